From an optimization exercise on the open Yosys and OpenROAD flow, aimed at a short achievable clock period and few clock cycles; shortcuts taken in it are not production practice. Where RTL was checked, it was by simulation tests only, not by an equivalence proof against the original. The runs stand in the order in which they began. Some may have run side by side, so a run need not build on the results above it, and the first need not be the original design. Some runs may be left out. An edit can pass the tests and still lose a function that they never use. For runs 1 to 3, only the layout was checked, not whether the RTL still works. The clock port is modelled as an ideal driver; clocking choices that lean on that would not hold on a real chip.

--- flow/config.mk ---
export PLATFORM = sky130hd
export DESIGN_NAME = pxd_engine
export DESIGN_NICKNAME = pxd_engine
export VERILOG_FILES = /design/flow/design.v
export SDC_FILE = /design/flow/constraint.sdc
export NUM_CORES = 4
export LEC_CHECK = 0
export CAP_MARGIN = 20
export CORE_MARGIN = 2
export CORE_UTILIZATION = 40
export SLEW_MARGIN = 20
--- flow/constraint.sdc ---
create_clock -name core_clock -period 7.0 [get_ports {clk}]
set_input_delay 1.4000 -clock core_clock [delete_from_list [all_inputs] [get_ports {clk}]]
set_output_delay 1.4000 -clock core_clock [all_outputs]
set_load 0.01 [all_outputs]
--- flow/design.v ---
module pxd_engine (
    input  wire        clk,
    input  wire        rst,
    input  wire        start,
    input  wire [71:0] cft,         
    input  wire [15:0] plen,        
    output wire        idle,
    output reg         done,
    output reg  [1:0]  err,         
    output reg  [16:0] out_len,
    input  wire        in_valid,
    input  wire [7:0]  in_data,
    output reg         in_ready,
    output reg         mem_we,
    output wire [15:0] mem_waddr,
    output reg  [7:0]  mem_wdata,
    output wire        mem_re,
    output wire [15:0] mem_raddr,
    input  wire [7:0]  mem_rdata
);
    localparam S_IDLE = 3'd0;
    localparam S_CMD  = 3'd1;    
    localparam S_OP   = 3'd2;    
    localparam S_NP2  = 3'd3;    
    localparam S_SEQ2 = 3'd4;    
    localparam S_RD   = 3'd5;    
    localparam S_WR   = 3'd6;    
    localparam E_OK    = 2'd0;
    localparam E_UNDER = 2'd1;
    localparam E_TRUNC = 2'd2;
    localparam E_RANGE = 2'd3;
    reg [2:0]  state;
    reg [71:0] cft_r;
    reg [15:0] plen_r;
    reg [15:0] pc;           
    reg [16:0] olen;         
    reg [7:0]  cmdb;         
    reg [3:0]  opn;          
    reg [3:0]  seq_hi;       
    reg [3:0]  seq_lo;       
    reg [15:0] src;          
    reg [4:0]  rem;          
    reg [7:0]  np_b1;        
    wire more = (pc != plen_r);
    wire take = in_valid & in_ready;
    assign idle      = (state == S_IDLE);
    assign mem_waddr = olen[15:0];
    assign mem_re    = (state == S_RD);
    assign mem_raddr = src;
    wire [3:0] hi = in_data[7:4];
    wire [3:0] lo = in_data[3:0];
    reg        flag_hit;
    reg [3:0]  flag_idx;
    integer    i;
    always @(*) begin
        flag_hit = 1'b0;
        flag_idx = 4'd0;
        for (i = 8; i >= 0; i = i - 1) begin
            if (cft_r[8*i +: 8] == {4'd0, hi}) begin
                flag_hit = 1'b1;
                flag_idx = i[3:0];
            end
        end
    end
    wire [3:0] lp1 = lo + 4'd1;
    wire [3:0] lm1 = lo - 4'd1;
    reg  [15:0] pat;         
    reg         pat_bad;
    always @(*) begin
        pat_bad = 1'b0;
        case (flag_idx)
            4'd0: pat = {lo,  lo,  lo,  lo };
            4'd1: begin pat = {lo,  lp1, lp1, lp1}; pat_bad = (lo == 4'd15); end
            4'd2: begin pat = {lo,  lm1, lo,  lo }; pat_bad = (lo == 4'd0);  end
            4'd3: begin pat = {lo,  lo,  lm1, lo }; pat_bad = (lo == 4'd0);  end
            4'd4: begin pat = {lo,  lo,  lo,  lm1}; pat_bad = (lo == 4'd0);  end
            4'd5: begin pat = {lo,  lm1, lm1, lm1}; pat_bad = (lo == 4'd0);  end
            4'd6: begin pat = {lo,  lp1, lo,  lo }; pat_bad = (lo == 4'd15); end
            4'd7: begin pat = {lo,  lo,  lp1, lo }; pat_bad = (lo == 4'd15); end
            default: begin pat = {lo, lo, lo, lp1}; pat_bad = (lo == 4'd15); end
        endcase
    end
    wire cmd_bit = cmdb[3'd7 - opn[2:0]];
    wire [12:0] bdist    = 13'd4096 - {1'b0, seq_lo, in_data};    
    wire        under   = (olen < {4'd0, bdist});
    wire [16:0] src_new = olen - {4'd0, bdist};
    always @(*) begin
        in_ready  = 1'b0;
        mem_we    = 1'b0;
        mem_wdata = 8'd0;
        case (state)
            S_CMD:  in_ready = more;
            S_OP:   begin
                in_ready = more && (opn != 4'd8);
                if (take) begin
                    if (cmd_bit) begin
                        mem_we    = 1'b1;
                        mem_wdata = in_data;
                    end else if (flag_hit && !pat_bad) begin
                        mem_we    = 1'b1;
                        mem_wdata = pat[15:8];
                    end
                end
            end
            S_NP2:  begin
                mem_we    = 1'b1;
                mem_wdata = np_b1;
            end
            S_SEQ2: in_ready = more;
            S_WR:   begin
                mem_we    = 1'b1;
                mem_wdata = mem_rdata;
            end
            default: ;
        endcase
    end
    always @(posedge clk) begin
        if (rst) begin
            state   <= S_IDLE;
            done    <= 1'b0;
            err     <= E_OK;
            out_len <= 17'd0;
        end else begin
            done <= 1'b0;
            case (state)
                S_IDLE: begin
                    if (start) begin
                        cft_r  <= cft;
                        plen_r <= plen;
                        pc     <= 16'd0;
                        olen   <= 17'd0;
                        state  <= S_CMD;
                    end
                end
                S_CMD: begin
                    if (!more) begin
                        done    <= 1'b1;
                        err     <= E_OK;
                        out_len <= olen;
                        state   <= S_IDLE;
                    end else if (take) begin
                        cmdb  <= in_data;
                        opn   <= 4'd0;
                        pc    <= pc + 16'd1;
                        state <= S_OP;
                    end
                end
                S_OP: begin
                    if (opn == 4'd8) begin
                        state <= S_CMD;
                    end else if (!more) begin
                        done    <= 1'b1;
                        err     <= E_OK;
                        out_len <= olen;
                        state   <= S_IDLE;
                    end else if (take) begin
                        pc  <= pc + 16'd1;
                        opn <= opn + 4'd1;
                        if (cmd_bit) begin
                            olen <= olen + 17'd1;
                        end else if (flag_hit) begin
                            if (pat_bad) begin
                                done    <= 1'b1;
                                err     <= E_RANGE;
                                out_len <= olen;
                                state   <= S_IDLE;
                            end else begin
                                np_b1 <= pat[7:0];
                                olen  <= olen + 17'd1;
                                state <= S_NP2;
                            end
                        end else begin
                            seq_hi <= hi;
                            seq_lo <= lo;
                            state  <= S_SEQ2;
                        end
                    end
                end
                S_NP2: begin
                    olen  <= olen + 17'd1;
                    state <= S_OP;
                end
                S_SEQ2: begin
                    if (!more) begin
                        done    <= 1'b1;
                        err     <= E_TRUNC;
                        out_len <= olen;
                        state   <= S_IDLE;
                    end else if (take) begin
                        pc <= pc + 16'd1;
                        if (under) begin
                            done    <= 1'b1;
                            err     <= E_UNDER;
                            out_len <= olen;
                            state   <= S_IDLE;
                        end else begin
                            src   <= src_new[15:0];
                            rem   <= {1'b0, seq_hi} + 5'd3;
                            state <= S_RD;
                        end
                    end
                end
                S_RD: begin
                    state <= S_WR;
                end
                S_WR: begin
                    olen <= olen + 17'd1;
                    src  <= src + 16'd1;
                    rem  <= rem - 5'd1;
                    if (rem == 5'd1)
                        state <= S_OP;
                    else
                        state <= S_RD;
                end
                default: state <= S_IDLE;
            endcase
        end
    end
endmodule
--- flow/run.sh ---
#!/bin/bash
# synth_recipe.tcl (not shown) runs the flow's synth.tcl, then flattens the netlist and writes it again
# the make line also repeats each setting of config.mk as NAME=value (left out here)
make -C /OpenROAD-flow-scripts/flow DESIGN_CONFIG=/design/flow/config.mk WORK_HOME=/design/flow/orfs CLKGATE_MAP_FILE= SYNTH_SCRIPT=/design/flow/synth_recipe.tcl finish
==> results.txt, run 1 <==
----------------------------------------------------
[Cells and area]
  Final antenna diode count ... 0
  Flip-flop and latch area ... 0.00557 mm^2
  Share of layout cells above drive strength 1 ... 8.17%
  Nets ... approximately 1.2k
  Synth-to-Final Area Change ... 25.5%
  Area used by multi-input combinational logic ... approximately 0.0045 mm^2
  Most frequent standard cell in the layout excluding fill and tap cells ... clkdlybuf4s50_1
  Top library cells by usage in the layout, fill and taps aside ... clkdlybuf4s50_1 (171), edfxtp_1 (170), nor2_1 (123)
  # fillers ... 2,380

[Worst setup path]
  Cell occurring most often along the worst timing path ... clkdlybuf4s50_1
  CP max stage cell ... clkdlybuf4s50_1
  Crit-path max FO ... 10
  Delay of the slowest cell on the worst path ... around 0.94 ns
  Data required time of the worst path ... 5.60 ns
  CP Class ... input pin to output port
  Crit path capture type ... output port
  Buf+Inv Stages, Crit Path ... 2
  Critical path, cell by cell ... clkdlybuf4s50_1 > xor2_1 > nor3_1 > and3_1 > nor2_1 > o21ai_0 > or2_1 > a2111oi_0 > a21oi_1 > o21ai_1 > clkdlybuf4s50_1
  Data arrival, critical path ... approximately 5.3 ns
  Kind of start point of the critical path ... input pin
  CP top delay family ... buffers and inverters

[Timing]
  Final setup skew ... 0.0129 ns
  Setup TNS ... 0 ns
  RSZ-0062 raised after global routing ... false
  Relative max-transition margin ... 34.5%
  Pins over their slew limit ... 0
  Worst-margin pin slew ... 0.972 ns
  Minimum clock period after layout ... 6.71 ns
  Final Hold Vio Count ... 0
  # setup viols final ... 0
  Fraction of the cycle the final worst path needs ... 95.8%
  Peak clock frequency supported by timing ... 149 MHz

[Clocking]
  Post-cts resize count ... 0
  TritonCTS clock tree ... built
  TritonCTS Sinks ... 193
  Number of clock buffers inserted by TritonCTS ... 17
  Insertion delay to the later sink of the worst-skew pair ... 0.44 ns
  Number of buffers inserted by hold repair at cts ... 0
  Clock-pin slew on the worst setup and hold paths ... 0.08 ns
  Number of buffers inserted by post-CTS setup repair ... 0
  H-tree Lvls ... 4
  Root Buffer ... clkbuf_16
  CTS max path bufs ... 2

[Floorplanning]
  Floorplan die height ... between 150 and 200 um
  Area inside the core boundary ... 0.0258 mm^2
  Standard-cell rows ... 59
  Die outline area ... between 0.02 and 0.03 mm^2
  Io pins ... 172
  DIE WIDTH ... 165 um
  Effective utilization at floorplan ... 40.3%

[Place]
  Weighted congestion at the end of routability-driven global placement ... approximately 0.9
  Half-perimeter wire length after detailed placement ... ~19,000 um
  Count of port buffers added during placement ... 171

[Drt]
  Routed WL ... 25,500 um
  Post-route ant nets ... 0
  Average detailed-routed wire length per instance ... ~17 um
  Total vias in the final route ... ~7.6k
  # DRC ... 0
  Number of search-and-repair iterations in the first detailed-routing pass ... 5
  DRC violation total after the first TritonRoute iteration ... between 500 and 600
  Vias per inst ... 5.22

[GRT]
  Global-route wire length before repair ... 40,100 um
  GRT Overall Usage ... 19.0%
  Number of global-route vias before repair ... 7,472
  Largest net degree at the start of global routing ... 59
  Grt ovf ... 0
  Antenna violations before repair ... 0

[Logic synthesis]
  Number of flops mapped to enable cells by yosys ... 170
  Most common flop cell mapped by yosys ... edfxtp_1
  Post-synthesis cell area ... approximately 0.010 mm^2
  Synth Warn # ... 1
  Synthesized netlist net count ... 1,077
  Count of cell types in the netlist ... between 70 and 80
  Number of cells produced by synthesis ... roughly 950
  Sequential fraction of the synthesis area ... between 50% and 60%
  #FFs+latches synth ... 193
  Post-Syn Area per Cell ... ~11 um^2
  Async set-reset flop share out of synthesis ... 0%

[Hold path]
  Type of the most critical hold path ... flip-flop to flip-flop

[Run status]
  Outcome ... finished clean

[Job]
  Max-cap violations ... 0

----------------------------------------------------
[worst register-to-register path: cells and delay by family (launching register included)]
family / cells / cell delay, ns
buffers and inverters: 1 / 0.21
AO/OA/AOI/OAI: 4 / 1.04
XOR/XNOR: 1 / 0.20
multiplexers: 1 / 0.23
AND/OR/NAND/NOR: 6 / 1.64
adder cells (fa/ha/maj): 1 / 0.31
flip-flops: 1 / 0.39
[state kept, by name, summed over array words and instances, names as in the netlist, 5 cells and up]
register  count
out_len      17
olen         17
src          16
np_b1         8
cft_r        72
pc           16
cmdb          8
rem           5
plen_r       16
[logic make-up (layout without fill, tap and decap cells)]
kind of cell / after synthesis / count (layout) / share of synthesized area [%]
muxes: 27 / 27 / 2.87
and+or+nand+nor: 344 / 344 / 16.5
buffers and inverters: 77 / 258 / 3.99
adders and majority gates: 24 / 24 / 2.95
AOI/OAI and AO/OA: 152 / 152 / 9.58
DFF: 193 / 193 / 53.4
xor gates and xnor gates: 128 / 128 / 10.8
[metrics by stage]
stage               util (%)  hold WS (ns)  setup slack, ns  cell area, um^2  instances
floorplan                  -         0.492             1.43            10400        945
global placement        48.4         0.467            0.261            12500       1429
detailed placement      48.4         0.471            0.245            12500       1429
CTS                     50.6         0.482            0.283            13100       1461
global route            50.6         0.495           0.0396            13100       1461
finish                  50.6         0.481            0.293            13100       1461
[cell type report]
type	instances	share of cell area, %
Tap cell	335	3.20
Clock buffer	18	3.28
Inverter	24	0.689
Sequential cell	193	42.5
Multi-Input combinational cell	675	34.2
Clock inverter	14	1.13
Timing Repair Buffer	202	15.0
[per-layer routing]
| layer | global-route usage, % | routed length (um) | part of all wire [%] |
|---|---|---|---|
| met4 | 5.84 | 428 | 1.7 |
| met1 | 25.0 | 11500 | 45 |
| met3 | 4.02 | 1280 | 5.0 |
| met5 | 0 | 0 | 0 |
| met2 | 31.7 | 12300 | 48 |
[cell usage after synthesis (6+ instances only)]
cell	n	share of area, %
mux2i_1	22	2.1
nor4_1	17	1.0
o211ai_1	6	0.43
a21oi_1	43	2.1
nor3b_1	6	0.43
nand2_1	63	2.3
dfxtp_1	23	4.4
xnor2_1	39	3.3
o21ai_0	32	1.5
and4_1	6	0.50
nand2b_1	6	0.36
clkbuf_1	23	0.83
nor2_1	123	4.4
a22o_1	8	0.67
nand3_1	34	1.6
ha_1	23	2.8
nor3_1	25	1.2
xor2_1	89	7.5
buf_4	19	1.4
inv_1	24	0.86
o22ai_1	6	0.36
and3_1	15	0.90
and2_1	7	0.42
edfxtp_1	170	49
nand4_1	10	0.60
[final timing paths]
path / slack [ns] / start / cells after the start / to
max: 0.29 / in_data[7] / 11 / mem_wdata[0]
max reg2reg: 2.89 / seq_lo[0]$_DFFE_PP_ / 14 / out_len[3]$_SDFFE_PP0P_
min: 0.48 / err[0]$_SDFFE_PP0P_ / 2 / err[0]$_SDFFE_PP0P_
min reg2reg: 0.48 / err[0]$_SDFFE_PP0P_ / 2 / err[0]$_SDFFE_PP0P_
Power of run 1 is not shown: the default activity estimate is doubtful for this run.
==> run 2: changes to the inputs <==
==> flow/design.v (replaced) <==
module pxd_engine (
    input  wire        clk,
    input  wire        rst,
    input  wire        start,
    input  wire [71:0] cft,         
    input  wire [15:0] plen,        
    output wire        idle,
    output reg         done,
    output reg  [1:0]  err,         
    output reg  [16:0] out_len,
    input  wire        in_valid,
    input  wire [7:0]  in_data,
    output reg         in_ready,
    output reg         mem_we,
    output reg  [15:0] mem_waddr,
    output reg  [7:0]  mem_wdata,
    output wire        mem_re,
    output wire [15:0] mem_raddr,
    input  wire [7:0]  mem_rdata
);
    localparam E_OK    = 2'd0;
    localparam E_UNDER = 2'd1;
    localparam E_TRUNC = 2'd2;
    localparam E_RANGE = 2'd3;
    localparam K_LIT = 2'd0;    
    localparam K_MEM = 2'd1;    
    localparam K_H0  = 2'd2;    
    localparam K_H1  = 2'd3;    
    localparam P_CMD = 2'd0;
    localparam P_OP  = 2'd1;
    localparam P_SQ2 = 2'd2;
    localparam QD = 16;         
    reg        idle_r;
    assign idle = idle_r;
    reg [71:0] cft_r;
    reg [8:0]  cmatch [0:15];   
    reg [8:0]  lut    [0:15];   
    integer v, i;
    reg       f_hit;
    reg [3:0] f_idx;
    always @(posedge clk) begin
        if (idle_r)
            cft_r <= cft;
        for (v = 0; v < 16; v = v + 1)
            for (i = 0; i < 9; i = i + 1)
                cmatch[v][i] <= (cft_r[8*i +: 8] == v[7:0]);
        for (v = 0; v < 16; v = v + 1) begin
            f_hit = 1'b0;
            f_idx = 4'd0;
            for (i = 8; i >= 0; i = i - 1)
                if (cmatch[v][i]) begin
                    f_hit = 1'b1;
                    f_idx = i[3:0];
                end
            lut[v][8] <= f_hit;
            lut[v][7] <= f_hit && (f_idx == 4'd1 || f_idx == 4'd6);
            lut[v][6] <= f_hit && (f_idx == 4'd2 || f_idx == 4'd5);
            lut[v][5] <= f_hit && (f_idx == 4'd1 || f_idx == 4'd7);
            lut[v][4] <= f_hit && (f_idx == 4'd3 || f_idx == 4'd5);
            lut[v][3] <= f_hit && (f_idx == 4'd1 || f_idx == 4'd8);
            lut[v][2] <= f_hit && (f_idx == 4'd4 || f_idx == 4'd5);
            lut[v][1] <= f_hit && (f_idx == 4'd1 || f_idx >= 4'd6);
            lut[v][0] <= f_hit && (f_idx >= 4'd2 && f_idx <= 4'd5);
        end
    end
    reg [15:0] rem;             
    reg        rem_z;           
    reg        rem_1;           
    wire       take = in_valid & in_ready;
    reg        b_v;
    reg        b_last;
    reg [7:0]  b_q;
    wire [8:0] lrow = lut[b_q[7:4]];
    wire [3:0] bl   = b_q[3:0];
    wire [3:0] blp  = bl + 4'd1;
    wire [3:0] blm  = bl - 4'd1;
    wire [3:0] n1   = lrow[7] ? blp : lrow[6] ? blm : bl;
    wire [3:0] n2   = lrow[5] ? blp : lrow[4] ? blm : bl;
    wire [3:0] n3   = lrow[3] ? blp : lrow[2] ? blm : bl;
    wire       pbad = (lrow[1] && bl == 4'd15) || (lrow[0] && bl == 4'd0);
    reg        c_v;
    reg        c_last;
    reg [7:0]  c_q;
    reg        c_hit;
    reg        c_bad;
    reg [15:0] c_pat;
    reg [1:0]  pst;
    reg [7:0]  cmd;             
    reg [2:0]  opn;             
    reg [3:0]  sq_hi;
    reg [3:0]  sq_lo;
    reg [16:0] olen;            
    reg        fe_end;          
    reg        fe_err;          
    reg [1:0]  fe_code;
    wire [11:0] sx     = {sq_lo, c_q};                  
    wire [17:0] osum   = {1'b0, olen} + {6'd0, sx};
    wire        under  = (osum[17:12] == 6'd0);         
    wire [15:0] src    = olen[15:0] + {4'hF, sx};       
    wire        go     = c_v && !fe_err && !fe_end;
    reg         n_push;
    reg  [1:0]  n_kind;
    reg  [4:0]  n_len;
    reg  [15:0] n_data;
    reg  [4:0]  n_add;          
    reg         n_err;
    reg  [1:0]  n_code;
    reg         n_end;
    reg         n_opdone;
    reg  [1:0]  n_pst;
    always @(*) begin
        n_push   = 1'b0;
        n_kind   = K_LIT;
        n_len    = 5'd1;
        n_data   = {c_q, c_q};
        n_add    = 5'd0;
        n_err    = 1'b0;
        n_code   = E_OK;
        n_end    = 1'b0;
        n_opdone = 1'b0;
        n_pst    = pst;
        case (pst)
            P_CMD: begin
                n_pst = P_OP;
                n_end = c_last;
            end
            P_OP: begin
                if (cmd[7]) begin
                    n_push   = 1'b1;
                    n_add    = 5'd1;
                    n_opdone = 1'b1;
                    n_end    = c_last;
                end else if (c_hit) begin
                    n_len    = 5'd2;
                    n_data   = c_pat;
                    if (c_bad) begin
                        n_err  = 1'b1;
                        n_code = E_RANGE;
                    end else begin
                        n_push   = 1'b1;
                        n_add    = 5'd2;
                        n_opdone = 1'b1;
                        n_end    = c_last;
                    end
                end else begin
                    if (c_last) begin
                        n_err  = 1'b1;
                        n_code = E_TRUNC;
                    end else begin
                        n_pst = P_SQ2;
                    end
                end
            end
            default: begin
                n_len  = {1'b0, sq_hi} + 5'd3;
                n_data = src;
                n_kind = (sx == 12'hFFF) ? K_H0 : (sx == 12'hFFE) ? K_H1 : K_MEM;
                if (under) begin
                    n_err  = 1'b1;
                    n_code = E_UNDER;
                end else begin
                    n_push   = 1'b1;
                    n_add    = {1'b0, sq_hi} + 5'd3;
                    n_opdone = 1'b1;
                    n_end    = c_last;
                    n_pst    = P_OP;
                end
            end
        endcase
        if (n_opdone && opn == 3'd7)
            n_pst = P_CMD;
    end
    wire push = go && n_push;
    reg [QD-1:0] qv;            
    reg [1:0]    qk [0:QD-1];
    reg [4:0]    ql [0:QD-1];
    reg [15:0]   qd [0:QD-1];
    reg          q0_last;       
    wire pop = qv[0] && q0_last;
    assign mem_re    = qv[0] && (qk[0] == K_MEM);
    assign mem_raddr = qd[0];
    reg        w_v;
    reg [1:0]  w_k;
    reg [7:0]  w_lit;
    reg [7:0]  h0, h1;
    reg [15:0] wptr;
    wire [7:0] wbyte = (w_k == K_MEM) ? mem_rdata :
                       (w_k == K_H0)  ? h0 :
                       (w_k == K_H1)  ? h1 : w_lit;
    wire done_n = fe_err || (fe_end && !qv[0]);
    integer k;
    always @(posedge clk) begin
        if (idle_r) begin
            rem   <= plen;
            rem_z <= (plen == 16'd0);
            rem_1 <= (plen == 16'd1);
        end else if (take) begin
            rem   <= rem - 16'd1;
            rem_z <= rem_1;
            rem_1 <= (rem == 16'd2);
        end
        b_q    <= in_data;
        b_last <= rem_1;
        c_q    <= b_q;
        c_last <= b_last;
        c_hit  <= lrow[8];
        c_bad  <= pbad;
        c_pat  <= {bl, n1, n2, n3};
        if (idle_r) begin
            pst    <= P_CMD;
            opn    <= 3'd0;
            olen   <= 17'd0;
            fe_code <= E_OK;
        end else if (go) begin
            pst <= n_pst;
            if (pst == P_CMD) begin
                cmd <= c_q;
                opn <= 3'd0;
            end else if (pst == P_OP) begin
                sq_hi <= c_q[7:4];
                sq_lo <= c_q[3:0];
            end
            if (n_opdone) begin
                cmd <= {cmd[6:0], 1'b0};
                opn <= opn + 3'd1;
            end
            olen <= olen + {12'd0, n_add};
            if (n_err)
                fe_code <= n_code;
        end
        for (k = 0; k < QD; k = k + 1) begin
            if (pop) begin
                if (k + 1 < QD && qv[k + 1]) begin
                    qk[k] <= qk[k + 1];
                    ql[k] <= ql[k + 1];
                    qd[k] <= qd[k + 1];
                end else begin
                    qk[k] <= n_kind;
                    ql[k] <= n_len;
                    qd[k] <= n_data;
                end
            end else if (!qv[k]) begin
                qk[k] <= n_kind;
                ql[k] <= n_len;
                qd[k] <= n_data;
            end else if (k == 0) begin
                ql[0] <= ql[0] - 5'd1;
                if (qk[0] == K_MEM)
                    qd[0] <= qd[0] + 16'd1;
                else
                    qd[0] <= {qd[0][7:0], 8'd0};
            end
        end
        if (pop)
            q0_last <= qv[1] ? (ql[1] == 5'd1) : (n_len == 5'd1);
        else if (!qv[0])
            q0_last <= (n_len == 5'd1);
        else
            q0_last <= (ql[0] == 5'd2);
        w_k   <= qk[0];
        w_lit <= qd[0][15:8];
        if (w_v) begin
            h0 <= wbyte;
            h1 <= h0;
        end
        mem_wdata <= wbyte;
        mem_waddr <= wptr;
        if (idle_r)
            wptr <= 16'd0;
        else if (w_v)
            wptr <= wptr + 16'd1;
        out_len <= olen;
        err     <= fe_code;
        if (rst) begin
            idle_r   <= 1'b1;
            done     <= 1'b0;
            in_ready <= 1'b0;
            b_v      <= 1'b0;
            c_v      <= 1'b0;
            fe_end   <= 1'b0;
            fe_err   <= 1'b0;
            qv       <= {QD{1'b0}};
            w_v      <= 1'b0;
            mem_we   <= 1'b0;
        end else if (idle_r) begin
            done     <= 1'b0;
            b_v      <= 1'b0;
            c_v      <= 1'b0;
            fe_err   <= 1'b0;
            qv       <= {QD{1'b0}};
            w_v      <= 1'b0;
            mem_we   <= w_v;
            if (start) begin
                idle_r   <= 1'b0;
                in_ready <= (plen != 16'd0);
                fe_end   <= (plen == 16'd0);
            end else begin
                in_ready <= 1'b0;
                fe_end   <= 1'b0;
            end
        end else begin
            b_v    <= take;
            c_v    <= b_v;
            mem_we <= w_v;
            w_v    <= qv[0];
            if (go && n_err)
                fe_err <= 1'b1;
            if (go && n_end && !n_err)
                fe_end <= 1'b1;
            if (pop && !push)
                qv <= {1'b0, qv[QD-1:1]};
            else if (push && !pop)
                qv <= {qv[QD-2:0], 1'b1};
            in_ready <= !(take ? rem_1 : rem_z) && !qv[QD-5] && !fe_err;
            if (done_n) begin
                done     <= 1'b1;
                idle_r   <= 1'b1;
                in_ready <= 1'b0;
                qv       <= {QD{1'b0}};
                w_v      <= 1'b0;
            end
        end
    end
endmodule
==> run 2 against run 1 <==
Compared with the run above: count of clock-buffer cells in the layout increased by 136; synthesized cell count grew to 4.0 times the previous value; critical path depth increased by 7; utilization down 3.8 points; setup slack better by 1.5 ns; sequential share of layout area increased by 4.0 points; non-clock buffer count rose by 1; flip-flop and latch count grew 736; critical path type is now flip-flop to flip-flop; critical endpoint is now olen[14]$_SDFFE_PP0P_.
==> results.txt, run 2 <==
----------------------------------------------------
[Run status]
  Outcome ... finished clean

[Clocking]
  CTS max path bufs ... 3 (+1)
  Number of buffers inserted by post-CTS setup repair ... 0 (unchanged)
  H-tree Lvls ... 3 (-1)
  TritonCTS Sinks ... 929 (+380%)
  Clock-pin slew on the worst setup and hold paths ... 0.06 ns (-0.02 ns)
  Insertion delay to the later sink of the worst-skew pair ... 0.69 ns (+0.25 ns)
  Root Buffer ... clkbuf_16
  TritonCTS clock tree ... built
  Post-cts resize count ... 0 (unchanged)
  Number of buffers inserted by hold repair at cts ... 0 (unchanged)
  Number of clock buffers inserted by TritonCTS ... 99 (+82)

[Place]
  Post-placement cell area ... 0.0393 mm^2 (+210%)
  Half-perimeter wire length after detailed placement ... 66,500 um (+250%)
  Worst slack at placement ... 1.97 ns (+1.72 ns)
  Weighted congestion at the end of routability-driven global placement ... 0.889 (-1.6%)
  Count of port buffers added during placement ... 171 (unchanged)

[Cells and area]
  Most flops, register ... qd
  Most frequent standard cell in the layout excluding fill and tap cells ... dfxtp_1
  Registers with the most flip-flops ... qd x256, cmatch x144, lut x144
  Final antenna diode count ... 0 (unchanged)
  Final instance area ... 0.0427 mm^2 (+230%)
  Top library cells by usage in the layout, fill and taps aside ... dfxtp_1 (789), nor2_1 (593), a21oi_1 (400)
  Synth-to-Final Area Change ... 16.4%
  Number of flip-flops under the largest register name ... 256 (+260%)
  Nets ... 4,042 (+220%)
  Share of layout cells above drive strength 1 ... 7.55% (-0.62 points)

[Worst setup path]
  Length in cells of the worst reg-to-reg path ... 18 (+4)
  Data required time of the worst path ... 7.53 ns (+1.93 ns)
  Data arrival, critical path ... 5.72 ns (+0.41 ns)
  Crit path capture type ... flip-flop
  Kind of start point of the critical path ... flip-flop
  Crit-path max FO ... 5 (-5)
  CP Class ... flip-flop to flip-flop

[GRT]
  Largest net degree at the start of global routing ... 155 (+160%)
  Number of global-route vias before repair ... 25.5k (+240%)
  GRT Overall Usage ... 20.0% (+0.91 points)
  Antenna violations before repair ... 3 (+3)
  Global-route wire length before repair ... 148,000 um (+270%)
  Grt ovf ... 0 (unchanged)

[Timing]
  RSZ-0062 raised after global routing ... false
  Relative max-transition margin ... 23.8% (-11 points)
  Minimum clock period after layout ... 5.19 ns (-1.52 ns)
  Setup TNS ... 0 ns (unchanged)
  Post-layout worst setup margin ... 1.81 ns (+1.52 ns)
  Peak clock frequency supported by timing ... 193 MHz (+29%)
  Final-layout worst hold slack ... 0.326 ns (-0.155 ns)
  Final Hold Vio Count ... 0 (unchanged)
  Worst-margin pin slew ... 1.13 ns (+0.161 ns)
  Final setup skew ... 0.0275 ns (+0.0147 ns)
  Fraction of the cycle the final worst path needs ... 74.1% (-22 points)
  # setup viols final ... 0 (unchanged)
  Pins over their slew limit ... 0 (unchanged)

[Drt]
  Vias per inst ... 5.29 (+1.3%)
  Routed WL ... 95,400 um (+270%)
  Total vias in the final route ... 27.3k (+260%)
  DRC violation total after the first TritonRoute iteration ... 2,196 (+290%)
  Post-route ant nets ... 0 (unchanged)
  Average detailed-routed wire length per instance ... 18.4 um (+5.5%)
  Number of search-and-repair iterations in the first detailed-routing pass ... 6 (+1)
  # DRC ... 0 (unchanged)

[Logic synthesis]
  Synthesized netlist net count ... 3,961 (+270%)
  Number of cells produced by synthesis ... 3,820 (+300%)
  Cell types with the highest counts after synthesis ... dfxtp_1 (806), nor2_1 (593), a21oi_1 (405), mux2i_1 (288), nand2_1 (263)
  Most common flop cell mapped by yosys ... dfxtp_1
  Post-Syn Area per Cell ... 9.60 um^2 (-13%)
  Sequential fraction of the synthesis area ... 54.1% (+0.66 points)
  Synth Warn # ... 7 (+6)
  Post-synthesis cell area ... 0.0367 mm^2 (+250%)
  #FFs+latches synth ... 929 (+380%)
  Largest area contributor in the netlist ... dfxtp_1
  Count of cell types in the netlist ... 79 (+1.3%)
  Number of flops mapped to enable cells by yosys ... 123 (-28%)
  Async set-reset flop share out of synthesis ... 0% (unchanged)
  Ranking of synthesized cells by area ... dfxtp_1 (44%), edfxtp_1 (10%), mux2i_1 (7.9%), nor2_1 (6.1%), a21oi_1 (5.5%)
  Most numerous cell in the Yosys netlist ... dfxtp_1
  Fraction of post-synthesis cell area in the top cell type by area ... 44.0% (-5.0 points)

[Floorplanning]
  Effective utilization at floorplan ... 40.2% (-0.14 points)
  Area inside the core boundary ... 0.0912 mm^2 (+250%)
  Standard-cell rows ... 111 (+88%)
  Io pins ... 172 (unchanged)
  Floorplan die height ... 307 um (+85%)
  Die outline area ... 0.0942 mm^2 (+240%)
  DIE WIDTH ... 307 um (+85%)

[Job]
  Max-cap violations ... 0 (unchanged)

[Hold path]
  Type of the most critical hold path ... flip-flop to flip-flop
  Number of cells traversed by the worst hold path ... 0 (-2)

----------------------------------------------------
==> run 2: routing by layer <==
layer | vias to the layer above | global-route usage, % | wire length (um)
li1 | 13600 | - | -
met1 | 12900 | 26.4 | 43000
met2 | 675 | 32.8 | 44400
met3 | 169 | 3.33 | 4690
met4 | 2 | 7.24 | 3210
met5 | - | 0 | 13
==> run 2: per-stage QoR <==
| stage | util [%] | cells |
|---|---|---|
| 6_report | 46.8 | 5172 |
| 5_1_grt | 46.8 | 5172 |
| 4_1_cts | 46.8 | 5172 |
| 2_1_floorplan | - | 3820 |
| 3_3_place_gp | 43.1 | 4986 |
| 3_5_place_dp | 43.1 | 4986 |
==> run 2: final cells by class <==
| class | count | area (um^2) |
|---|---|---|
| sequential | 929 | 19900 |
| clock buffer | 154 | 2970 |
| fill | 8645 | 48600 |
| inverter | 72 | 278 |
| clock inverter | 32 | 392 |
| tap | 1186 | 1480 |
| timing repair buffer | 203 | 1960 |
| multi-input combinational | 2596 | 15800 |
==> run 2: worst paths after layout <==
kind / from / slack (ns) / endpoint
setup / recovery: c_pat[12]$_DFF_P_ / 1.81 / olen[14]$_SDFFE_PP0P_
hold / removal: b_last$_DFF_P_ / 0.33 / c_last$_DFF_P_
setup reg to reg: c_pat[12]$_DFF_P_ / 1.81 / olen[14]$_SDFFE_PP0P_
hold reg to reg: b_last$_DFF_P_ / 0.33 / c_last$_DFF_P_
==> run 2: cells by family (layout without fill, tap and decap cells) <==
kind of cell	after synthesis	after routing	share of synthesized area (%)
and+or+nand+nor	1270	1270	15.4
DFF	929	929	54.1
AOI/OAI and AO/OA	867	867	14.4
muxes	346	346	10.0
buffers and inverters	295	461	3.09
xor gates and xnor gates	80	80	1.91
adders and majority gates	33	33	1.17
==> run 2: critical path: stages, from the launching register on <==
cell	delay, ns
dfxtp_1	0.38
ha_1	0.26
fa_1	0.42
a21o_1	0.21
a221o_2	0.40
a2111oi_4	0.43
o21ai_1	0.15
a221o_1	0.41
a32o_1	0.29
ha_1	0.20
fa_1	0.42
a21o_1	0.18
a21oi_1	0.23
nor2b_1	0.07
o211ai_1	0.42
nor2_1	0.18
nand3_1	0.14
xor2_1	0.17
nor2_1	0.06
Power of run 2 is not shown: the default activity estimate is doubtful for this run.
==> run 3: changes to the inputs <==
--- a/flow/config.mk
+++ b/flow/config.mk
@@ -5,7 +5,9 @@
 export SDC_FILE = /design/flow/constraint.sdc
 export NUM_CORES = 4
 export LEC_CHECK = 0
+export ABC_CLOCK_PERIOD_IN_PS = 2000
 export CAP_MARGIN = 20
 export CORE_MARGIN = 2
 export CORE_UTILIZATION = 40
+export SETUP_SLACK_MARGIN = 4.5
 export SLEW_MARGIN = 20
==> run 3 against run 2 <==
Compared with the run above: cell count grew 3.1%; setup slack gained 0.85 ns; flip-flop and latch count is the same; still clean on timing, DRC and antenna; utilization grew 4.2 points; global-route usage grew 1.8 points; synthesized cell count is the same; sequential share of layout area shrank 3.5 points.
==> results.txt, run 3 <==
----------------------------------------------------
[Clocking]
  TritonCTS Sinks ... 929 (unchanged)
  Insertion delay to the later sink of the worst-skew pair ... 0.71 ns (+0.02 ns)
  Root Buffer ... clkbuf_16
  H-tree Lvls ... 3 (unchanged)
  Number of clock buffers inserted by TritonCTS ... 98 (-1.0%)
  Clock-pin slew on the worst setup and hold paths ... 0.06 ns (about the same)
  CTS max path bufs ... 3 (unchanged)
  TritonCTS clock tree ... built
  Number of buffers inserted by hold repair at cts ... 0 (unchanged)

[Cells and area]
  Nets ... 4,203 (+4.0%)
  Top library cells by usage in the layout, fill and taps aside ... dfxtp_1 (723), nor2_1 (571), a21oi_1 (347)
  Number of flip-flops under the largest register name ... 256 (unchanged)
  # fillers ... 8,106 (-6.2%)
  Share of layout cells above drive strength 1 ... 20.4% (+13 points)
  Registers with the most flip-flops ... qd x256, cmatch x144, lut x144
  Most frequent standard cell in the layout excluding fill and tap cells ... dfxtp_1
  Synth-to-Final Area Change ... 26.9%
  Most flops, register ... qd
  Utilization after layout ... 51.0% (+4.2 points)

[Hold path]
  Startpoint of the worst hold path ... b_last$_DFF_P_
  Type of the most critical hold path ... flip-flop to flip-flop

[Logic synthesis]
  Sequential fraction of the synthesis area ... 54.1% (unchanged)
  Async set-reset flop share out of synthesis ... 0% (unchanged)
  Most common flop cell mapped by yosys ... dfxtp_1
  Synthesized netlist net count ... 3,961 (unchanged)
  Post-synthesis cell area ... 0.0367 mm^2 (unchanged)
  Fraction of post-synthesis cell area in the top cell type by area ... 44.0% (unchanged)
  Ranking of synthesized cells by area ... dfxtp_1 (44%), edfxtp_1 (10%), mux2i_1 (7.9%), nor2_1 (6.1%), a21oi_1 (5.5%)
  Post-Syn Area per Cell ... 9.60 um^2 (unchanged)
  Synth Warn # ... 7 (unchanged)
  #FFs+latches synth ... 929 (unchanged)
  Largest area contributor in the netlist ... dfxtp_1
  Most numerous cell in the Yosys netlist ... dfxtp_1
  Number of flops mapped to enable cells by yosys ... 123 (unchanged)
  Number of cells produced by synthesis ... 3,820 (unchanged)
  Count of cell types in the netlist ... 79 (unchanged)
  Cell types with the highest counts after synthesis ... dfxtp_1 (806), nor2_1 (593), a21oi_1 (405), mux2i_1 (288), nand2_1 (263)

[Timing]
  Peak clock frequency supported by timing ... 231 MHz (+20%)
  RSZ-0062 raised after global routing ... true
  Worst-margin pin slew ... 1.31 ns (+0.175 ns)
  Fraction of the cycle the final worst path needs ... 62.0% (-12 points)
  # setup viols final ... 0 (unchanged)
  Final setup skew ... 0.0514 ns (+0.0239 ns)
  Setup TNS ... 0 ns (unchanged)
  Relative max-transition margin ... 12.8% (-11 points)
  Minimum clock period after layout ... 4.34 ns (-0.849 ns)
  Pins over their slew limit ... 0 (unchanged)
  Final Hold Vio Count ... 0 (unchanged)

[Worst setup path]
  Kind of start point of the critical path ... flip-flop
  Critical path, cell by cell ... ha_4 > and3_1 > a221o_2 > a2111oi_4 > buf_4 > or4_4 > a221o_1 > a32o_2 > ha_4 > fa_2 > a21o_1 > a21oi_2 > nor2b_1 > o211ai_1 > buf_4 > buf_4 > buf_6 > or3_4 > a21oi_2
  Data required time of the worst path ... 7.54 ns (about the same)
  Startpoint of the most critical register-to-register path ... c_q[5]$_DFF_P_
  Crit path capture type ... flip-flop
  Crit-path max FO ... 6 (+1)
  Buf+Inv Stages, Crit Path ... 4 (+4)
  Delay of the slowest cell on the worst path ... 0.48 ns (+0.05 ns)
  CP top delay family ... compound AO/OA/AOI/OAI gates
  Cell occurring most often along the worst timing path ... buf_4
  CP max stage cell ... or4_4
  Critical path startpoint ... c_q[5]$_DFF_P_
  Data arrival, critical path ... 4.87 ns (-0.85 ns)
  CP Class ... flip-flop to flip-flop

[Floorplanning]
  Floorplan die height ... 307 um (unchanged)
  Die outline area ... 0.0942 mm^2 (unchanged)
  Io pins ... 172 (unchanged)
  DIE WIDTH ... 307 um (unchanged)
  Standard-cell rows ... 111 (unchanged)
  Area inside the core boundary ... 0.0912 mm^2 (unchanged)
  Effective utilization at floorplan ... 40.2% (unchanged)

[GRT]
  Grt ovf ... 0 (unchanged)
  Largest net degree at the start of global routing ... 127 (-18%)
  Global-route wire length before repair ... 159,000 um (+8.0%)
  Antenna violations before repair ... 3 (unchanged)
  GRT Overall Usage ... 21.7% (+1.8 points)
  Number of global-route vias before repair ... 26.9k (+5.4%)

[Drt]
  Routed WL ... 107,000 um (+12%)
  Total vias in the final route ... 29.1k (+6.4%)
  Number of search-and-repair iterations in the first detailed-routing pass ... 6 (unchanged)
  Vias per inst ... 5.46 (+3.2%)
  DRC violation total after the first TritonRoute iteration ... 2,129 (-3.1%)
  # DRC ... 0 (unchanged)
  Post-route ant nets ... 0 (unchanged)
  Average detailed-routed wire length per instance ... 20.1 um (+8.9%)

[Place]
  Half-perimeter wire length after detailed placement ... 66,100 um (-0.68%)
  Count of port buffers added during placement ... 171 (unchanged)
  Weighted congestion at the end of routability-driven global placement ... 0.892 (+0.35%)

[Job]
  Max-cap violations ... 0 (unchanged)

[Run status]
  Outcome ... finished clean

----------------------------------------------------
==> run 3: logic make-up (layout without fill, tap and decap cells) <==
logic type	after synthesis	in the layout	share of synthesized area, %
DFF	929	929	54.1
other	0	1	0
adders and majority gates	33	33	1.17
xor gates and xnor gates	80	80	1.91
buffers and inverters	295	607	3.09
and+or+nand+nor	1270	1272	15.4
muxes	346	346	10.0
AOI/OAI and AO/OA	867	878	14.4
==> run 3: path summary, 6_finish.rpt <==
kind              slack [ns]                   end  cells past startpoint
setup / recovery        2.66  olen[8]$_SDFFE_PP0P_                     19
hold / removal          0.33        c_last$_DFF_P_                      0
setup reg to reg        2.66  olen[8]$_SDFFE_PP0P_                     19
hold reg to reg         0.33        c_last$_DFF_P_                      0
==> run 3: layout make-up <==
type	count	area, um^2	share of cell area, %
antenna	1	2.50	0.00538
clock buffer	150	2970	6.39
clock inverter	33	428	0.919
inverter	72	294	0.632
multi-input combinational	2609	17700	38.0
sequential	929	20000	43.0
tap	1186	1480	3.19
timing repair buffer	351	3680	7.91
timing repair inverter	1	8.76	0.0188
==> run 3: repair_timing <==
action	4_1_cts	5_1_grt
gates cloned	18	6
setup buffers	110	28
resized for setup	644	244
setup endpoints to repair	425	447
pin swaps	71	54
==> run 3: stage by stage <==
stage                     setup WS (ns)  instances  hold slack [ns]  instance area (um^2)
after detailed placement           2.31       4986            0.315                 39500
after global placement             2.31       4986            0.314                 39500
after CTS                          2.68       5297            0.331                 45200
after global routing               2.52       5331            0.334                 46500
after floorplan                    2.86       3820            0.310                 36900
final                              2.66       5332            0.328                 46500
==> run 3: metal layers <==
layer	vias up	GRT usage, %	routed length, um
li1	14000	-	-
met1	13900	28.2	45500
met2	980	36.4	51100
met3	213	3.11	6250
met4	2	8.72	4170
met5	-	0	11
==> run 3: worst register-to-register path, stage by stage, from the launching register on <==
cell and delay (ns):
dfxtp_2 0.36, ha_4 0.32, and3_1 0.25, a221o_2 0.23, a2111oi_4 0.09, buf_4 0.16, or4_4 0.48, a221o_1 0.42
a32o_2 0.30, ha_4 0.16, fa_2 0.34, a21o_1 0.19, a21oi_2 0.17, nor2b_1 0.07, o211ai_1 0.15, buf_4 0.16
buf_4 0.11, buf_6 0.09, or3_4 0.10, a21oi_2 0.04
Power of run 3 is not shown: the default activity estimate is doubtful for this run.
==> run 4: changes to the inputs <==
--- a/flow/design.v
+++ b/flow/design.v
@@ -14,7 +14,7 @@
     output reg         mem_we,
     output reg  [15:0] mem_waddr,
     output reg  [7:0]  mem_wdata,
-    output wire        mem_re,
+    output reg         mem_re,
     output wire [15:0] mem_raddr,
     input  wire [7:0]  mem_rdata
 );
@@ -32,7 +32,6 @@
     localparam QD = 16;         
     reg        idle_r;
     assign idle = idle_r;
-    reg [71:0] cft_r;
     reg [8:0]  cmatch [0:15];   
     reg [8:0]  lut    [0:15];   
     integer v, i;
@@ -40,10 +39,9 @@
     reg [3:0] f_idx;
     always @(posedge clk) begin
         if (idle_r)
-            cft_r <= cft;
-        for (v = 0; v < 16; v = v + 1)
-            for (i = 0; i < 9; i = i + 1)
-                cmatch[v][i] <= (cft_r[8*i +: 8] == v[7:0]);
+            for (v = 0; v < 16; v = v + 1)
+                for (i = 0; i < 9; i = i + 1)
+                    cmatch[v][i] <= (cft[8*i +: 8] == v[7:0]);
         for (v = 0; v < 16; v = v + 1) begin
             f_hit = 1'b0;
             f_idx = 4'd0;
@@ -63,6 +61,17 @@
             lut[v][0] <= f_hit && (f_idx >= 4'd2 && f_idx <= 4'd5);
         end
     end
+    reg [1:0]  pst;
+    reg [7:0]  cmd;             
+    reg [2:0]  opn;             
+    reg [3:0]  sq_hi;
+    reg [3:0]  sq_lo;
+    reg [16:0] olen;            
+    reg        fe_end;          
+    reg        fe_err;          
+    reg [1:0]  fe_code;
+    reg        c_v;
+    reg [7:0]  c_q;
     reg [15:0] rem;             
     reg        rem_z;           
     reg        rem_1;           
@@ -78,25 +87,19 @@
     wire [3:0] n2   = lrow[5] ? blp : lrow[4] ? blm : bl;
     wire [3:0] n3   = lrow[3] ? blp : lrow[2] ? blm : bl;
     wire       pbad = (lrow[1] && bl == 4'd15) || (lrow[0] && bl == 4'd0);
-    reg        c_v;
+    wire [3:0]  hi_s   = c_v ? c_q[7:4] : sq_hi;
+    wire [3:0]  lo_s   = c_v ? c_q[3:0] : sq_lo;
+    wire [11:0] sx     = {lo_s, b_q};                   
+    wire [12:0] s12    = {1'b0, olen[11:0]} + {1'b0, sx};
+    wire [3:0]  ohm1   = olen[15:12] - 4'd1;
     reg        c_last;
-    reg [7:0]  c_q;
+    reg        c_under;         
+    reg [15:0] c_src;           
+    reg [1:0]  c_sk;            
+    reg [4:0]  c_slen;          
     reg        c_hit;
     reg        c_bad;
     reg [15:0] c_pat;
-    reg [1:0]  pst;
-    reg [7:0]  cmd;             
-    reg [2:0]  opn;             
-    reg [3:0]  sq_hi;
-    reg [3:0]  sq_lo;
-    reg [16:0] olen;            
-    reg        fe_end;          
-    reg        fe_err;          
-    reg [1:0]  fe_code;
-    wire [11:0] sx     = {sq_lo, c_q};                  
-    wire [17:0] osum   = {1'b0, olen} + {6'd0, sx};
-    wire        under  = (osum[17:12] == 6'd0);         
-    wire [15:0] src    = olen[15:0] + {4'hF, sx};       
     wire        go     = c_v && !fe_err && !fe_end;
     reg         n_push;
     reg  [1:0]  n_kind;
@@ -133,12 +136,12 @@
                 end else if (c_hit) begin
                     n_len    = 5'd2;
                     n_data   = c_pat;
+                    n_add    = 5'd2;
                     if (c_bad) begin
                         n_err  = 1'b1;
                         n_code = E_RANGE;
                     end else begin
                         n_push   = 1'b1;
-                        n_add    = 5'd2;
                         n_opdone = 1'b1;
                         n_end    = c_last;
                     end
@@ -152,15 +155,15 @@
                 end
             end
             default: begin
-                n_len  = {1'b0, sq_hi} + 5'd3;
-                n_data = src;
-                n_kind = (sx == 12'hFFF) ? K_H0 : (sx == 12'hFFE) ? K_H1 : K_MEM;
-                if (under) begin
+                n_len  = c_slen;
+                n_data = c_src;
+                n_kind = c_sk;
+                n_add  = c_slen;
+                if (c_under) begin
                     n_err  = 1'b1;
                     n_code = E_UNDER;
                 end else begin
                     n_push   = 1'b1;
-                    n_add    = {1'b0, sq_hi} + 5'd3;
                     n_opdone = 1'b1;
                     n_end    = c_last;
                     n_pst    = P_OP;
@@ -177,7 +180,7 @@
     reg [15:0]   qd [0:QD-1];
     reg          q0_last;       
     wire pop = qv[0] && q0_last;
-    assign mem_re    = qv[0] && (qk[0] == K_MEM);
+    wire [1:0] qk0_nx = (pop ? qv[1] : qv[0]) ? (pop ? qk[1] : qk[0]) : n_kind;
     assign mem_raddr = qd[0];
     reg        w_v;
     reg [1:0]  w_k;
@@ -206,6 +209,10 @@
         c_hit  <= lrow[8];
         c_bad  <= pbad;
         c_pat  <= {bl, n1, n2, n3};
+        c_under <= !s12[12] && (olen[16:12] == 5'd0);
+        c_src   <= {s12[12] ? olen[15:12] : ohm1, s12[11:0]};
+        c_sk    <= (sx == 12'hFFF) ? K_H0 : (sx == 12'hFFE) ? K_H1 : K_MEM;
+        c_slen  <= {1'b0, hi_s} + 5'd3;
         if (idle_r) begin
             pst    <= P_CMD;
             opn    <= 3'd0;
@@ -282,7 +289,9 @@
             qv       <= {QD{1'b0}};
             w_v      <= 1'b0;
             mem_we   <= 1'b0;
+            mem_re   <= 1'b0;
         end else if (idle_r) begin
+            mem_re   <= 1'b0;
             done     <= 1'b0;
             b_v      <= 1'b0;
             c_v      <= 1'b0;
@@ -303,6 +312,8 @@
             c_v    <= b_v;
             mem_we <= w_v;
             w_v    <= qv[0];
+            mem_re <= (qk0_nx == K_MEM) &&
+                      (pop ? (qv[1] || push) : (qv[0] || push));
             if (go && n_err)
                 fe_err <= 1'b1;
             if (go && n_end && !n_err)
@@ -318,6 +329,7 @@
                 in_ready <= 1'b0;
                 qv       <= {QD{1'b0}};
                 w_v      <= 1'b0;
+                mem_re   <= 1'b0;
             end
         end
     end
--- a/flow/config.mk
+++ b/flow/config.mk
@@ -5,7 +5,7 @@
 export SDC_FILE = /design/flow/constraint.sdc
 export NUM_CORES = 4
 export LEC_CHECK = 0
-export ABC_CLOCK_PERIOD_IN_PS = 2000
+export ABC_CLOCK_PERIOD_IN_PS = 2500
 export CAP_MARGIN = 20
 export CORE_MARGIN = 2
 export CORE_UTILIZATION = 40
==> run 4 against run 3 <==
Compared with the run above: non-clock buffer count is 89 lower; still clean on timing, DRC and antenna; synthesized cell count grew 2.0%; area after synthesis down 0.35%; utilization down 2.9 points; critical path depth shrank 18; setup slack gained 1.7 ns.
==> results.txt, run 4 <==
----------------------------------------------------
[Run status]
  Outcome ... finished clean

[Cells and area]
  Number of flip-flops under the largest register name ... 256 (unchanged)
  Utilization after layout ... 48.1% (-2.9 points)
  Share of layout cells above drive strength 1 ... 12.9% (-7.5 points)
  Top library cells by usage in the layout, fill and taps aside ... nor2_1 (734), dfxtp_1 (620), a21oi_1 (363)
  # fillers ... 8,496 (+4.8%)
  Final antenna diode count ... 0 (-1)
  Most flops, register ... qd
  Most frequent standard cell in the layout excluding fill and tap cells ... nor2_1
  Flip-flop and latch area ... 0.0198 mm^2 (-1.3%)
  Area used by multi-input combinational logic ... 0.0163 mm^2 (-7.9%)
  Cell Count, Final, Fillers Out ... 5,272 (-1.1%)
  Registers with the most flip-flops ... qd x256, cmatch x144, lut x144
  Nets ... 4,170 (-0.79%)
  Synth-to-Final Area Change ... 18.7%

[Clocking]
  TritonCTS Sinks ... 882 (-5.1%)
  H-tree Lvls ... 3 (unchanged)
  Root Buffer ... clkbuf_16
  TritonCTS clock tree ... built
  Insertion delay to the later sink of the worst-skew pair ... 0.64 ns (-0.07 ns)
  CTS max path bufs ... 3 (unchanged)
  Clock-pin slew on the worst setup and hold paths ... 0.06 ns (about the same)
  Number of clock buffers inserted by TritonCTS ... 92 (-6.1%)

[Floorplanning]
  Floorplan die height ... 306 um (-0.17%)
  Standard-cell rows ... 110 (-0.90%)
  Effective utilization at floorplan ... 40.5% (+0.29 points)
  Die outline area ... 0.0938 mm^2 (-0.34%)
  Io pins ... 172 (unchanged)
  DIE WIDTH ... 306 um (-0.17%)
  Area inside the core boundary ... 0.0903 mm^2 (-1.1%)

[GRT]
  Antenna violations before repair ... 1 (-2)
  Global-route wire length before repair ... 148,000 um (-6.8%)
  Grt ovf ... 0 (unchanged)
  Number of global-route vias before repair ... 25.6k (-5.0%)
  Largest net degree at the start of global routing ... 162 (+28%)
  GRT Overall Usage ... 20.0% (-1.8 points)

[Logic synthesis]
  Compound-cell area share of the yosys netlist ... 13.5% (-0.90 points)
  Most numerous cell in the Yosys netlist ... nor2_1
  Synthesized netlist net count ... 4,041 (+2.0%)
  Adder-cell share of the synthesized area ... 1.31% (+0.14 points)
  Parity-gate share of the synthesized area counting xor and xnor cells ... 1.77% (-0.14 points)
  Number of flops mapped to enable cells by yosys ... 195 (+59%)
  Most common flop cell mapped by yosys ... dfxtp_1
  Number of cells produced by synthesis ... 3,896 (+2.0%)
  Largest area contributor in the netlist ... dfxtp_1
  Post-synthesis cell area ... 0.0366 mm^2 (-0.35%)
  Basic-gate share of the synthesized area counting and, or, nand and nor cells ... 17.7% (+2.3 points)
  Cell types with the highest counts after synthesis ... nor2_1 (736), dfxtp_1 (687), a21oi_1 (367), nand2_1 (282), mux2i_1 (232)
  Async set-reset flop share out of synthesis ... 0% (unchanged)
  Synth Warn # ... 7 (unchanged)
  Count of cell types in the netlist ... 77 (-2.5%)
  Sequential fraction of the synthesis area ... 53.6% (-0.41 points)
  Dominant combinational cell family by area after synthesis ... simple AND/OR/NAND/NOR gates
  Ranking of synthesized cells by area ... dfxtp_1 (38%), edfxtp_1 (16%), nor2_1 (7.6%), mux2i_1 (6.4%), a21oi_1 (5.0%)
  Fraction of post-synthesis cell area in the top cell type by area ... 37.6% (-6.4 points)
  #FFs+latches synth ... 882 (-5.1%)
  Mux cell area share after synthesis ... 8.92% (-1.1 points)
  Post-Syn Area per Cell ... 9.38 um^2 (-2.3%)

[Place]
  Placed cell count ... 5,048 (+1.2%)
  Weighted congestion at the end of routability-driven global placement ... 0.874 (-2.1%)
  Count of port buffers added during placement ... 171 (unchanged)
  Half-perimeter wire length after detailed placement ... 65,200 um (-1.3%)

[Hold path]
  Startpoint of the worst hold path ... fe_code[1]$_SDFFE_PP0P_
  Type of the most critical hold path ... flip-flop to flip-flop
  Number of cells traversed by the worst hold path ... 0 (unchanged)
  Worst hold path endpoint ... err[1]$_DFF_P_

[Timing]
  Relative max-transition margin ... 31.0% (+18 points)
  Worst-margin pin slew ... 1.03 ns (-0.273 ns)
  RSZ-0062 raised after global routing ... true
  Final Hold Vio Count ... 0 (unchanged)
  # setup viols final ... 0 (unchanged)
  Minimum clock period after layout ... 2.60 ns (-1.73 ns)
  Setup TNS ... 0 ns (unchanged)
  Peak clock frequency supported by timing ... 384 MHz (+67%)
  Final setup skew ... 0.0207 ns (-0.0307 ns)
  Pins over their slew limit ... 0 (unchanged)
  Fraction of the cycle the final worst path needs ... 37.2% (-25 points)

[Worst setup path]
  CP max stage cell ... dfxtp_4
  Length in cells of the worst reg-to-reg path ... 7 (-12)
  CP Class ... flip-flop to output port
  Reg-to-reg critical path endpoint ... c_pat[1]$_DFF_P_
  Critical path, cell by cell ... buf_6
  Stages on the worst setup path ... 1 (-18)
  Kind of start point of the critical path ... flip-flop
  Data arrival, critical path ... 1.20 ns (-3.67 ns)
  Data required time of the worst path ... 5.60 ns (-1.94 ns)
  CP top delay family ... flip-flops
  Buf+Inv Stages, Crit Path ... 1 (-3)
  Startpoint of the most critical register-to-register path ... b_q[4]$_DFF_P_
  Crit-path max FO ... 2 (-4)
  Delay of the slowest cell on the worst path ... 0.42 ns (-0.06 ns)
  Slack of the worst reg-to-reg path ... 4.51 ns (+1.85 ns)
  Crit path capture type ... output port

[Job]
  Max-cap violations ... 0 (unchanged)

[Drt]
  Average detailed-routed wire length per instance ... 18.4 um (-8.4%)
  Vias per inst ... 5.31 (-2.7%)
  Routed WL ... 97,000 um (-9.4%)
  # DRC ... 0 (unchanged)
  Post-route ant nets ... 0 (unchanged)
  Number of search-and-repair iterations in the first detailed-routing pass ... 7 (+1)
  Total vias in the final route ... 28.0k (-3.8%)
  DRC violation total after the first TritonRoute iteration ... 2,124 (-0.23%)

----------------------------------------------------
run 4: how the worst max path moves through the flow:
| stage | startpoint | to | slack [ns] |
|---|---|---|---|
| final | idle_r$_SDFF_PP1_ | idle | 4.40 |
| after detailed placement | pst[1]$_SDFFE_PP0P_ | qd[2][13]$_DFF_P_ | 3.46 |
| after CTS | idle_r$_SDFF_PP1_ | idle | 4.29 |
| after floorplan | idle_r$_SDFF_PP1_ | idle | 4.31 |
| after global placement | pst[1]$_SDFFE_PP0P_ | qd[4][13]$_DFF_P_ | 3.64 |
| after global routing | idle_r$_SDFF_PP1_ | idle | 4.33 |
run 4: kinds of logic (layout without fill, tap and decap cells):
logic type               count (synthesis)  count (layout)
AND/OR/NAND/NOR                       1458            1459
flip-flops                             882             882
AO/OA/AOI/OAI                          836             836
multiplexers                           305             305
buffers and inverters                  304             503
XOR/XNOR                                74              74
adder cells (fa/ha/maj)                 37              37
run 4: metrics by stage:
| step | instance area (um^2) | worst slack, ns | hold slack, ns |
|---|---|---|---|
| 6_report | 43400 | 4.40 | 0.353 |
| 5_1_grt | 43400 | 4.33 | 0.361 |
| 4_1_cts | 42900 | 4.29 | 0.354 |
| 3_5_place_dp | 39300 | 3.46 | 0.346 |
| 3_3_place_gp | 39300 | 3.64 | 0.325 |
| 2_1_floorplan | 36700 | 4.31 | 0.310 |
run 4: cell type report:
type                       count  area share [%]
sequential                   882            45.5
multi-input combinational   2711            37.5
clock buffer                 138            6.25
timing repair buffer         262            5.92
tap                         1176            3.39
inverter                      76           0.741
clock inverter                27           0.695
run 4: what timing repair did:
action                                  4_1_cts  5_1_grt
setup buffers                                32       21
gates resized for setup                     407       53
endpoints found under the setup margin      449      219
gates cloned                                  3        3
hold buffers                                  0        0
pin swaps                                     7        9
run 4: per-layer routing:
| metal | GRT usage (%) | vias up | share of wire (%) | wire, um |
|---|---|---|---|---|
| li1 | - | 14000 | - | - |
| met1 | 25.9 | 13100 | 44 | 42600 |
| met2 | 34.0 | 692 | 49 | 47200 |
| met3 | 2.80 | 168 | 4.1 | 3990 |
| met4 | 6.85 | 0 | 3.3 | 3230 |
| met5 | 0 | - | 0 | 0 |
Testbench counts for the RTL of run 4, summed over its fixed seeds: cycles 151,187.
Power of run 4 is not shown: the default activity estimate is doubtful for this run.
==> run 5: changes to the inputs <==
--- a/flow/design.v
+++ b/flow/design.v
@@ -29,24 +29,24 @@
     localparam P_CMD = 2'd0;
     localparam P_OP  = 2'd1;
     localparam P_SQ2 = 2'd2;
-    localparam QD = 16;         
-    reg        idle_r;
+    localparam QD = 12;         
+    reg        idle_r;          
+    reg        run;             
+    reg        nrdy;            
     assign idle = idle_r;
-    reg [8:0]  cmatch [0:15];   
-    reg [8:0]  lut    [0:15];   
+    reg [71:0] cft_r;
+    reg [8:0]  lut [0:15];      
     integer v, i;
     reg       f_hit;
     reg [3:0] f_idx;
     always @(posedge clk) begin
-        if (idle_r)
-            for (v = 0; v < 16; v = v + 1)
-                for (i = 0; i < 9; i = i + 1)
-                    cmatch[v][i] <= (cft[8*i +: 8] == v[7:0]);
+        if (!run)
+            cft_r <= cft;
         for (v = 0; v < 16; v = v + 1) begin
             f_hit = 1'b0;
             f_idx = 4'd0;
             for (i = 8; i >= 0; i = i - 1)
-                if (cmatch[v][i]) begin
+                if (cft_r[8*i +: 8] == v[7:0]) begin
                     f_hit = 1'b1;
                     f_idx = i[3:0];
                 end
@@ -75,11 +75,18 @@
     reg [15:0] rem;             
     reg        rem_z;           
     reg        rem_1;           
-    wire       take = in_valid & in_ready;
+    wire       take = in_valid & ~nrdy;
     reg        b_v;
     reg        b_last;
     reg [7:0]  b_q;
-    wire [8:0] lrow = lut[b_q[7:4]];
+    reg [15:0] b_oh;            
+    reg [8:0] lrow;
+    integer   u;
+    always @(*) begin
+        lrow = 9'd0;
+        for (u = 0; u < 16; u = u + 1)
+            lrow = lrow | (lut[u] & {9{b_oh[u]}});
+    end
     wire [3:0] bl   = b_q[3:0];
     wire [3:0] blp  = bl + 4'd1;
     wire [3:0] blm  = bl - 4'd1;
@@ -180,8 +187,8 @@
     reg [15:0]   qd [0:QD-1];
     reg          q0_last;       
     wire pop = qv[0] && q0_last;
-    wire [1:0] qk0_nx = (pop ? qv[1] : qv[0]) ? (pop ? qk[1] : qk[0]) : n_kind;
     assign mem_raddr = qd[0];
+    wire [1:0] qk0_nx = (pop ? qv[1] : qv[0]) ? (pop ? qk[1] : qk[0]) : n_kind;
     reg        w_v;
     reg [1:0]  w_k;
     reg [7:0]  w_lit;
@@ -191,9 +198,10 @@
                        (w_k == K_H0)  ? h0 :
                        (w_k == K_H1)  ? h1 : w_lit;
     wire done_n = fe_err || (fe_end && !qv[0]);
+    wire rdy_n  = !(take ? rem_1 : rem_z) && !qv[QD-5] && !fe_err;
     integer k;
     always @(posedge clk) begin
-        if (idle_r) begin
+        if (!run) begin
             rem   <= plen;
             rem_z <= (plen == 16'd0);
             rem_1 <= (plen == 16'd1);
@@ -203,6 +211,7 @@
             rem_1 <= (rem == 16'd2);
         end
         b_q    <= in_data;
+        b_oh   <= 16'd1 << in_data[7:4];
         b_last <= rem_1;
         c_q    <= b_q;
         c_last <= b_last;
@@ -213,7 +222,7 @@
         c_src   <= {s12[12] ? olen[15:12] : ohm1, s12[11:0]};
         c_sk    <= (sx == 12'hFFF) ? K_H0 : (sx == 12'hFFE) ? K_H1 : K_MEM;
         c_slen  <= {1'b0, hi_s} + 5'd3;
-        if (idle_r) begin
+        if (!run) begin
             pst    <= P_CMD;
             opn    <= 3'd0;
             olen   <= 17'd0;
@@ -272,64 +281,71 @@
         end
         mem_wdata <= wbyte;
         mem_waddr <= wptr;
-        if (idle_r)
+        if (!run)
             wptr <= 16'd0;
         else if (w_v)
             wptr <= wptr + 16'd1;
         out_len <= olen;
         err     <= fe_code;
+        if (!run) begin
+            b_v    <= 1'b0;
+            c_v    <= 1'b0;
+            fe_err <= 1'b0;
+            fe_end <= start && (plen == 16'd0);
+            qv     <= {QD{1'b0}};
+        end else begin
+            b_v    <= take;
+            c_v    <= b_v;
+            if (go && n_err)
+                fe_err <= 1'b1;
+            if (go && n_end && !n_err)
+                fe_end <= 1'b1;
+            if (done_n)
+                qv <= {QD{1'b0}};
+            else if (pop && !push)
+                qv <= {1'b0, qv[QD-1:1]};
+            else if (push && !pop)
+                qv <= {qv[QD-2:0], 1'b1};
+        end
         if (rst) begin
             idle_r   <= 1'b1;
+            run      <= 1'b0;
             done     <= 1'b0;
             in_ready <= 1'b0;
-            b_v      <= 1'b0;
-            c_v      <= 1'b0;
-            fe_end   <= 1'b0;
-            fe_err   <= 1'b0;
-            qv       <= {QD{1'b0}};
+            nrdy     <= 1'b1;
             w_v      <= 1'b0;
             mem_we   <= 1'b0;
             mem_re   <= 1'b0;
-        end else if (idle_r) begin
-            mem_re   <= 1'b0;
+        end else if (!run) begin
             done     <= 1'b0;
-            b_v      <= 1'b0;
-            c_v      <= 1'b0;
-            fe_err   <= 1'b0;
-            qv       <= {QD{1'b0}};
             w_v      <= 1'b0;
-            mem_we   <= w_v;
+            mem_we   <= 1'b0;
+            mem_re   <= 1'b0;
             if (start) begin
                 idle_r   <= 1'b0;
+                run      <= 1'b1;
                 in_ready <= (plen != 16'd0);
-                fe_end   <= (plen == 16'd0);
+                nrdy     <= (plen == 16'd0);
             end else begin
                 in_ready <= 1'b0;
-                fe_end   <= 1'b0;
+                nrdy     <= 1'b1;
             end
         end else begin
-            b_v    <= take;
-            c_v    <= b_v;
             mem_we <= w_v;
-            w_v    <= qv[0];
-            mem_re <= (qk0_nx == K_MEM) &&
-                      (pop ? (qv[1] || push) : (qv[0] || push));
-            if (go && n_err)
-                fe_err <= 1'b1;
-            if (go && n_end && !n_err)
-                fe_end <= 1'b1;
-            if (pop && !push)
-                qv <= {1'b0, qv[QD-1:1]};
-            else if (push && !pop)
-                qv <= {qv[QD-2:0], 1'b1};
-            in_ready <= !(take ? rem_1 : rem_z) && !qv[QD-5] && !fe_err;
             if (done_n) begin
                 done     <= 1'b1;
                 idle_r   <= 1'b1;
+                run      <= 1'b0;
                 in_ready <= 1'b0;
-                qv       <= {QD{1'b0}};
+                nrdy     <= 1'b1;
                 w_v      <= 1'b0;
                 mem_re   <= 1'b0;
+            end else begin
+                in_ready <= rdy_n;
+                nrdy     <= !rdy_n;
+                w_v      <= qv[0];
+                mem_re   <= (qk0_nx == K_MEM) &&
+                            (pop ? (qv[1] || push) : (qv[0] || push));
             end
         end
     end
==> flow/config.mk (replaced) <==
export PLATFORM = sky130hd
export DESIGN_NAME = pxd_engine
export DESIGN_NICKNAME = pxd_engine
export VERILOG_FILES = /design/flow/design.v
export SDC_FILE = /design/flow/constraint.sdc
export NUM_CORES = 4
export LEC_CHECK = 0
export ABC_CLOCK_PERIOD_IN_PS = 2000
export CAP_MARGIN = 20
export CORE_MARGIN = 2
export CORE_UTILIZATION = 55
export SETUP_SLACK_MARGIN = 5
export SLEW_MARGIN = 20
==> run 5 against run 4 <==
Compared with the run above: area after synthesis fell by 16%; via count rose by 5.8%; non-clock buffer count rose by 287; final area rose by 2.4%; maximum frequency rose by 2.6%; cell count fell by 14%; critical path depth rose by 8; sequential share of layout area fell by 9.4 points; first-iteration DRC count rose by 57%; die area fell by 38%.
==> results.txt, run 5 <==
----------------------------------------------------
[Timing]
  Setup TNS ... 0 ns (unchanged)
  Pins over their slew limit ... 0 (unchanged)
  Final setup skew ... 0.0254 ns (+0.00471 ns)
  # setup viols final ... 0 (unchanged)
  Final-layout worst hold slack ... 0.340 ns (-0.0134 ns)
  RSZ-0062 raised after global routing ... true
  Fraction of the cycle the final worst path needs ... 36.2% (-0.95 points)
  Peak clock frequency supported by timing ... 394 MHz (+2.6%)
  Final Hold Vio Count ... 0 (unchanged)
  Relative max-transition margin ... 32.2% (+1.2 points)
  Worst-margin pin slew ... 1.02 ns (-0.0178 ns)
  Minimum clock period after layout ... 2.54 ns (-0.0668 ns)

[Cells and area]
  Most frequent standard cell in the layout excluding fill and tap cells ... dfxtp_1
  Number of flip-flops under the largest register name ... 192 (-25%)
  Top library cells by usage in the layout, fill and taps aside ... dfxtp_1 (533), nor2_1 (345), nand2_1 (223)
  Registers with the most flip-flops ... qd x192, lut x144, cft_r x72
  Synth-to-Final Area Change ... 44.5%
  Utilization after layout ... 80.5% (+32 points)
  Final instance area ... 0.0444 mm^2 (+2.4%)
  Most flops, register ... qd
  Nets ... 3,869 (-7.2%)
  Share of layout cells above drive strength 1 ... 37.9% (+25 points)

[Worst setup path]
  Kind of start point of the critical path ... flip-flop
  CP max stage cell ... edfxtp_1
  Critical path, cell by cell ... buf_6 > buf_6 > or3_4 > buf_12 > buf_6 > o21bai_4 > buf_12 > o21ai_1 > mux2_2
  CP Class ... flip-flop to flip-flop
  CP top delay family ... buffers and inverters
  Buf+Inv Stages, Crit Path ... 5 (+4)
  Crit path capture type ... flip-flop
  Reg-to-reg critical path endpoint ... qd[6][14]$_DFF_P_
  Data arrival, critical path ... 3.05 ns (+1.85 ns)
  Data required time of the worst path ... 7.51 ns (+1.91 ns)
  Length in cells of the worst reg-to-reg path ... 9 (+2)
  Delay of the slowest cell on the worst path ... 0.52 ns (+0.10 ns)
  Cell occurring most often along the worst timing path ... buf_6
  Stages on the worst setup path ... 9 (+8)
  Slack of the worst reg-to-reg path ... 4.46 ns (-0.05 ns)
  Crit-path max FO ... 7 (+5)
  Startpoint of the most critical register-to-register path ... cmd[7]$_DFFE_PP_

[Logic synthesis]
  Number of flops mapped to enable cells by yosys ... 124 (-36%)
  Async set-reset flop share out of synthesis ... 0% (unchanged)
  Cell types with the highest counts after synthesis ... dfxtp_1 (608), nor2_1 (499), a21oi_1 (328), nand2_1 (258), clkbuf_1 (166)
  Number of cells produced by synthesis ... 3,289 (-16%)
  Most numerous cell in the Yosys netlist ... dfxtp_1
  Post-Syn Area per Cell ... 9.35 um^2 (-0.38%)
  Most common flop cell mapped by yosys ... dfxtp_1
  Synthesized netlist net count ... 3,434 (-15%)
  Sequential fraction of the synthesis area ... 51.7% (-1.9 points)
  Ranking of synthesized cells by area ... dfxtp_1 (40%), edfxtp_1 (12%), nor2_1 (6.1%), mux2i_1 (5.4%), a21oi_1 (5.3%)
  Count of cell types in the netlist ... 95 (+23%)
  Synth Warn # ... 6 (-1)
  Largest area contributor in the netlist ... dfxtp_1
  Fraction of post-synthesis cell area in the top cell type by area ... 39.6% (+2.0 points)
  Post-synthesis cell area ... 0.0307 mm^2 (-16%)
  #FFs+latches synth ... 732 (-17%)

[Clocking]
  Clock-pin slew on the worst setup and hold paths ... 0.06 ns (about the same)
  TritonCTS clock tree ... built
  TritonCTS Sinks ... 732 (-17%)
  Number of buffers inserted by hold repair at cts ... 0 (unchanged)
  Number of clock buffers inserted by TritonCTS ... 76 (-17%)
  CTS max path bufs ... 3 (unchanged)
  H-tree Lvls ... 3 (unchanged)
  Insertion delay to the later sink of the worst-skew pair ... 0.63 ns (about the same)
  Root Buffer ... clkbuf_16

[Floorplanning]
  Io pins ... 172 (unchanged)
  Area inside the core boundary ... 0.0552 mm^2 (-39%)
  Effective utilization at floorplan ... 55.7% (+15 points)
  DIE WIDTH ... 240 um (-22%)
  Die outline area ... 0.0578 mm^2 (-38%)
  Standard-cell rows ... 86 (-22%)
  Floorplan die height ... 240 um (-22%)

[Drt]
  Vias per inst ... 6.53 (+23%)
  Average detailed-routed wire length per instance ... 26.4 um (+44%)
  Number of search-and-repair iterations in the first detailed-routing pass ... 8 (+1)
  Post-route ant nets ... 0 (unchanged)
  Met3 routed WL ... 11,500 um (+190%)
  Routed WL ... 120,000 um (+24%)
  Routed met1 length ... 44,700 um (+4.9%)
  DR top layer ... met5
  # DRC ... 0 (unchanged)
  Total vias in the final route ... 29.6k (+5.8%)
  DRC violation total after the first TritonRoute iteration ... 3,343 (+57%)
  Total length of routed met2 wires ... 55,300 um (+17%)

[GRT]
  Largest net degree at the start of global routing ... 84 (-48%)
  GRT Overall Usage ... 36.5% (+17 points)
  Grt ovf ... 0 (unchanged)
  Antenna violations before repair ... 4 (+3)
  Number of global-route vias before repair ... 27.1k (+6.2%)
  Global-route wire length before repair ... 160,000 um (+8.0%)

[Hold path]
  Worst hold path endpoint ... c_last$_DFF_P_
  Startpoint of the worst hold path ... b_last$_DFF_P_
  Number of cells traversed by the worst hold path ... 0 (unchanged)
  Type of the most critical hold path ... flip-flop to flip-flop

[Place]
  Half-perimeter wire length after detailed placement ... 66,500 um (+2.0%)
  Post-placement cell area ... 0.0335 mm^2 (-15%)
  Count of port buffers added during placement ... 171 (unchanged)
  Weighted congestion at the end of routability-driven global placement ... 1.00 (+15%)

[Job]
  Max-cap violations ... 0 (unchanged)

[Run status]
  Outcome ... finished clean

----------------------------------------------------
-- run 5: cell types whose count changed after synthesis, moves of 36 or more --
| cell | delta |
|---|---|
| nor2_1 | -237 |
| dfxtp_1 | -79 |
| edfxtp_1 | -71 |
| o21ai_0 | -71 |
| mux2i_1 | -67 |
| a21oi_1 | -39 |
| nor3_1 | -36 |
-- run 5: kinds of logic (layout without fill, tap and decap cells) --
group | count (synthesis) | count (layout) | synth area share (%)
AO/OA/AOI/OAI | 783 | 783 | 15.7
XOR/XNOR | 81 | 81 | 2.31
adder cells (fa/ha/maj) | 37 | 37 | 1.55
buffers and inverters | 242 | 738 | 3.11
flip-flops | 732 | 732 | 51.7
multiplexers | 202 | 202 | 7.02
other | 0 | 2 | 0
AND/OR/NAND/NOR | 1212 | 1214 | 18.6
-- run 5: what timing repair did --
| item | in CTS | in global routing |
|---|---|---|
| setup endpoints to repair | 575 | 496 |
| resized for setup | 1159 | 527 |
| gates cloned | 16 | 6 |
| setup buffers | 225 | 104 |
| pin swaps | 238 | 249 |
-- run 5: final cells by class --
type | instances | area (um^2)
Fill cell | 3196 | 10800
Tap cell | 748 | 936
Clock inverter | 34 | 285
Clock buffer | 107 | 2190
Inverter | 46 | 224
Timing Repair Buffer | 549 | 5750
Antenna cell | 2 | 5.00
Timing Repair inverter | 2 | 17.5
Sequential cell | 732 | 16100
Multi-Input combinational cell | 2317 | 19000
-- run 5: layer usage --
layer  track usage (%)  vias up
met2              59.3     1881
met1              46.8    14400
li1                  -    12700
met3              6.36      567
met4              18.2        2
met5                 0        -
-- run 5: worst register-to-register path, cell delays in order, from the launching register on --
cell      delay, ns
edfxtp_1       0.52
buf_6          0.18
buf_6          0.11
or3_4          0.43
buf_12         0.16
buf_6          0.11
o21bai_4       0.26
buf_12         0.20
o21ai_1        0.13
mux2_2         0.33
-- run 5: metrics by stage --
stage               setup slack (ns)  instances
floorplan                       4.56       3289
global placement                3.29       4042
detailed placement              3.17       4042
CTS                             4.46       4424
global route                    4.42       4535
finish                          4.46       4537
-- run 5: worst max path at each step --
stage	slack, ns	start	to
6_report	4.46	cmd[7]$_DFFE_PP_	qd[6][14]$_DFF_P_
2_1_floorplan	4.56	cmd[7]$_DFFE_PP_	olen[5]$_SDFFE_PN0P_
4_1_cts	4.46	qd[0][9]$_DFF_P_	mem_raddr[9]
3_5_place_dp	3.17	q0_last$_DFF_P_	qd[9][14]$_DFF_P_
5_1_grt	4.42	cft_r[54]$_DFFE_PN_	lut[13][1]$_DFF_P_
3_3_place_gp	3.29	q0_last$_DFF_P_	qd[7][14]$_DFF_P_
Testbench counts for the RTL of run 5, summed over its fixed seeds: cycles 151,187.
Power of run 5 is not shown: the default activity estimate is doubtful for this run.
==> run 6: changes to the inputs <==
--- a/flow/design.v
+++ b/flow/design.v
@@ -34,19 +34,20 @@
     reg        run;             
     reg        nrdy;            
     assign idle = idle_r;
-    reg [71:0] cft_r;
+    reg [15:0] coh [0:8];       
     reg [8:0]  lut [0:15];      
     integer v, i;
     reg       f_hit;
     reg [3:0] f_idx;
     always @(posedge clk) begin
         if (!run)
-            cft_r <= cft;
+            for (i = 0; i < 9; i = i + 1)
+                coh[i] <= (cft[8*i+4 +: 4] == 4'd0) ? (16'd1 << cft[8*i +: 4]) : 16'd0;
         for (v = 0; v < 16; v = v + 1) begin
             f_hit = 1'b0;
             f_idx = 4'd0;
             for (i = 8; i >= 0; i = i - 1)
-                if (cft_r[8*i +: 8] == v[7:0]) begin
+                if (coh[i][v]) begin
                     f_hit = 1'b1;
                     f_idx = i[3:0];
                 end
@@ -99,11 +100,13 @@
     wire [11:0] sx     = {lo_s, b_q};                   
     wire [12:0] s12    = {1'b0, olen[11:0]} + {1'b0, sx};
     wire [3:0]  ohm1   = olen[15:12] - 4'd1;
+    wire [4:0]  slen_s = {1'b0, hi_s} + 5'd3;
     reg        c_last;
     reg        c_under;         
     reg [15:0] c_src;           
     reg [1:0]  c_sk;            
     reg [4:0]  c_slen;          
+    reg [16:0] c_solen;         
     reg        c_hit;
     reg        c_bad;
     reg [15:0] c_pat;
@@ -112,7 +115,7 @@
     reg  [1:0]  n_kind;
     reg  [4:0]  n_len;
     reg  [15:0] n_data;
-    reg  [4:0]  n_add;          
+    reg  [1:0]  n_add;          
     reg         n_err;
     reg  [1:0]  n_code;
     reg         n_end;
@@ -123,7 +126,7 @@
         n_kind   = K_LIT;
         n_len    = 5'd1;
         n_data   = {c_q, c_q};
-        n_add    = 5'd0;
+        n_add    = 2'd0;
         n_err    = 1'b0;
         n_code   = E_OK;
         n_end    = 1'b0;
@@ -137,13 +140,13 @@
             P_OP: begin
                 if (cmd[7]) begin
                     n_push   = 1'b1;
-                    n_add    = 5'd1;
+                    n_add    = 2'd1;
                     n_opdone = 1'b1;
                     n_end    = c_last;
                 end else if (c_hit) begin
                     n_len    = 5'd2;
                     n_data   = c_pat;
-                    n_add    = 5'd2;
+                    n_add    = 2'd2;
                     if (c_bad) begin
                         n_err  = 1'b1;
                         n_code = E_RANGE;
@@ -165,7 +168,6 @@
                 n_len  = c_slen;
                 n_data = c_src;
                 n_kind = c_sk;
-                n_add  = c_slen;
                 if (c_under) begin
                     n_err  = 1'b1;
                     n_code = E_UNDER;
@@ -180,15 +182,25 @@
         if (n_opdone && opn == 3'd7)
             n_pst = P_CMD;
     end
-    wire push = go && n_push;
+    wire push_n = go && n_push;
+    reg        s_v;
+    reg [1:0]  s_kind;
+    reg [4:0]  s_len;
+    reg [15:0] s_data;
     reg [QD-1:0] qv;            
     reg [1:0]    qk [0:QD-1];
     reg [4:0]    ql [0:QD-1];
     reg [15:0]   qd [0:QD-1];
     reg          q0_last;       
-    wire pop = qv[0] && q0_last;
-    assign mem_raddr = qd[0];
-    wire [1:0] qk0_nx = (pop ? qv[1] : qv[0]) ? (pop ? qk[1] : qk[0]) : n_kind;
+    reg [15:0]   raddr;         
+    wire push = s_v;
+    wire pop  = qv[0] && q0_last;
+    assign mem_raddr = raddr;
+    wire        q0_nv  = pop ? qv[1] : qv[0];           
+    wire [1:0]  qk0_nx = q0_nv ? (pop ? qk[1] : qk[0]) : s_kind;
+    wire [15:0] qd0_nx = pop ? (qv[1] ? qd[1] : s_data) :
+                         !qv[0] ? s_data :
+                         (qk[0] == K_MEM) ? qd[0] + 16'd1 : {qd[0][7:0], 8'd0};
     reg        w_v;
     reg [1:0]  w_k;
     reg [7:0]  w_lit;
@@ -197,7 +209,7 @@
     wire [7:0] wbyte = (w_k == K_MEM) ? mem_rdata :
                        (w_k == K_H0)  ? h0 :
                        (w_k == K_H1)  ? h1 : w_lit;
-    wire done_n = fe_err || (fe_end && !qv[0]);
+    wire done_n = fe_err || (fe_end && !qv[0] && !s_v);
     wire rdy_n  = !(take ? rem_1 : rem_z) && !qv[QD-5] && !fe_err;
     integer k;
     always @(posedge clk) begin
@@ -221,7 +233,8 @@
         c_under <= !s12[12] && (olen[16:12] == 5'd0);
         c_src   <= {s12[12] ? olen[15:12] : ohm1, s12[11:0]};
         c_sk    <= (sx == 12'hFFF) ? K_H0 : (sx == 12'hFFE) ? K_H1 : K_MEM;
-        c_slen  <= {1'b0, hi_s} + 5'd3;
+        c_slen  <= slen_s;
+        c_solen <= olen + {12'd0, slen_s};
         if (!run) begin
             pst    <= P_CMD;
             opn    <= 3'd0;
@@ -240,37 +253,41 @@
                 cmd <= {cmd[6:0], 1'b0};
                 opn <= opn + 3'd1;
             end
-            olen <= olen + {12'd0, n_add};
+            if (pst == P_SQ2)
+                olen <= c_solen;
+            else
+                olen <= olen + {15'd0, n_add};
             if (n_err)
                 fe_code <= n_code;
         end
+        s_kind <= n_kind;
+        s_len  <= n_len;
+        s_data <= n_data;
+        qd[0] <= qd0_nx;
+        raddr <= rst ? 16'd0 : qd0_nx;
         for (k = 0; k < QD; k = k + 1) begin
             if (pop) begin
                 if (k + 1 < QD && qv[k + 1]) begin
                     qk[k] <= qk[k + 1];
                     ql[k] <= ql[k + 1];
-                    qd[k] <= qd[k + 1];
+                    if (k > 0) qd[k] <= qd[k + 1];
                 end else begin
-                    qk[k] <= n_kind;
-                    ql[k] <= n_len;
-                    qd[k] <= n_data;
+                    qk[k] <= s_kind;
+                    ql[k] <= s_len;
+                    if (k > 0) qd[k] <= s_data;
                 end
             end else if (!qv[k]) begin
-                qk[k] <= n_kind;
-                ql[k] <= n_len;
-                qd[k] <= n_data;
+                qk[k] <= s_kind;
+                ql[k] <= s_len;
+                if (k > 0) qd[k] <= s_data;
             end else if (k == 0) begin
                 ql[0] <= ql[0] - 5'd1;
-                if (qk[0] == K_MEM)
-                    qd[0] <= qd[0] + 16'd1;
-                else
-                    qd[0] <= {qd[0][7:0], 8'd0};
             end
         end
         if (pop)
-            q0_last <= qv[1] ? (ql[1] == 5'd1) : (n_len == 5'd1);
+            q0_last <= qv[1] ? (ql[1] == 5'd1) : (s_len == 5'd1);
         else if (!qv[0])
-            q0_last <= (n_len == 5'd1);
+            q0_last <= (s_len == 5'd1);
         else
             q0_last <= (ql[0] == 5'd2);
         w_k   <= qk[0];
@@ -287,66 +304,33 @@
             wptr <= wptr + 16'd1;
         out_len <= olen;
         err     <= fe_code;
-        if (!run) begin
+        if (!run || done_n) begin
             b_v    <= 1'b0;
             c_v    <= 1'b0;
+            s_v    <= 1'b0;
             fe_err <= 1'b0;
-            fe_end <= start && (plen == 16'd0);
+            fe_end <= !run && start && (plen == 16'd0);
             qv     <= {QD{1'b0}};
         end else begin
             b_v    <= take;
             c_v    <= b_v;
+            s_v    <= push_n;
             if (go && n_err)
                 fe_err <= 1'b1;
             if (go && n_end && !n_err)
                 fe_end <= 1'b1;
-            if (done_n)
-                qv <= {QD{1'b0}};
-            else if (pop && !push)
+            if (pop && !push)
                 qv <= {1'b0, qv[QD-1:1]};
             else if (push && !pop)
                 qv <= {qv[QD-2:0], 1'b1};
         end
-        if (rst) begin
-            idle_r   <= 1'b1;
-            run      <= 1'b0;
-            done     <= 1'b0;
-            in_ready <= 1'b0;
-            nrdy     <= 1'b1;
-            w_v      <= 1'b0;
-            mem_we   <= 1'b0;
-            mem_re   <= 1'b0;
-        end else if (!run) begin
-            done     <= 1'b0;
-            w_v      <= 1'b0;
-            mem_we   <= 1'b0;
-            mem_re   <= 1'b0;
-            if (start) begin
-                idle_r   <= 1'b0;
-                run      <= 1'b1;
-                in_ready <= (plen != 16'd0);
-                nrdy     <= (plen == 16'd0);
-            end else begin
-                in_ready <= 1'b0;
-                nrdy     <= 1'b1;
-            end
-        end else begin
-            mem_we <= w_v;
-            if (done_n) begin
-                done     <= 1'b1;
-                idle_r   <= 1'b1;
-                run      <= 1'b0;
-                in_ready <= 1'b0;
-                nrdy     <= 1'b1;
-                w_v      <= 1'b0;
-                mem_re   <= 1'b0;
-            end else begin
-                in_ready <= rdy_n;
-                nrdy     <= !rdy_n;
-                w_v      <= qv[0];
-                mem_re   <= (qk0_nx == K_MEM) &&
-                            (pop ? (qv[1] || push) : (qv[0] || push));
-            end
-        end
+        idle_r   <= rst || (run ? done_n : !start);
+        run      <= !rst && (run ? !done_n : start);
+        done     <= !rst && run && done_n;
+        in_ready <= !rst && (run ? (!done_n && rdy_n) : (start && plen != 16'd0));
+        nrdy     <= rst || (run ? (done_n || !rdy_n) : !(start && plen != 16'd0));
+        mem_we   <= !rst && run && w_v;
+        w_v      <= !rst && run && !done_n && qv[0];
+        mem_re   <= !rst && run && !done_n && (qk0_nx == K_MEM) && (q0_nv || push);
     end
 endmodule
==> run 6 against run 5 <==
Compared with the run above: still clean on timing, DRC and antenna; non-clock buffer count is 293 lower; setup slack better by 0.068 ns; wire length decreased by 24%; area after synthesis grew 6.4%; largest cell class is now flip-flops and latches.
==> results.txt, run 6 <==
----------------------------------------------------
[Worst setup path]
  Crit path capture type ... output port
  CP Class ... flip-flop to output port
  Data arrival, critical path ... 1.07 ns (-1.98 ns)
  Data required time of the worst path ... 5.60 ns (-1.91 ns)
  Length in cells of the worst reg-to-reg path ... 12 (+3)
  Buf+Inv Stages, Crit Path ... 1 (-4)
  Kind of start point of the critical path ... flip-flop
  CP top delay family ... flip-flops
  Reg-to-reg critical path endpoint ... c_solen[16]$_DFF_P_
  Critical path startpoint ... out_len[16]$_DFF_P_
  Startpoint of the most critical register-to-register path ... c_v$_SDFF_PP0_
  Slack of the worst reg-to-reg path ... 4.59 ns (+0.13 ns)
  Delay of the slowest cell on the worst path ... 0.32 ns (-0.20 ns)
  CP max stage cell ... dfxtp_2
  Critical path, cell by cell ... buf_6
  Crit-path max FO ... 1 (-6)

[Cells and area]
  Most flops, register ... qd
  Top library cells by usage in the layout, fill and taps aside ... dfxtp_1 (604), nor2_1 (463), o22ai_1 (256)
  Nets ... 3,578 (-7.5%)
  Synth-to-Final Area Change ... 22.3%
  # fillers ... 4,470 (+40%)
  Cell Count, Final, Fillers Out ... 4,273 (-5.8%)
  Share of layout cells above drive strength 1 ... 19.4% (-19 points)
  Most frequent standard cell in the layout excluding fill and tap cells ... dfxtp_1
  Number of flip-flops under the largest register name ... 192 (unchanged)
  Final instance area ... 0.0400 mm^2 (-10%)
  Registers with the most flip-flops ... qd x192, coh x144, lut x144
  Final antenna diode count ... 0 (-2)

[Timing]
  Peak clock frequency supported by timing ... 405 MHz (+2.7%)
  RSZ-0062 raised after global routing ... true
  Setup TNS ... 0 ns (unchanged)
  Minimum clock period after layout ... 2.47 ns (-0.0676 ns)
  Fraction of the cycle the final worst path needs ... 35.3% (-0.97 points)
  Worst-margin pin slew ... 0.877 ns (-0.140 ns)
  # setup viols final ... 0 (unchanged)
  Final setup skew ... 0.0227 ns (-0.00271 ns)
  Pins over their slew limit ... 0 (unchanged)
  Relative max-transition margin ... 41.0% (+8.8 points)
  Final Hold Vio Count ... 0 (unchanged)

[GRT]
  Antenna violations before repair ... 0 (-4)
  Number of global-route vias before repair ... 24.6k (-9.4%)
  Largest net degree at the start of global routing ... 100 (+19%)
  GRT Overall Usage ... 29.1% (-7.3 points)
  Global-route wire length before repair ... 138,000 um (-14%)
  Grt ovf ... 0 (unchanged)

[Drt]
  Met3 routed WL ... 4930 um (-57%)
  Total vias in the final route ... 25.6k (-14%)
  DRC violation total after the first TritonRoute iteration ... 1,843 (-45%)
  Number of search-and-repair iterations in the first detailed-routing pass ... 5 (-3)
  Routed WL ... 91,300 um (-24%)
  Average detailed-routed wire length per instance ... 21.4 um (-19%)
  DR top layer ... met4
  Post-route ant nets ... 0 (unchanged)
  Total length of routed met2 wires ... 45,200 um (-18%)
  Routed met1 length ... 37,600 um (-16%)
  # DRC ... 0 (unchanged)
  Vias per inst ... 5.99 (-8.2%)

[Logic synthesis]
  Number of flops mapped to enable cells by yosys ... 196 (+58%)
  Fraction of post-synthesis cell area in the top cell type by area ... 40.7% (+1.1 points)
  Post-Syn Area per Cell ... 10.0 um^2 (+7.1%)
  Ranking of synthesized cells by area ... dfxtp_1 (41%), edfxtp_1 (18%), nor2_1 (6.1%), o22ai_1 (4.9%), a31oi_1 (2.9%)
  Number of cells produced by synthesis ... 3,266 (-0.70%)
  Most numerous cell in the Yosys netlist ... dfxtp_1
  Sequential fraction of the synthesis area ... 58.7% (+7.0 points)
  Most common flop cell mapped by yosys ... dfxtp_1
  Async set-reset flop share out of synthesis ... 0% (unchanged)
  Post-synthesis cell area ... 0.0327 mm^2 (+6.4%)
  Largest area contributor in the netlist ... dfxtp_1
  Cell types with the highest counts after synthesis ... dfxtp_1 (665), nor2_1 (528), o22ai_1 (258), edfxtp_1 (196), nand2_1 (179)
  Synthesized netlist net count ... 3,414 (-0.58%)
  Count of cell types in the netlist ... 70 (-26%)
  #FFs+latches synth ... 861 (+18%)
  Synth Warn # ... 7 (+1)

[Clocking]
  TritonCTS clock tree ... built
  Clock-pin slew on the worst setup and hold paths ... 0.06 ns (about the same)
  Root Buffer ... clkbuf_16
  TritonCTS Sinks ... 861 (+18%)
  Number of clock buffers inserted by TritonCTS ... 85 (+12%)
  Insertion delay to the later sink of the worst-skew pair ... 0.63 ns (about the same)
  H-tree Lvls ... 3 (unchanged)
  CTS max path bufs ... 3 (unchanged)

[Place]
  Half-perimeter wire length after detailed placement ... 65,800 um (-1.1%)
  Count of port buffers added during placement ... 171 (unchanged)
  Post-placement cell area ... 0.0352 mm^2 (+5.0%)
  Weighted congestion at the end of routability-driven global placement ... 0.944 (-5.7%)
  Placed cell count ... 4,044 (+0.049%)

[Floorplanning]
  Die outline area ... 0.0614 mm^2 (+6.3%)
  Effective utilization at floorplan ... 55.5% (-0.17 points)
  Standard-cell rows ... 89 (+3.5%)
  Io pins ... 172 (unchanged)
  Floorplan die height ... 248 um (+3.1%)
  DIE WIDTH ... 248 um (+3.1%)
  Area inside the core boundary ... 0.0589 mm^2 (+6.7%)

[Hold path]
  Number of cells traversed by the worst hold path ... 0 (unchanged)
  Startpoint of the worst hold path ... b_last$_DFF_P_
  Worst hold path endpoint ... c_last$_DFF_P_
  Type of the most critical hold path ... flip-flop to flip-flop

[Run status]
  Outcome ... finished clean

[Job]
  Max-cap violations ... 0 (unchanged)

----------------------------------------------------
[run 6: cell types whose count changed after synthesis, moves of 32 or more]
cell	change
o22ai_1	+225
a21oi_1	-181
mux2i_1	-136
a31oi_1	+131
o21ai_0	-105
nand2_1	-79
edfxtp_1	+72
dfxtp_1	+57
inv_1	+49
o21ai_1	+32
[run 6: area by class of cell]
cell class / count / area (um^2) / share of cell area [%]
clock buffer: 129 / 2530 / 6.32
timing repair inverter: 1 / 3.75 / 0.00938
tap: 773 / 967 / 2.42
clock inverter: 28 / 327 / 0.816
timing repair buffer: 256 / 2330 / 5.83
sequential: 861 / 19300 / 48.3
inverter: 102 / 418 / 1.04
multi-input combinational: 2123 / 14100 / 35.3
[run 6: cell families after synthesis]
group	count (synthesis)	share of synthesized area [%]
AOI/OAI and AO/OA	828	16.2
xor gates and xnor gates	82	2.20
adders and majority gates	40	1.60
buffers and inverters	283	3.34
DFF	861	58.7
muxes	60	2.23
and+or+nand+nor	1112	15.7
[run 6: what timing repair did]
item | CTS | global route
hold endpoints to repair | 0 | 0
resized for setup | 651 | 235
setup buffers | 47 | 23
gates cloned | 2 | 0
hold buffers | 0 | 0
setup endpoints to repair | 708 | 412
pin swaps | 64 | 81
[run 6: worst max path at each step]
stage / slack (ns) / depth (start not counted) / endpoint
after floorplan: 4.45 / 3 / coh[1][4]$_SDFFCE_PP0N_
final: 4.53 / 1 / out_len[16]
after detailed placement: 3.73 / 6 / qk[8][0]$_DFF_P_
after global routing: 4.46 / 12 / c_solen[16]$_DFF_P_
after global placement: 3.83 / 6 / ql[8][3]$_DFF_P_
after CTS: 4.49 / 1 / out_len[16]
[run 6: layer usage]
metal	vias up	GRT usage, %
li1	12300	-
met4	0	10.9
met2	807	50.7
met1	12300	36.7
met5	-	0
met3	203	4.24
[run 6: through the flow]
step / hold slack (ns) / worst slack [ns] / util (%)
6_report: 0.334 / 4.53 / 67.9
5_1_grt: 0.353 / 4.46 / 67.9
4_1_cts: 0.335 / 4.49 / 66.2
3_5_place_dp: 0.315 / 3.73 / 59.8
3_3_place_gp: 0.321 / 3.83 / 59.8
2_1_floorplan: 0.310 / 4.45 / -
Testbench counts for the RTL of run 6, summed over its fixed seeds: cycles 151,315.
Power of run 6 is not shown: the default activity estimate is doubtful for this run.
==> run 7: changes to the inputs <==
--- a/flow/design.v
+++ b/flow/design.v
@@ -34,6 +34,7 @@
     reg        run;             
     reg        nrdy;            
     assign idle = idle_r;
+    reg [71:0] cft_r;
     reg [15:0] coh [0:8];       
     reg [8:0]  lut [0:15];      
     integer v, i;
@@ -41,8 +42,9 @@
     reg [3:0] f_idx;
     always @(posedge clk) begin
         if (!run)
-            for (i = 0; i < 9; i = i + 1)
-                coh[i] <= (cft[8*i+4 +: 4] == 4'd0) ? (16'd1 << cft[8*i +: 4]) : 16'd0;
+            cft_r <= cft;
+        for (i = 0; i < 9; i = i + 1)
+            coh[i] <= (cft_r[8*i+4 +: 4] == 4'd0) ? (16'd1 << cft_r[8*i +: 4]) : 16'd0;
         for (v = 0; v < 16; v = v + 1) begin
             f_hit = 1'b0;
             f_idx = 4'd0;
@@ -65,7 +67,8 @@
     reg [1:0]  pst;
     reg [7:0]  cmd;             
     reg [2:0]  opn;             
-    reg [3:0]  sq_hi;
+    reg [4:0]  sq_h3;           
+    reg [4:0]  c_h3;            
     reg [3:0]  sq_lo;
     reg [16:0] olen;            
     reg        fe_end;          
@@ -77,6 +80,8 @@
     reg        rem_z;           
     reg        rem_1;           
     wire       take = in_valid & ~nrdy;
+    wire [11:0] rhi_m1 = rem[15:4] - 12'd1;
+    wire [15:0] rem_m1 = {(rem[3:0] == 4'd0) ? rhi_m1 : rem[15:4], rem[3:0] - 4'd1};
     reg        b_v;
     reg        b_last;
     reg [7:0]  b_q;
@@ -95,12 +100,13 @@
     wire [3:0] n2   = lrow[5] ? blp : lrow[4] ? blm : bl;
     wire [3:0] n3   = lrow[3] ? blp : lrow[2] ? blm : bl;
     wire       pbad = (lrow[1] && bl == 4'd15) || (lrow[0] && bl == 4'd0);
-    wire [3:0]  hi_s   = c_v ? c_q[7:4] : sq_hi;
     wire [3:0]  lo_s   = c_v ? c_q[3:0] : sq_lo;
     wire [11:0] sx     = {lo_s, b_q};                   
     wire [12:0] s12    = {1'b0, olen[11:0]} + {1'b0, sx};
     wire [3:0]  ohm1   = olen[15:12] - 4'd1;
-    wire [4:0]  slen_s = {1'b0, hi_s} + 5'd3;
+    wire [4:0]  slen_s = c_v ? c_h3 : sq_h3;
+    wire [11:0] ohi_p1 = olen[16:5] + 12'd1;
+    wire [5:0]  slo    = {1'b0, olen[4:0]} + {1'b0, slen_s};
     reg        c_last;
     reg        c_under;         
     reg [15:0] c_src;           
@@ -183,6 +189,7 @@
             n_pst = P_CMD;
     end
     wire push_n = go && n_push;
+    wire [5:0] alo = {1'b0, olen[4:0]} + {4'd0, n_add};
     reg        s_v;
     reg [1:0]  s_kind;
     reg [4:0]  s_len;
@@ -218,7 +225,7 @@
             rem_z <= (plen == 16'd0);
             rem_1 <= (plen == 16'd1);
         end else if (take) begin
-            rem   <= rem - 16'd1;
+            rem   <= rem_m1;
             rem_z <= rem_1;
             rem_1 <= (rem == 16'd2);
         end
@@ -234,7 +241,8 @@
         c_src   <= {s12[12] ? olen[15:12] : ohm1, s12[11:0]};
         c_sk    <= (sx == 12'hFFF) ? K_H0 : (sx == 12'hFFE) ? K_H1 : K_MEM;
         c_slen  <= slen_s;
-        c_solen <= olen + {12'd0, slen_s};
+        c_solen <= {slo[5] ? ohi_p1 : olen[16:5], slo[4:0]};
+        c_h3    <= {1'b0, b_q[7:4]} + 5'd3;
         if (!run) begin
             pst    <= P_CMD;
             opn    <= 3'd0;
@@ -246,7 +254,7 @@
                 cmd <= c_q;
                 opn <= 3'd0;
             end else if (pst == P_OP) begin
-                sq_hi <= c_q[7:4];
+                sq_h3 <= c_h3;
                 sq_lo <= c_q[3:0];
             end
             if (n_opdone) begin
@@ -256,7 +264,7 @@
             if (pst == P_SQ2)
                 olen <= c_solen;
             else
-                olen <= olen + {15'd0, n_add};
+                olen <= {alo[5] ? ohi_p1 : olen[16:5], alo[4:0]};
             if (n_err)
                 fe_code <= n_code;
         end
==> flow/flow/run.sh (new file) <==
#!/bin/bash
set -e
export POST_CTS_TCL="$(pwd)/flow/rmroot.tcl"
bash standard.sh > standard.log 2>&1
==> flow/flow/rmroot.tcl (new file) <==
set rr_block [ord::get_db_block]
set rr_clknet [[$rr_block findBTerm clk] getNet]
set rr_its [$rr_clknet getITerms]
puts "rmroot: clock net [$rr_clknet getName] feeds [llength $rr_its] cell pins"
if {[llength $rr_its] == 1} {
  set rr_root [[lindex $rr_its 0] getInst]
  set rr_master [[$rr_root getMaster] getName]
  set rr_onet [[$rr_root findITerm X] getNet]
  set rr_loads {}
  foreach rr_it [$rr_onet getITerms] {
    if {[$rr_it getInst] != $rr_root} { lappend rr_loads $rr_it }
  }
  puts "rmroot: root [$rr_root getName] ($rr_master) drives [llength $rr_loads] pins"
  if {[string match "sky130_fd_sc_hd__clkbuf_*" $rr_master] && [llength $rr_loads] <= 4 && [llength [$rr_onet getBTerms]] == 0} {
    foreach rr_it $rr_loads {
      $rr_it disconnect
      $rr_it connect $rr_clknet
    }
    [$rr_root findITerm A] disconnect
    odb::dbInst_destroy $rr_root
    odb::dbNet_destroy $rr_onet
    puts "rmroot: root buffer removed; the clock port now feeds [llength [$rr_clknet getITerms]] pins"
  } else {
    puts "rmroot: root buffer kept"
  }
}
estimate_parasitics -placement
report_clock_latency
==> flow/standard.sh (new file) <==
#!/bin/bash
# synth_recipe.tcl (not shown) runs the flow's synth.tcl, then flattens the netlist and writes it again
# the make line also repeats each setting of config.mk as NAME=value (left out here)
make -C /OpenROAD-flow-scripts/flow DESIGN_CONFIG=/design/flow/config.mk WORK_HOME=/design/flow/orfs CLKGATE_MAP_FILE= SYNTH_SCRIPT=/design/flow/synth_recipe.tcl "${@:-finish}"
--- a/flow/config.mk
+++ b/flow/config.mk
@@ -9,5 +9,7 @@
 export CAP_MARGIN = 20
 export CORE_MARGIN = 2
 export CORE_UTILIZATION = 55
+export CTS_CLUSTER_DIAMETER = 60
+export CTS_CLUSTER_SIZE = 30
 export SETUP_SLACK_MARGIN = 5
 export SLEW_MARGIN = 20
removed: flow/run.sh
==> run 7 against run 6 <==
Compared with the run above: sequential share of layout area increased by 3.4 points; utilization decreased by 3.1 points; synthesized cell count increased by 1.7%; non-clock buffer count decreased by 12; count of clock-buffer cells in the layout decreased by 74.
==> results.txt, run 7 <==
----------------------------------------------------
[Run status]
  Outcome ... finished clean

[Logic synthesis]
  Most common flop cell mapped by yosys ... dfxtp_1
  Dominant combinational cell family by area after synthesis ... simple AND/OR/NAND/NOR gates
  Count of cell types in the netlist ... 67 (-4.3%)
  Largest area contributor in the netlist ... dfxtp_1
  Most numerous cell in the Yosys netlist ... dfxtp_1
  Parity-gate share of the synthesized area counting xor and xnor cells ... 1.99% (-0.20 points)
  Sequential fraction of the synthesis area ... 60.0% (+1.3 points)
  Cell types with the highest counts after synthesis ... dfxtp_1 (814), nor2_1 (563), o22ai_1 (261), nand2_1 (198), a31oi_1 (146)
  Adder-cell share of the synthesized area ... 1.72% (+0.12 points)
  Fraction of post-synthesis cell area in the top cell type by area ... 48.8% (+8.1 points)
  Number of cells produced by synthesis ... 3,323 (+1.7%)
  Post-Syn Area per Cell ... 10.1 um^2 (+0.37%)
  Mux cell area share after synthesis ... 2.33% (+0.10 points)
  Synthesized netlist net count ... 3,475 (+1.8%)
  Post-synthesis cell area ... 0.0334 mm^2 (+2.1%)
  Ranking of synthesized cells by area ... dfxtp_1 (49%), edfxtp_1 (11%), nor2_1 (6.3%), o22ai_1 (4.9%), a31oi_1 (2.7%)
  Async set-reset flop share out of synthesis ... 0% (unchanged)
  Synth Warn # ... 7 (unchanged)
  Basic-gate share of the synthesized area counting and, or, nand and nor cells ... 15.6% (-0.11 points)
  Number of flops mapped to enable cells by yosys ... 125 (-36%)
  #FFs+latches synth ... 939 (+9.1%)
  Compound-cell area share of the yosys netlist ... 15.4% (-0.82 points)

[Worst setup path]
  Data arrival, critical path ... 0.91 ns (-0.16 ns)
  Critical path, cell by cell ... buf_6
  Delay of the slowest cell on the worst path ... 0.37 ns (+0.05 ns)
  CP max stage cell ... dfxtp_2
  Kind of start point of the critical path ... flip-flop
  Data required time of the worst path ... 5.60 ns (about the same)
  CP top delay family ... flip-flops
  Crit path capture type ... output port
  CP Class ... flip-flop to output port
  Buf+Inv Stages, Crit Path ... 1 (unchanged)
  Crit-path max FO ... 1 (unchanged)

[Clocking]
  Insertion delay to the later sink of the worst-skew pair ... 0.44 ns (-0.19 ns)
  Clock-pin slew on the worst setup and hold paths ... 0.10 ns (+0.04 ns)
  TritonCTS clock tree ... built
  TritonCTS Sinks ... 939 (+9.1%)

[Cells and area]
  Number of flip-flops under the largest register name ... 192 (unchanged)
  Nets ... 3,614 (+1.0%)
  Most flops, register ... qd
  # fillers ... 4,718 (+5.5%)
  Most frequent standard cell in the layout excluding fill and tap cells ... dfxtp_1
  Registers with the most flip-flops ... qd x192, coh x144, lut x144
  Share of layout cells above drive strength 1 ... 13.8% (-5.6 points)
  Top library cells by usage in the layout, fill and taps aside ... dfxtp_1 (759), nor2_1 (553), o22ai_1 (260)
  Synth-to-Final Area Change ... 16.9%

[Timing]
  Minimum clock period after layout ... 2.31 ns (-0.157 ns)
  Fraction of the cycle the final worst path needs ... 33.0% (-2.2 points)
  Setup TNS ... 0 ns (unchanged)
  Peak clock frequency supported by timing ... 433 MHz (+6.8%)
  Final Hold Vio Count ... 0 (unchanged)
  Pins over their slew limit ... 0 (unchanged)
  Worst-margin pin slew ... 1.06 ns (+0.187 ns)
  # setup viols final ... 0 (unchanged)
  RSZ-0062 raised after global routing ... true
  Relative max-transition margin ... 28.4% (-13 points)
  Final setup skew ... 0.0345 ns (+0.0118 ns)

[Floorplanning]
  Floorplan die height ... 250 um (+1.0%)
  Die outline area ... 0.0627 mm^2 (+2.1%)
  DIE WIDTH ... 250 um (+1.0%)
  Area inside the core boundary ... 0.0602 mm^2 (+2.3%)
  Io pins ... 172 (unchanged)
  Standard-cell rows ... 90 (+1.1%)
  Effective utilization at floorplan ... 55.4% (-0.082 points)

[Drt]
  Average detailed-routed wire length per instance ... 20.4 um (-4.4%)
  Post-route ant nets ... 0 (unchanged)
  Routed WL ... 87,500 um (-4.1%)
  # DRC ... 0 (unchanged)
  Vias per inst ... 5.88 (-1.9%)
  Number of search-and-repair iterations in the first detailed-routing pass ... 6 (+1)
  Total vias in the final route ... 25.2k (-1.6%)
  DRC violation total after the first TritonRoute iteration ... 1,839 (-0.22%)

[GRT]
  Number of global-route vias before repair ... 24.7k (+0.41%)
  GRT Overall Usage ... 27.2% (-1.9 points)
  Grt ovf ... 0 (unchanged)
  Antenna violations before repair ... 4 (+4)
  Global-route wire length before repair ... 135,000 um (-1.9%)
  Largest net degree at the start of global routing ... 72 (-28%)

[Place]
  Weighted congestion at the end of routability-driven global placement ... 0.978 (+3.6%)
  Half-perimeter wire length after detailed placement ... 63,800 um (-3.1%)
  Count of port buffers added during placement ... 171 (unchanged)

[Hold path]
  Type of the most critical hold path ... flip-flop to flip-flop

[Job]
  Max-cap violations ... 0 (unchanged)

----------------------------------------------------
run 7: cell types whose count changed in the layout (fill, tap and decap cells not counted), moves of 21 or more:
cell	delta
clkdlybuf4s50_1	+50
dfxtp_1	+155
nor2_4	-31
nand2_1	+39
edfxtp_1	-71
o21ai_0	+39
o21ai_1	-30
clkbuf_1	-21
nor2_1	+90
clkbuf_16	-36
nor2_2	-24
run 7: stage by stage:
| step | hold slack, ns | utilization (%) | instances | worst slack [ns] | cell area (um^2) |
|---|---|---|---|---|---|
| after global placement | 0.315 | 59.4 | 4131 | 3.68 | 35800 |
| after floorplan | 0.310 | - | 3323 | 4.67 | 33600 |
| after global routing | 0.352 | 64.8 | 4284 | 4.59 | 39000 |
| after detailed placement | 0.320 | 59.4 | 4131 | 3.50 | 35800 |
| final | 0.333 | 64.8 | 4285 | 4.69 | 39000 |
run 7: path summary, 6_finish.rpt:
path                    start                    to  slack, ns  cells after the start
max            mem_re$_DFF_P_                mem_re       4.69                      1
min            b_last$_DFF_P_        c_last$_DFF_P_       0.33                      0
max reg2reg  cmd[7]$_DFFE_PP_  olen[7]$_SDFFE_PN0P_       4.69                     12
min reg2reg    b_last$_DFF_P_        c_last$_DFF_P_       0.33                      0
run 7: routing by layer:
layer  wire, um  GRT usage [%]  vias to the layer above
li1           -              -                    12200
met1      35900           33.7                    12200
met2      44600           49.8                      675
met3       3890           2.38                      152
met4       3090           9.31                        0
met5          0              0                        -
run 7: cell families after synthesis:
family,count (synthesis)
xor gates and xnor gates,76
AOI/OAI and AO/OA,805
buffers and inverters,257
DFF,939
adders and majority gates,44
and+or+nand+nor,1138
muxes,64
run 7: area by class of cell:
| class | count | area (um^2) | area share (%) |
|---|---|---|---|
| Multi-Input combinational cell | 2131 | 13300 | 34.2 |
| Timing Repair Buffer | 244 | 2320 | 5.95 |
| Clock inverter | 37 | 541 | 1.38 |
| Inverter | 95 | 379 | 0.971 |
| Sequential cell | 939 | 20100 | 51.6 |
| Antenna cell | 1 | 2.50 | 0.00641 |
| Clock buffer | 55 | 1310 | 3.36 |
| Timing Repair inverter | 1 | 5.00 | 0.0128 |
| Tap cell | 782 | 978 | 2.51 |
Testbench counts for the RTL of run 7, summed over its fixed seeds: cycles 151,315.
Power of run 7 is not shown: the default activity estimate is doubtful for this run.
==> run 8: changes to the inputs <==
--- a/flow/design.v
+++ b/flow/design.v
@@ -189,6 +189,8 @@
             n_pst = P_CMD;
     end
     wire push_n = go && n_push;
+    wire cmd_ld = run && go && (pst == P_CMD);         
+    wire cmd_sh = run && go && n_opdone;               
     wire [5:0] alo = {1'b0, olen[4:0]} + {4'd0, n_add};
     reg        s_v;
     reg [1:0]  s_kind;
@@ -251,14 +253,12 @@
         end else if (go) begin
             pst <= n_pst;
             if (pst == P_CMD) begin
-                cmd <= c_q;
                 opn <= 3'd0;
             end else if (pst == P_OP) begin
                 sq_h3 <= c_h3;
                 sq_lo <= c_q[3:0];
             end
             if (n_opdone) begin
-                cmd <= {cmd[6:0], 1'b0};
                 opn <= opn + 3'd1;
             end
             if (pst == P_SQ2)
@@ -268,6 +268,8 @@
             if (n_err)
                 fe_code <= n_code;
         end
+        cmd <= ({8{cmd_ld}} & c_q) | ({8{cmd_sh}} & {cmd[6:0], 1'b0}) |
+               ({8{!cmd_ld && !cmd_sh}} & cmd);
         s_kind <= n_kind;
         s_len  <= n_len;
         s_data <= n_data;
==> run 8 against run 7 <==
Compared with the run above: still clean; wire length decreased by 0.27%; count of clock-buffer cells in the layout decreased by 4; clock skew decreased by 0.0040 ns; final area decreased by 1.4%; hold slack improved by 0.020 ns; die area decreased by 0.21%; setup slack improved by 0.0094 ns; flip-flop and latch count unchanged; global-route usage about the same; critical path type unchanged; critical endpoint is now mem_raddr[12]; highest routed layer unchanged.
==> results.txt, run 8 <==
----------------------------------------------------
[GRT]
  Number of global-route vias before repair ... 24.3k (-1.5%)
  Global-route wire length before repair ... 135,000 um (-0.26%)
  Largest net degree at the start of global routing ... 67 (-6.9%)
  Grt ovf ... 0 (unchanged)
  Antenna violations before repair ... 0 (-4)
  GRT Overall Usage ... 27.2% (about the same)

[Drt]
  Routed WL ... 87,300 um (-0.27%)
  DRC violation total after the first TritonRoute iteration ... 1,835 (-0.22%)
  Number of search-and-repair iterations in the first detailed-routing pass ... 5 (-1)
  Vias per inst ... 5.89 (+0.24%)
  # DRC ... 0 (unchanged)
  Average detailed-routed wire length per instance ... 20.5 um (+0.36%)
  Post-route ant nets ... 0 (unchanged)
  Total vias in the final route ... 25.1k (-0.39%)

[Logic synthesis]
  Sequential fraction of the synthesis area ... 59.9% (-0.11 points)
  Most common flop cell mapped by yosys ... dfxtp_1
  Post-Syn Area per Cell ... 10.0 um^2 (-0.28%)
  Number of flops mapped to enable cells by yosys ... 117 (-6.4%)
  #FFs+latches synth ... 939 (unchanged)
  Ranking of synthesized cells by area ... dfxtp_1 (49%), edfxtp_1 (11%), nor2_1 (6.8%), o22ai_1 (4.9%), a31oi_1 (2.5%)
  Synth Warn # ... 7 (unchanged)
  Count of cell types in the netlist ... 74 (+10%)
  Synthesized netlist net count ... 3,477 (+0.058%)
  Async set-reset flop share out of synthesis ... 0% (unchanged)
  Post-synthesis cell area ... 0.0333 mm^2 (-0.22%)
  Most numerous cell in the Yosys netlist ... dfxtp_1
  Number of cells produced by synthesis ... 3,325 (+0.060%)
  Fraction of post-synthesis cell area in the top cell type by area ... 49.4% (+0.59 points)
  Largest area contributor in the netlist ... dfxtp_1
  Cell types with the highest counts after synthesis ... dfxtp_1 (822), nor2_1 (601), o22ai_1 (261), nand2_1 (172), a31oi_1 (133)

[Cells and area]
  Top library cells by usage in the layout, fill and taps aside ... dfxtp_1 (748), nor2_1 (597), o22ai_1 (260)
  Most flops, register ... qd
  Share of layout cells above drive strength 1 ... 13.4% (-0.39 points)
  Nets ... 3,592 (-0.61%)
  Most frequent standard cell in the layout excluding fill and tap cells ... dfxtp_1
  Synth-to-Final Area Change ... 15.5%
  Registers with the most flip-flops ... qd x192, coh x144, lut x144
  Number of flip-flops under the largest register name ... 192 (unchanged)
  Final antenna diode count ... 0 (-1)

[Worst setup path]
  Slack of the worst reg-to-reg path ... 4.85 ns (+0.16 ns)
  Critical path startpoint ... raddr[12]$_SDFF_PP0_
  CP Class ... flip-flop to output port
  Crit-path max FO ... 1 (unchanged)
  Crit path capture type ... output port
  Data required time of the worst path ... 5.60 ns (about the same)
  Kind of start point of the critical path ... flip-flop
  Critical path, cell by cell ... buf_6
  Startpoint of the most critical register-to-register path ... olen[8]$_SDFFE_PN0P_
  Data arrival, critical path ... 0.90 ns (about the same)
  Buf+Inv Stages, Crit Path ... 1 (unchanged)
  Delay of the slowest cell on the worst path ... 0.37 ns (about the same)
  CP top delay family ... flip-flops
  CP max stage cell ... dfxtp_2

[Floorplanning]
  Standard-cell rows ... 90 (unchanged)
  Effective utilization at floorplan ... 55.4% (about the same)
  Die outline area ... 0.0626 mm^2 (-0.21%)
  Io pins ... 172 (unchanged)
  Floorplan die height ... 250 um (-0.11%)
  Area inside the core boundary ... 0.0601 mm^2 (-0.19%)
  DIE WIDTH ... 250 um (-0.11%)

[Timing]
  RSZ-0062 raised after global routing ... true
  Relative max-transition margin ... 31.4% (+3.0 points)
  Final Hold Vio Count ... 0 (unchanged)
  Setup TNS ... 0 ns (unchanged)
  Minimum clock period after layout ... 2.30 ns (-0.00937 ns)
  Worst-margin pin slew ... 1.02 ns (-0.0445 ns)
  Peak clock frequency supported by timing ... 434 MHz (+0.41%)
  Final setup skew ... 0.0305 ns (-0.00398 ns)
  Fraction of the cycle the final worst path needs ... 32.9% (-0.13 points)
  # setup viols final ... 0 (unchanged)
  Pins over their slew limit ... 0 (unchanged)
  Final-layout worst hold slack ... 0.353 ns (+0.0201 ns)

[Clocking]
  Clock-pin slew on the worst setup and hold paths ... 0.11 ns (about the same)
  TritonCTS clock tree ... built
  Insertion delay to the later sink of the worst-skew pair ... 0.44 ns (about the same)
  TritonCTS Sinks ... 939 (unchanged)

[Job]
  Max-cap violations ... 0 (unchanged)

[Place]
  Half-perimeter wire length after detailed placement ... 64,000 um (+0.36%)
  Count of port buffers added during placement ... 171 (unchanged)
  Weighted congestion at the end of routability-driven global placement ... 0.937 (-4.2%)

[Hold path]
  Startpoint of the worst hold path ... b_last$_DFF_P_
  Type of the most critical hold path ... flip-flop to flip-flop

[Run status]
  Outcome ... finished clean

----------------------------------------------------
run 8: cell types whose count changed in the layout (fill, tap and decap cells not counted), moves of 11 or more:
cell / previous run / this run
a31oi_1: 145 / 132
buf_2: 38 / 27
dfxtp_1: 759 / 748
dfxtp_2: 45 / 58
mux2_2: 24 / 7
nand2_1: 171 / 140
nand2_4: 6 / 19
nor2_1: 553 / 597
o21ai_0: 74 / 58
run 8: kinds of logic (layout without fill, tap and decap cells):
| group | after synthesis | count (layout) | synth area share (%) |
|---|---|---|---|
| compound gates | 793 | 796 | 15.4 |
| mux | 56 | 56 | 2.07 |
| fa+ha+maj | 44 | 44 | 1.72 |
| simple gates | 1149 | 1150 | 15.8 |
| xor+xnor | 75 | 75 | 1.97 |
| flops | 939 | 939 | 59.9 |
| buf+inv | 269 | 416 | 3.19 |
run 8: path summary, 6_finish.rpt:
kind	end	cells past startpoint
min	c_last$_DFF_P_	0
max reg2reg	olen[16]$_SDFFE_PN0P_	6
max	mem_raddr[12]	1
min reg2reg	c_last$_DFF_P_	0
run 8: area by class of cell:
| class | instances | area [um^2] |
|---|---|---|
| clock inverter | 35 | 459 |
| tap | 782 | 978 |
| clock buffer | 51 | 1210 |
| fill | 4854 | 21600 |
| timing repair buffer | 226 | 2130 |
| multi-input combinational | 2121 | 13200 |
| sequential | 939 | 20100 |
| timing repair inverter | 1 | 5.00 |
| inverter | 103 | 407 |
run 8: stage by stage:
| stage | utilization, % | instances | instance area [um^2] | worst slack (ns) |
|---|---|---|---|---|
| 5_1_grt | 64.0 | 4258 | 38500 | 4.66 |
| 2_1_floorplan | - | 3325 | 33500 | 4.67 |
| 3_3_place_gp | 59.2 | 4131 | 35600 | 3.86 |
| 6_report | 64.0 | 4258 | 38500 | 4.70 |
| 3_5_place_dp | 59.2 | 4131 | 35600 | 3.68 |
run 8: per-layer routing:
layer / wire length [um] / track usage (%) / vias to the layer above / share of wire [%]
li1: - / - / 12100 / -
met1: 36000 / 34.1 / 12100 / 41
met2: 44100 / 49.0 / 684 / 51
met3: 3800 / 2.29 / 151 / 4.4
met4: 3340 / 10.3 / 0 / 3.8
met5: 0 / 0 / - / 0
Testbench counts for the RTL of run 8, summed over its fixed seeds: cycles 151,315.
Power of run 8 is not shown: the default activity estimate is doubtful for this run.
==> run 9: changes to the inputs <==
--- a/flow/config.mk
+++ b/flow/config.mk
@@ -9,7 +9,7 @@
 export CAP_MARGIN = 20
 export CORE_MARGIN = 2
 export CORE_UTILIZATION = 55
-export CTS_CLUSTER_DIAMETER = 60
+export CTS_CLUSTER_DIAMETER = 100
 export CTS_CLUSTER_SIZE = 30
 export SETUP_SLACK_MARGIN = 5
 export SLEW_MARGIN = 20
==> run 9 against run 8 <==
Compared with the run above: synthesized cell count unchanged; largest cell class unchanged; critical path depth is the same; first-iteration DRC count is 3.0% higher; critical path type unchanged; maximum frequency grew 1.7%; register-to-register slack is essentially flat; via count fell by 0.46%; utilization shrank 1.0 points; non-clock buffer count up 5; global-route usage fell by 0.077 points; flip-flop and latch count is the same; highest routed layer unchanged.
==> results.txt, run 9 <==
----------------------------------------------------
[Job]
  Max-cap violations ... 0 (unchanged)

[Floorplanning]
  Die outline area ... 0.0626 mm^2 (unchanged)
  DIE WIDTH ... 250 um (unchanged)
  Effective utilization at floorplan ... 55.4% (unchanged)
  Standard-cell rows ... 90 (unchanged)
  Floorplan die height ... 250 um (unchanged)
  Area inside the core boundary ... 0.0601 mm^2 (unchanged)
  Io pins ... 172 (unchanged)

[Cells and area]
  Nets ... 3,585 (-0.19%)
  Final antenna diode count ... 0 (unchanged)
  Top library cells by usage in the layout, fill and taps aside ... dfxtp_1 (750), nor2_1 (596), o22ai_1 (260)
  Most frequent standard cell in the layout excluding fill and tap cells ... dfxtp_1
  Share of layout cells above drive strength 1 ... 12.6% (-0.88 points)
  Synth-to-Final Area Change ... 13.7%
  Number of flip-flops under the largest register name ... 192 (unchanged)
  Registers with the most flip-flops ... qd x192, coh x144, lut x144
  Most flops, register ... qd

[Worst setup path]
  Startpoint of the most critical register-to-register path ... olen[10]$_SDFFE_PN0P_
  CP top delay family ... flip-flops
  Buf+Inv Stages, Crit Path ... 1 (unchanged)
  CP max stage cell ... dfxtp_2
  Slack of the worst reg-to-reg path ... 4.84 ns (about the same)
  Critical path startpoint ... mem_re$_DFF_P_
  Delay of the slowest cell on the worst path ... 0.36 ns (about the same)
  Critical path, cell by cell ... buf_6
  Kind of start point of the critical path ... flip-flop
  Data required time of the worst path ... 5.60 ns (about the same)
  Crit-path max FO ... 1 (unchanged)
  CP Class ... flip-flop to output port
  Data arrival, critical path ... 0.86 ns (-0.04 ns)
  Crit path capture type ... output port

[Logic synthesis]
  Count of cell types in the netlist ... 74 (unchanged)
  Largest area contributor in the netlist ... dfxtp_1
  Sequential fraction of the synthesis area ... 59.9% (unchanged)
  #FFs+latches synth ... 939 (unchanged)
  Number of flops mapped to enable cells by yosys ... 117 (unchanged)
  Most numerous cell in the Yosys netlist ... dfxtp_1
  Most common flop cell mapped by yosys ... dfxtp_1
  Number of cells produced by synthesis ... 3,325 (unchanged)
  Cell types with the highest counts after synthesis ... dfxtp_1 (822), nor2_1 (601), o22ai_1 (261), nand2_1 (172), a31oi_1 (133)
  Post-Syn Area per Cell ... 10.0 um^2 (unchanged)
  Fraction of post-synthesis cell area in the top cell type by area ... 49.4% (unchanged)
  Ranking of synthesized cells by area ... dfxtp_1 (49%), edfxtp_1 (11%), nor2_1 (6.8%), o22ai_1 (4.9%), a31oi_1 (2.5%)
  Post-synthesis cell area ... 0.0333 mm^2 (unchanged)
  Async set-reset flop share out of synthesis ... 0% (unchanged)
  Synth Warn # ... 7 (unchanged)
  Synthesized netlist net count ... 3,477 (unchanged)

[Timing]
  Pins over their slew limit ... 0 (unchanged)
  Setup TNS ... 0 ns (unchanged)
  Fraction of the cycle the final worst path needs ... 32.3% (-0.56 points)
  RSZ-0062 raised after global routing ... true
  Worst-margin pin slew ... 1.06 ns (+0.0413 ns)
  Final Hold Vio Count ... 0 (unchanged)
  Minimum clock period after layout ... 2.26 ns (-0.0392 ns)
  Peak clock frequency supported by timing ... 442 MHz (+1.7%)
  # setup viols final ... 0 (unchanged)
  Relative max-transition margin ... 28.6% (-2.8 points)
  Final-layout worst hold slack ... 0.344 ns (-0.00879 ns)
  Final setup skew ... 0.0222 ns (-0.00832 ns)

[Drt]
  Vias per inst ... 5.90 (+0.15%)
  Routed WL ... 87,200 um (about the same)
  Post-route ant nets ... 0 (unchanged)
  Average detailed-routed wire length per instance ... 20.6 um (+0.55%)
  DRC violation total after the first TritonRoute iteration ... 1,890 (+3.0%)
  Number of search-and-repair iterations in the first detailed-routing pass ... 6 (+1)
  Total vias in the final route ... 25.0k (-0.46%)
  # DRC ... 0 (unchanged)

[GRT]
  Number of global-route vias before repair ... 24.4k (+0.082%)
  Global-route wire length before repair ... 135,000 um (-0.12%)
  Antenna violations before repair ... 0 (unchanged)
  Largest net degree at the start of global routing ... 67 (unchanged)
  GRT Overall Usage ... 27.2% (-0.077 points)
  Grt ovf ... 0 (unchanged)

[Clocking]
  TritonCTS Sinks ... 939 (unchanged)
  Clock-pin slew on the worst setup and hold paths ... 0.10 ns (about the same)
  TritonCTS clock tree ... built
  Insertion delay to the later sink of the worst-skew pair ... 0.41 ns (-0.03 ns)

[Hold path]
  Startpoint of the worst hold path ... b_last$_DFF_P_
  Type of the most critical hold path ... flip-flop to flip-flop

[Place]
  Half-perimeter wire length after detailed placement ... 64,000 um (unchanged)
  Weighted congestion at the end of routability-driven global placement ... 0.937 (unchanged)
  Count of port buffers added during placement ... 171 (unchanged)

[Run status]
  Outcome ... finished clean

----------------------------------------------------
## run 9: cell counts after synthesis
No cell type changed its count.
## run 9: per-stage QoR
step / cell area, um^2 / util (%) / instances / setup slack [ns]
5_1_grt: 37900 / 63.0 / 4232 / 4.70
2_1_floorplan: 33500 / - / 3325 / 4.67
3_5_place_dp: 35600 / 59.2 / 4131 / 3.68
6_report: 37900 / 63.0 / 4232 / 4.74
3_3_place_gp: 35600 / 59.2 / 4131 / 3.86
## run 9: logic make-up (layout without fill, tap and decap cells)
kind of cell | Yosys count | after routing | share of synthesized area, %
AOI/OAI and AO/OA | 793 | 796 | 15.4
xor gates and xnor gates | 75 | 75 | 1.97
adders and majority gates | 44 | 44 | 1.72
buffers and inverters | 269 | 390 | 3.19
DFF | 939 | 939 | 59.9
muxes | 56 | 56 | 2.07
and+or+nand+nor | 1149 | 1150 | 15.8
## run 9: worst paths after layout
path	end	cells past startpoint
setup / recovery	mem_re	1
hold / removal	c_last$_DFF_P_	0
setup reg to reg	olen[16]$_SDFFE_PN0P_	6
hold reg to reg	c_last$_DFF_P_	0
## run 9: final cells by class
class / count / area (um^2)
clock buffer: 52 / 981
sequential: 939 / 20100
multi-input combinational: 2121 / 13200
inverter: 103 / 408
fill: 4926 / 22300
timing repair inverter: 1 / 5.00
timing repair buffer: 231 / 2160
tap: 782 / 978
clock inverter: 3 / 35.0
## run 9: routing by layer
layer	vias to the layer above	track usage [%]	part of all wire [%]
met3	144	2.31	3.9
li1	12100	-	-
met2	650	48.8	51
met4	0	10.0	3.6
met5	-	0	0
met1	12100	34.1	42
Power of run 9 is not shown: the default activity estimate is doubtful for this run.
==> run 10: changes to the inputs <==
--- a/flow/config.mk
+++ b/flow/config.mk
@@ -8,7 +8,7 @@
 export ABC_CLOCK_PERIOD_IN_PS = 2000
 export CAP_MARGIN = 20
 export CORE_MARGIN = 2
-export CORE_UTILIZATION = 55
+export CORE_UTILIZATION = 65
 export CTS_CLUSTER_DIAMETER = 100
 export CTS_CLUSTER_SIZE = 30
 export SETUP_SLACK_MARGIN = 5
==> run 10 against run 9 <==
Compared with the run above: setup slack worse by 0.012 ns; maximum frequency is 0.52% lower; global-route usage is 4.8 points higher; die area is 15% lower; count of clock-buffer cells in the layout is 1 lower; synthesized cell count stayed put; utilization is 12 points higher.
==> results.txt, run 10 <==
----------------------------------------------------
[Logic synthesis]
  Ranking of synthesized cells by area ... dfxtp_1 (49%), edfxtp_1 (11%), nor2_1 (6.8%), o22ai_1 (4.9%), a31oi_1 (2.5%)
  Cell types with the highest counts after synthesis ... dfxtp_1 (822), nor2_1 (601), o22ai_1 (261), nand2_1 (172), a31oi_1 (133)
  Sequential fraction of the synthesis area ... 59.9% (unchanged)
  #FFs+latches synth ... 939 (unchanged)
  Most numerous cell in the Yosys netlist ... dfxtp_1
  Post-synthesis cell area ... 0.0333 mm^2 (unchanged)
  Async set-reset flop share out of synthesis ... 0% (unchanged)
  Synthesized netlist net count ... 3,477 (unchanged)
  Synth Warn # ... 7 (unchanged)
  Post-Syn Area per Cell ... 10.0 um^2 (unchanged)
  Number of flops mapped to enable cells by yosys ... 117 (unchanged)
  Largest area contributor in the netlist ... dfxtp_1
  Fraction of post-synthesis cell area in the top cell type by area ... 49.4% (unchanged)
  Most common flop cell mapped by yosys ... dfxtp_1
  Number of cells produced by synthesis ... 3,325 (unchanged)
  Count of cell types in the netlist ... 74 (unchanged)

[Place]
  Count of port buffers added during placement ... 171 (unchanged)
  Half-perimeter wire length after detailed placement ... 63,300 um (-1.1%)
  Weighted congestion at the end of routability-driven global placement ... 0.974 (+4.0%)

[Floorplanning]
  Floorplan die height ... 230 um (-7.9%)
  Effective utilization at floorplan ... 66.2% (+11 points)
  Standard-cell rows ... 82 (-8.9%)
  Io pins ... 172 (unchanged)
  DIE WIDTH ... 230 um (-7.9%)
  Area inside the core boundary ... 0.0504 mm^2 (-16%)
  Die outline area ... 0.0531 mm^2 (-15%)

[Drt]
  # DRC ... 0 (unchanged)
  Vias per inst ... 6.20 (+5.1%)
  Average detailed-routed wire length per instance ... 21.2 um (+2.6%)
  DRC violation total after the first TritonRoute iteration ... 2,407 (+27%)
  Total vias in the final route ... 25.6k (+2.4%)
  Routed WL ... 87,200 um (about the same)
  Post-route ant nets ... 0 (unchanged)
  Number of search-and-repair iterations in the first detailed-routing pass ... 9 (+3)

[Worst setup path]
  Data required time of the worst path ... 5.60 ns (about the same)
  Data arrival, critical path ... 0.87 ns (about the same)
  Startpoint of the most critical register-to-register path ... pst[0]$_SDFFE_PN0P_
  CP max stage cell ... dfxtp_2
  Critical path, cell by cell ... buf_6
  Critical path startpoint ... idle_r$_DFF_P_
  Kind of start point of the critical path ... flip-flop
  CP Class ... flip-flop to output port
  Crit path capture type ... output port
  Crit-path max FO ... 1 (unchanged)
  CP top delay family ... flip-flops
  Buf+Inv Stages, Crit Path ... 1 (unchanged)
  Delay of the slowest cell on the worst path ... 0.37 ns (about the same)

[Hold path]
  Type of the most critical hold path ... flip-flop to flip-flop
  Startpoint of the worst hold path ... b_last$_DFF_P_

[Job]
  Max-cap violations ... 0 (unchanged)

[Timing]
  Final setup skew ... 0.0284 ns (+0.00623 ns)
  Minimum clock period after layout ... 2.27 ns (+0.0118 ns)
  # setup viols final ... 0 (unchanged)
  Worst-margin pin slew ... 1.13 ns (+0.0651 ns)
  Peak clock frequency supported by timing ... 440 MHz (-0.52%)
  Setup TNS ... 0 ns (unchanged)
  Fraction of the cycle the final worst path needs ... 32.5% (+0.17 points)
  Pins over their slew limit ... 0 (unchanged)
  Final Hold Vio Count ... 0 (unchanged)
  Relative max-transition margin ... 24.2% (-4.4 points)
  RSZ-0062 raised after global routing ... true

[Cells and area]
  Most frequent standard cell in the layout excluding fill and tap cells ... dfxtp_1
  # fillers ... 3,436 (-30%)
  Synth-to-Final Area Change ... 12.9%
  Nets ... 3,587 (+0.056%)
  Most flops, register ... qd
  Top library cells by usage in the layout, fill and taps aside ... dfxtp_1 (753), nor2_1 (595), o22ai_1 (260)
  Share of layout cells above drive strength 1 ... 12.3% (-0.29 points)
  Number of flip-flops under the largest register name ... 192 (unchanged)
  Registers with the most flip-flops ... qd x192, coh x144, lut x144

[GRT]
  GRT Overall Usage ... 32.0% (+4.8 points)
  Grt ovf ... 0 (unchanged)
  Antenna violations before repair ... 3 (+3)
  Number of global-route vias before repair ... 24.9k (+2.1%)
  Global-route wire length before repair ... 134,000 um (-0.41%)
  Largest net degree at the start of global routing ... 79 (+18%)

[Clocking]
  Clock-pin slew on the worst setup and hold paths ... 0.11 ns (about the same)
  TritonCTS clock tree ... built
  TritonCTS Sinks ... 939 (unchanged)
  Insertion delay to the later sink of the worst-skew pair ... 0.40 ns (about the same)

[Run status]
  Outcome ... finished clean

----------------------------------------------------
-- run 10: path summary, 6_finish.rpt --
kind / endpoint / slack [ns] / cells past startpoint
worst max-delay path: idle / 4.73 / 1
worst min-delay path: c_last$_DFF_P_ / 0.35 / 0
worst max register to register: olen[13]$_SDFFE_PN0P_ / 4.86 / 12
worst min register to register: c_last$_DFF_P_ / 0.35 / 0
-- run 10: cell families (layout without fill, tap and decap cells) --
logic type	count (synthesis)	in the layout	synth area share, %
XOR/XNOR	75	75	1.97
AND/OR/NAND/NOR	1149	1150	15.8
other	0	3	0
adder cells (fa/ha/maj)	44	44	1.72
AO/OA/AOI/OAI	793	797	15.4
flip-flops	939	939	59.9
buffers and inverters	269	388	3.19
multiplexers	56	56	2.07
-- run 10: per-layer routing --
layer,track usage (%),share of wire (%)
met1,38.8,39
met2,57.9,51
met3,3.41,6.0
met4,13.1,4.7
met5,0,0
-- run 10: final cells by class --
class | count | area [um^2] | area share, %
sequential | 939 | 20100 | 53.4
multi-input combinational | 2122 | 13200 | 35.1
timing repair buffer | 232 | 2110 | 5.61
clock buffer | 51 | 957 | 2.54
tap | 672 | 841 | 2.23
inverter | 103 | 400 | 1.06
clock inverter | 1 | 30.0 | 0.0798
antenna | 3 | 7.51 | 0.0199
timing repair inverter | 1 | 5.00 | 0.0133
-- run 10: stage by stage --
step / hold slack, ns / std cells / utilization (%) / instance area, um^2 / setup WS (ns)
3_3_place_gp: 0.313 / 4018 / 70.4 / 35400 / 3.84
3_5_place_dp: 0.316 / 4018 / 70.4 / 35400 / 3.63
2_1_floorplan: 0.310 / 3325 / - / 33500 / 4.67
6_report: 0.347 / 4124 / 74.7 / 37600 / 4.73
5_1_grt: 0.357 / 4124 / 74.7 / 37600 / 4.71
Power of run 10 is not shown: the default activity estimate is doubtful for this run.
==> run 11: changes to the inputs <==
--- a/flow/config.mk
+++ b/flow/config.mk
@@ -8,8 +8,8 @@
 export ABC_CLOCK_PERIOD_IN_PS = 2000
 export CAP_MARGIN = 20
 export CORE_MARGIN = 2
-export CORE_UTILIZATION = 65
-export CTS_CLUSTER_DIAMETER = 100
+export CORE_UTILIZATION = 55
+export CTS_CLUSTER_DIAMETER = 120
 export CTS_CLUSTER_SIZE = 30
 export SETUP_SLACK_MARGIN = 5
 export SLEW_MARGIN = 20
==> run 11 against run 10 <==
Compared with the run above: critical path depth unchanged; via count fell by 2.4%; register-to-register slack about the same; wire length hardly changed; cell count up 2.6%; non-clock buffer count down 1; synthesized cell count unchanged; sequential share of layout area decreased by 0.21 points; clock skew is 0.0017 ns lower; final area grew 0.44%; die area rose by 18%; critical path type unchanged; largest cell class unchanged.
==> results.txt, run 11 <==
----------------------------------------------------
[Run status]
  Outcome ... finished clean

[Logic synthesis]
  Count of cell types in the netlist ... 74 (unchanged)
  Most numerous cell in the Yosys netlist ... dfxtp_1
  Async set-reset flop share out of synthesis ... 0% (unchanged)
  Cell types with the highest counts after synthesis ... dfxtp_1 (822), nor2_1 (601), o22ai_1 (261), nand2_1 (172), a31oi_1 (133)
  #FFs+latches synth ... 939 (unchanged)
  Synth Warn # ... 7 (unchanged)
  Largest area contributor in the netlist ... dfxtp_1
  Synthesized netlist net count ... 3,477 (unchanged)
  Most common flop cell mapped by yosys ... dfxtp_1
  Sequential fraction of the synthesis area ... 59.9% (unchanged)
  Ranking of synthesized cells by area ... dfxtp_1 (49%), edfxtp_1 (11%), nor2_1 (6.8%), o22ai_1 (4.9%), a31oi_1 (2.5%)
  Post-Syn Area per Cell ... 10.0 um^2 (unchanged)
  Fraction of post-synthesis cell area in the top cell type by area ... 49.4% (unchanged)
  Number of flops mapped to enable cells by yosys ... 117 (unchanged)
  Post-synthesis cell area ... 0.0333 mm^2 (unchanged)
  Number of cells produced by synthesis ... 3,325 (unchanged)

[Timing]
  # setup viols final ... 0 (unchanged)
  Relative max-transition margin ... 26.9% (+2.7 points)
  Setup TNS ... 0 ns (unchanged)
  Worst-margin pin slew ... 1.09 ns (-0.0400 ns)
  Pins over their slew limit ... 0 (unchanged)
  Fraction of the cycle the final worst path needs ... 32.4% (-0.13 points)
  Peak clock frequency supported by timing ... 441 MHz (+0.40%)
  Final setup skew ... 0.0268 ns (-0.00166 ns)
  Minimum clock period after layout ... 2.27 ns (-0.00908 ns)
  Final Hold Vio Count ... 0 (unchanged)
  RSZ-0062 raised after global routing ... true

[Floorplanning]
  Io pins ... 172 (unchanged)
  Standard-cell rows ... 90 (+9.8%)
  Area inside the core boundary ... 0.0601 mm^2 (+19%)
  Floorplan die height ... 250 um (+8.6%)
  Effective utilization at floorplan ... 55.4% (-11 points)
  DIE WIDTH ... 250 um (+8.6%)
  Die outline area ... 0.0626 mm^2 (+18%)

[Place]
  Post-placement cell area ... 0.0356 mm^2 (+0.45%)
  Half-perimeter wire length after detailed placement ... 64,000 um (+1.2%)
  Count of port buffers added during placement ... 171 (unchanged)
  Placed cell count ... 4,131 (+2.8%)
  Weighted congestion at the end of routability-driven global placement ... 0.937 (-3.8%)

[Worst setup path]
  CP top delay family ... flip-flops
  Kind of start point of the critical path ... flip-flop
  Data required time of the worst path ... 5.60 ns (about the same)
  CP max stage cell ... dfxtp_2
  Data arrival, critical path ... 0.87 ns (about the same)
  Delay of the slowest cell on the worst path ... 0.37 ns (about the same)
  Crit-path max FO ... 1 (unchanged)
  Buf+Inv Stages, Crit Path ... 1 (unchanged)
  CP Class ... flip-flop to output port
  Critical path, cell by cell ... buf_6
  Crit path capture type ... output port

[GRT]
  Antenna violations before repair ... 0 (-3)
  Number of global-route vias before repair ... 24.4k (-2.1%)
  Largest net degree at the start of global routing ... 67 (-15%)
  GRT Overall Usage ... 27.1% (-4.9 points)
  Grt ovf ... 0 (unchanged)
  Global-route wire length before repair ... 134,000 um (about the same)

[Drt]
  Post-route ant nets ... 0 (unchanged)
  Number of search-and-repair iterations in the first detailed-routing pass ... 5 (-4)
  Vias per inst ... 5.90 (-4.9%)
  Total vias in the final route ... 25.0k (-2.4%)
  DRC violation total after the first TritonRoute iteration ... 1,758 (-27%)
  # DRC ... 0 (unchanged)
  Average detailed-routed wire length per instance ... 20.6 um (-2.5%)
  Routed WL ... 87,200 um (about the same)

[Cells and area]
  Final instance area ... 0.0378 mm^2 (+0.44%)
  Top library cells by usage in the layout, fill and taps aside ... dfxtp_1 (750), nor2_1 (596), o22ai_1 (260)
  Most frequent standard cell in the layout excluding fill and tap cells ... dfxtp_1
  Most flops, register ... qd
  Area used by multi-input combinational logic ... 0.0132 mm^2 (unchanged)
  Registers with the most flip-flops ... qd x192, coh x144, lut x144
  Flip-flop and latch area ... 0.0201 mm^2 (about the same)
  Cell Count, Final, Fillers Out ... 4,231 (+2.6%)
  Final antenna diode count ... 0 (-3)
  Nets ... 3,586 (-0.028%)
  Share of layout cells above drive strength 1 ... 12.3% (unchanged)
  Number of flip-flops under the largest register name ... 192 (unchanged)
  Synth-to-Final Area Change ... 13.4%
  # fillers ... 4,941 (+44%)

[Clocking]
  TritonCTS Sinks ... 939 (unchanged)
  Insertion delay to the later sink of the worst-skew pair ... 0.40 ns (about the same)
  Clock-pin slew on the worst setup and hold paths ... 0.12 ns (about the same)
  TritonCTS clock tree ... built

[Hold path]
  Type of the most critical hold path ... flip-flop to flip-flop

[Job]
  Max-cap violations ... 0 (unchanged)

----------------------------------------------------
-- run 11: cell counts after synthesis --
No cell type changed its count.
-- run 11: layout make-up --
class / instances / area share, %
Inverter: 103 / 1.07
Tap cell: 782 / 2.59
Clock inverter: 1 / 0.0794
Sequential cell: 939 / 53.2
Multi-Input combinational cell: 2122 / 34.9
Clock buffer: 52 / 2.54
Timing Repair inverter: 1 / 0.0132
Timing Repair Buffer: 231 / 5.63
-- run 11: per-layer routing --
| metal | wire length (um) | share of wire [%] | GRT usage [%] |
|---|---|---|---|
| met1 | 36100 | 41 | 33.8 |
| met2 | 44200 | 51 | 48.6 |
| met3 | 3500 | 4.0 | 2.20 |
| met4 | 3430 | 3.9 | 10.9 |
| met5 | 0 | 0 | 0 |
-- run 11: final timing paths --
check | from | end | slack (ns) | cells after the start
setup / recovery | mem_re$_DFF_P_ | mem_re | 4.73 | 1
hold / removal | b_last$_DFF_P_ | c_last$_DFF_P_ | 0.35 | 0
hold reg to reg | b_last$_DFF_P_ | c_last$_DFF_P_ | 0.35 | 0
setup reg to reg | pst[0]$_SDFFE_PN0P_ | olen[16]$_SDFFE_PN0P_ | 4.86 | 11
-- run 11: cell families after synthesis --
group           Yosys count  share of synthesized area, %
fa+ha+maj                44                          1.72
mux                      56                          2.07
buf+inv                 269                          3.19
simple gates           1149                          15.8
flops                   939                          59.9
compound gates          793                          15.4
xor+xnor                 75                          1.97
-- run 11: metrics by stage --
| stage | hold slack (ns) | setup slack (ns) | utilization, % |
|---|---|---|---|
| 6_report | 0.346 | 4.73 | 62.9 |
| 2_1_floorplan | 0.310 | 4.67 | - |
| 3_3_place_gp | 0.315 | 3.86 | 59.2 |
| 3_5_place_dp | 0.321 | 3.68 | 59.2 |
| 5_1_grt | 0.352 | 4.70 | 62.9 |
Power of run 11 is not shown: the default activity estimate is doubtful for this run.

separate check: timing with driven ports:
The results above use ideal ports. As a check the final layouts listed here were re-extracted and re-timed, cells and wires unchanged.
Step 1, drivers: a clkbuf_16 drives clk and a buf_2 each remaining input, both assumed.
Step 2 adds t to the input delays and takes it off the output delays; t is the mean of the earliest and latest rising clock arrival at the registers after step 1. Input paths then give back, and output paths get back, about the clock's delay inside the block.
Slacks: no drivers / after step 1 / after step 2; pairs: no drivers / after step 1.
run	t (ns)	setup WS [ns]	slew at the worst register clock pin (ns)
run 1	0.478	0.293 / 0.269 / 0.269	0.08 / 0.08
run 2	0.740	1.814 / 1.814 / 1.814	0.06 / 0.06
run 3	0.746	2.663 / 2.663 / 2.663	0.07 / 0.07
run 4	0.692	4.397 / 4.334 / 3.823	0.06 / 0.06
run 5	0.681	4.464 / 4.407 / 4.369	0.07 / 0.07
run 6	0.689	4.531 / 4.466 / 4.245	0.07 / 0.07
run 7	0.550	4.688 / 4.566 / 4.405	0.11 / 0.11
run 8	0.555	4.698 / 4.569 / 4.417	0.11 / 0.11
run 9	0.524	4.737 / 4.612 / 4.435	0.11 / 0.11
run 10	0.516	4.725 / 4.601 / 4.372	0.11 / 0.11
run 11	0.516	4.734 / 4.610 / 4.446	0.12 / 0.12
After both steps setup and hold are still met in every run listed. For run 4, which loses most, drivers alone change the setup slack by -0.063 ns; drivers and shift together by -0.574 ns.
